What follows belongs to an exercise in optimizing a design on an open flow for small area, a short achievable clock period and few clock cycles per item; a production flow would make more cautious choices. In this exercise RTL edits were held to simulation tests only and were not proved equivalent to the original. The runs stand in the order in which they began. Some may have run side by side, so a run need not build on the results above it, and the first need not be the original design. Not every run is shown, and edits may drop behaviour that the tests do not exercise. Power and IR drop assume default switching activity.

File: flow/config.mk
export PLATFORM = sky130hd
export DESIGN_NAME = vce
export DESIGN_NICKNAME = vce
export VERILOG_FILES = /design/flow/design.v
export SDC_FILE = /design/flow/constraint.sdc
export NUM_CORES = 4
export LEC_CHECK = 0
export CAP_MARGIN = 20
export CORE_MARGIN = 2
export CORE_UTILIZATION = 30
export PLACE_DENSITY = 0.45
export SLEW_MARGIN = 20
File: flow/design.v
module vce #(
    parameter ADDR_BITS = 16
) (
    input  wire                 clk,
    input  wire                 rst,         
    input  wire                 csr_en,
    input  wire                 csr_we,
    input  wire [7:0]           csr_addr,
    input  wire [63:0]          csr_wdata,
    output reg  [63:0]          csr_rdata,
    output reg                  mem_req,
    output reg                  mem_we,
    output reg  [ADDR_BITS-1:0] mem_addr,
    output reg  [7:0]           mem_wdata,
    input  wire                 mem_ready,
    input  wire [7:0]           mem_rdata,
    input  wire                 mem_err,
    output wire                 irq
);
    localparam CW = ADDR_BITS + 1;           
    localparam [7:0] E_OK        = 8'd0;
    localparam [7:0] E_BADCMD    = 8'd1;
    localparam [7:0] E_BADREGION = 8'd2;
    localparam [7:0] E_OVERLAP   = 8'd3;
    localparam [7:0] E_TOOSMALL  = 8'd4;
    localparam [7:0] E_TRUNC     = 8'd5;
    localparam [7:0] E_MALFORMED = 8'd6;
    localparam [7:0] E_MISMATCH  = 8'd7;
    localparam [7:0] E_BUS       = 8'd8;
    localparam [3:0] C_LEB  = 4'd0;
    localparam [3:0] C_PV   = 4'd1;
    localparam [3:0] C_SQ   = 4'd2;
    localparam [3:0] C_SQ2  = 4'd3;
    localparam [3:0] C_NL   = 4'd4;
    localparam [63:0] ID_VALUE = 64'h5643_4531_001F_0001;
    localparam [2:0] S_IDLE   = 3'd0;
    localparam [2:0] S_CHECK  = 3'd1;
    localparam [2:0] S_ERD    = 3'd2;    
    localparam [2:0] S_ECAP   = 3'd3;    
    localparam [2:0] S_EWR    = 3'd4;    
    localparam [2:0] S_DRD    = 3'd5;    
    localparam [2:0] S_DWR    = 3'd6;    
    localparam [2:0] S_FIN    = 3'd7;    
    reg         ctrl_ie, ctrl_strict;
    reg         st_done, st_drop;
    reg  [7:0]  st_err;
    reg  [63:0] r_cmd, r_src, r_slen, r_dst, r_cap, r_count;
    reg  [63:0] r_rbytes, r_rcount, r_erraddr;
    reg  [63:0] i_cmd, i_src, i_slen, i_dst, i_cap, i_cnt;
    reg         i_strict;
    reg  [2:0]    state;
    reg  [CW-1:0] rc, wc, ei;    
    reg  [4:0]    bi;            
    reg  [4:0]    gtot;          
    reg  [4:0]    glen_q;        
    reg  [7:0]    buf_q [0:16];  
    wire busy = (state != S_IDLE);
    assign irq = ctrl_ie & st_done;
    wire [3:0] codec  = i_cmd[3:0];
    wire       is_dec = i_cmd[4];
    wire       nl_pair = (codec == C_NL) && (ei + 1 < i_cnt);
    always @* begin
        csr_rdata = 64'd0;
        if (csr_addr[2:0] == 3'd0) begin
            case (csr_addr[7:3])
                5'h00: csr_rdata = ID_VALUE;
                5'h01: csr_rdata = {62'd0, ctrl_strict, ctrl_ie};
                5'h02: csr_rdata = {48'd0, st_err, 5'd0, st_drop, st_done, busy};
                5'h03: csr_rdata = r_cmd;
                5'h04: csr_rdata = r_src;
                5'h05: csr_rdata = r_slen;
                5'h06: csr_rdata = r_dst;
                5'h07: csr_rdata = r_cap;
                5'h08: csr_rdata = r_count;
                5'h09: csr_rdata = r_rbytes;
                5'h0A: csr_rdata = r_rcount;
                5'h0B: csr_rdata = r_erraddr;
                default: csr_rdata = 64'd0;
            endcase
        end
    end
    wire [67:0] len_sr   = is_dec ? {4'd0, i_slen} : {1'b0, i_cnt, 3'b000};
    wire [67:0] src_end  = {4'd0, i_src} + len_sr;
    wire [67:0] dst_end  = {4'd0, i_dst} + {4'd0, i_cap};
    wire [67:0] mem_top  = 68'd1 << ADDR_BITS;
    wire        cmd_legal = (i_cmd[63:5] == 59'd0) && (i_cmd[3:0] <= 4'd4);
    wire        overlap  = (len_sr != 68'd0) && (i_cap != 64'd0) &&
                           ({4'd0, i_src} < dst_end) && ({4'd0, i_dst} < src_end);
    wire        dec_small = is_dec && ({1'b0, i_cnt, 3'b000} > {4'd0, i_cap});
    reg  [63:0]  ev_a, ev_b;
    reg  [135:0] eg;        
    reg  [4:0]   eglen;
    reg  [3:0]   ela, elb;
    integer      k;
    function [7:0] sq_lo(input sel2, input [3:0] row);
        begin
            if (!sel2) case (row)
                4'd0: sq_lo = 8'd0;   4'd1: sq_lo = 8'd241; 4'd2: sq_lo = 8'd249;
                4'd3: sq_lo = 8'd250; 4'd4: sq_lo = 8'd251; 4'd5: sq_lo = 8'd252;
                default: sq_lo = 8'd253;
            endcase else case (row)
                4'd0: sq_lo = 8'd0;   4'd1: sq_lo = 8'd192; 4'd2: sq_lo = 8'd240;
                4'd3: sq_lo = 8'd248; 4'd4: sq_lo = 8'd249; 4'd5: sq_lo = 8'd250;
                4'd6: sq_lo = 8'd251; 4'd7: sq_lo = 8'd252;
                default: sq_lo = 8'd253;
            endcase
        end
    endfunction
    function [7:0] sq_hi(input sel2, input [3:0] row);
        begin
            if (!sel2) case (row)
                4'd0: sq_hi = 8'd240; 4'd1: sq_hi = 8'd248; 4'd2: sq_hi = 8'd249;
                4'd3: sq_hi = 8'd250; 4'd4: sq_hi = 8'd251; 4'd5: sq_hi = 8'd252;
                default: sq_hi = 8'd253;
            endcase else case (row)
                4'd0: sq_hi = 8'd191; 4'd1: sq_hi = 8'd239; 4'd2: sq_hi = 8'd247;
                4'd3: sq_hi = 8'd248; 4'd4: sq_hi = 8'd249; 4'd5: sq_hi = 8'd250;
                4'd6: sq_hi = 8'd251; 4'd7: sq_hi = 8'd252;
                default: sq_hi = 8'd253;
            endcase
        end
    endfunction
    function [3:0] sq_p(input sel2, input [3:0] row);
        begin
            if (!sel2) case (row)
                4'd0: sq_p = 4'd0; 4'd1: sq_p = 4'd1; 4'd2: sq_p = 4'd2; 4'd3: sq_p = 4'd3;
                4'd4: sq_p = 4'd5; 4'd5: sq_p = 4'd7;
                default: sq_p = 4'd8;
            endcase else case (row)
                4'd0: sq_p = 4'd0; 4'd1: sq_p = 4'd1; 4'd2: sq_p = 4'd2; 4'd3: sq_p = 4'd3;
                4'd4: sq_p = 4'd4; 4'd5: sq_p = 4'd5; 4'd6: sq_p = 4'd6; 4'd7: sq_p = 4'd7;
                default: sq_p = 4'd8;
            endcase
        end
    endfunction
    function [3:0] sq_rows(input sel2);
        sq_rows = sel2 ? 4'd9 : 4'd7;
    endfunction
    function [3:0] byte_len(input [63:0] v);
        integer j;
        begin
            byte_len = 4'd1;
            for (j = 1; j < 8; j = j + 1)
                if ((v >> (8 * j)) != 64'd0) byte_len = j + 1;
        end
    endfunction
    function [63:0] byte_mask(input [3:0] n);
        byte_mask = (n >= 4'd8) ? {64{1'b1}} : ((64'd1 << (8 * n)) - 64'd1);
    endfunction
    reg  [3:0]  e_row, e_p;
    reg  [7:0]  e_lo;
    reg  [64:0] e_max;
    reg         e_found;
    reg  [3:0]  e_k;
    reg  [63:0] e_pv;
    reg  [63:0] e_t;
    always @* begin
        for (k = 0; k < 8; k = k + 1) begin
            ev_a[8*k +: 8] = buf_q[k];
            ev_b[8*k +: 8] = buf_q[k + 8];
        end
        eg    = 136'd0;
        eglen = 5'd1;
        ela   = 4'd1;
        elb   = 4'd1;
        e_row = 4'd0; e_p = 4'd0; e_lo = 8'd0; e_max = 65'd0; e_found = 1'b0;
        e_k   = 4'd1; e_pv = 64'd0; e_t = 64'd0;
        case (codec)
            C_LEB: begin
                eglen = 5'd1;
                for (k = 1; k < 10; k = k + 1)
                    if ((ev_a >> (7 * k)) != 64'd0) eglen = k + 1;
                for (k = 0; k < 10; k = k + 1) begin
                    e_t = ev_a >> (7 * k);
                    if (k < eglen) eg[8*k +: 8] = {(k + 1 < eglen), e_t[6:0]};
                end
            end
            C_PV: begin
                e_k = 4'd9;
                for (k = 8; k >= 1; k = k - 1)
                    if ((ev_a >> (7 * k)) == 64'd0) e_k = k;
                eglen = {1'b0, e_k};
                if (e_k == 4'd9) begin
                    eg[7:0]  = 8'hFF;
                    eg[71:8] = ev_a;
                end else begin
                    e_pv = (ev_a << e_k) | ((64'd1 << (e_k - 1)) - 64'd1);
                    eg[63:0] = e_pv & byte_mask(e_k);
                end
            end
            C_SQ, C_SQ2: begin
                for (k = 0; k < 9; k = k + 1) begin
                    if (!e_found && (k < sq_rows(codec[0]))) begin
                        e_max = (({57'd0, sq_hi(codec[0], k)} - {57'd0, sq_lo(codec[0], k)} + 65'd1)
                                 << (8 * sq_p(codec[0], k))) - 65'd1;
                        if ({1'b0, ev_a} <= e_max) begin
                            e_found = 1'b1;
                            e_row   = k;
                        end
                    end
                end
                e_lo  = sq_lo(codec[0], e_row);
                e_p   = sq_p(codec[0], e_row);
                eglen = 5'd1 + e_p;
                e_t = (e_p == 4'd8) ? 64'd0 : (ev_a >> (8 * e_p));
                eg[7:0] = e_lo + e_t[7:0];
                eg[71:8] = (e_p == 4'd0) ? 64'd0 : (ev_a & byte_mask(e_p));
            end
            C_NL: begin
                ela = byte_len(ev_a);
                elb = byte_len(ev_b);
                if (nl_pair) begin
                    eg[7:0] = {ela, elb};
                    eg = eg | ({72'd0, ev_a & byte_mask(ela)} << 8)
                            | ({72'd0, ev_b & byte_mask(elb)} << (8 * (1 + ela)));
                    eglen = 5'd1 + ela + elb;
                end else begin
                    eg[7:0]  = {ela, 4'd0};            
                    eg[71:8] = ev_a & byte_mask(ela);
                    eglen = 5'd1 + ela;
                end
            end
            default: ;
        endcase
    end
    reg  [4:0] d_tot;        
    reg        d_malf0;      
    reg  [3:0] d_t;
    reg  [3:0] d_row;
    reg        d_rowfound;
    reg  [7:0] rb;           
    always @* begin
        rb = mem_rdata;
        d_tot = 5'd1;
        d_malf0 = 1'b0;
        d_t = 4'd0;
        d_row = 4'd0;
        d_rowfound = 1'b0;
        case (codec)
            C_PV: begin
                d_t = 4'd8;
                for (k = 7; k >= 0; k = k - 1)
                    if (!rb[k]) d_t = k;
                d_tot = {1'b0, d_t} + 5'd1;
            end
            C_SQ, C_SQ2: begin
                for (k = 0; k < 9; k = k + 1)
                    if (k < sq_rows(codec[0]) &&
                        rb >= sq_lo(codec[0], k) && rb <= sq_hi(codec[0], k)) begin
                        d_rowfound = 1'b1;
                        d_row = k;
                    end
                d_malf0 = !d_rowfound;
                d_tot = 5'd1 + sq_p(codec[0], d_row);
            end
            C_NL: begin
                if (rb[7:4] < 4'd1 || rb[7:4] > 4'd8) d_malf0 = 1'b1;
                if (nl_pair && (rb[3:0] < 4'd1 || rb[3:0] > 4'd8)) d_malf0 = 1'b1;
                d_tot = 5'd1 + rb[7:4] + (nl_pair ? {1'b0, rb[3:0]} : 5'd0);
            end
            default: d_tot = 5'd1;
        endcase
    end
    reg  [135:0] dg;
    reg  [63:0]  dv_a, dv_b;
    reg  [3:0]   dla, dlb, d_p;
    reg  [7:0]   d_lo;
    reg  [3:0]   d_row2;
    reg  [127:0] d_sh;
    always @* begin
        for (k = 0; k < 17; k = k + 1)
            dg[8*k +: 8] = buf_q[k];
        dv_a = 64'd0;
        dv_b = 64'd0;
        dla = 4'd0; dlb = 4'd0; d_p = 4'd0; d_lo = 8'd0; d_row2 = 4'd0; d_sh = 128'd0;
        case (codec)
            C_LEB: begin
                for (k = 0; k < 10; k = k + 1)
                    if (k < glen_q) dv_a = dv_a | ({57'd0, dg[8*k +: 7]} << (7 * k));
            end
            C_PV: begin
                if (glen_q == 5'd9)
                    dv_a = dg[71:8];
                else
                    dv_a = (dg[63:0] & byte_mask(glen_q[3:0])) >> glen_q[3:0];
            end
            C_SQ, C_SQ2: begin
                for (k = 0; k < 9; k = k + 1)
                    if (k < sq_rows(codec[0]) &&
                        dg[7:0] >= sq_lo(codec[0], k) && dg[7:0] <= sq_hi(codec[0], k))
                        d_row2 = k;
                d_lo = sq_lo(codec[0], d_row2);
                d_p  = sq_p(codec[0], d_row2);
                dv_a = (d_p == 4'd0) ? {56'd0, dg[7:0] - d_lo}
                                     : ((d_p == 4'd8) ? dg[71:8]
                                        : (({56'd0, dg[7:0] - d_lo} << (8 * d_p))
                                           | (dg[71:8] & byte_mask(d_p))));
            end
            C_NL: begin
                dla = dg[7:4];
                dlb = dg[3:0];
                dv_a = dg[71:8] & byte_mask(dla);
                d_sh = dg[135:8] >> (8 * dla);
                dv_b = d_sh[63:0] & byte_mask(dlb);
            end
            default: ;
        endcase
    end
    wire [ADDR_BITS-1:0] a_erd = i_src[ADDR_BITS-1:0] + {ei, 3'b000} + bi;
    wire [ADDR_BITS-1:0] a_ewr = i_dst[ADDR_BITS-1:0] + wc + bi;
    wire [ADDR_BITS-1:0] a_drd = i_src[ADDR_BITS-1:0] + rc + bi;
    wire [ADDR_BITS-1:0] a_dwr = i_dst[ADDR_BITS-1:0] + {ei, 3'b000} + bi;
    wire [4:0] e_nread = ((codec == C_NL) && nl_pair) ? 5'd16 : 5'd8;
    wire [4:0] d_nwrite = ((codec == C_NL) && nl_pair) ? 5'd16 : 5'd8;
    wire [CW:0] d_pos = {1'b0, rc} + bi;        
    wire [4:0] d_tot_now = (bi == 5'd0) ? d_tot : gtot;
    always @* begin
        mem_req   = 1'b0;
        mem_we    = 1'b0;
        mem_addr  = {ADDR_BITS{1'b0}};
        mem_wdata = 8'd0;
        case (state)
            S_ERD: begin
                mem_req  = 1'b1;
                mem_addr = a_erd;
            end
            S_EWR: begin
                mem_req   = 1'b1;
                mem_we    = 1'b1;
                mem_addr  = a_ewr;
                mem_wdata = eg[8*bi +: 8];
            end
            S_DRD: begin
                mem_req  = ({{(64-CW-1){1'b0}}, d_pos} < i_slen);
                mem_addr = a_drd;
            end
            S_DWR: begin
                mem_req   = 1'b1;
                mem_we    = 1'b1;
                mem_addr  = a_dwr;
                mem_wdata = (bi < 5'd8) ? dv_a[8*bi[2:0] +: 8] : dv_b[8*bi[2:0] +: 8];
            end
            default: ;
        endcase
    end
    wire [CW-1:0] ei_step = ei + (nl_pair ? 2 : 1);
    reg           fin;
    reg  [7:0]    fin_code;
    reg  [63:0]   fin_addr;
    always @* begin
        fin      = 1'b0;
        fin_code = E_OK;
        fin_addr = 64'd0;
        case (state)
            S_CHECK: begin
                fin = 1'b1;
                if (!cmd_legal)             fin_code = E_BADCMD;
                else if (src_end > mem_top) begin fin_code = E_BADREGION; fin_addr = i_src; end
                else if (dst_end > mem_top) begin fin_code = E_BADREGION; fin_addr = i_dst; end
                else if (overlap)           begin fin_code = E_OVERLAP;   fin_addr = i_dst; end
                else if (dec_small)         begin fin_code = E_TOOSMALL;  fin_addr = i_dst; end
                else fin = 1'b0;
            end
            S_ERD: begin
                if (mem_ready && mem_err) begin
                    fin = 1'b1; fin_code = E_BUS; fin_addr = {{(64-ADDR_BITS){1'b0}}, a_erd};
                end
            end
            S_ECAP: begin
                if ({{(64-CW){1'b0}}, wc} + eglen > i_cap) begin
                    fin = 1'b1; fin_code = E_TOOSMALL; fin_addr = i_dst + {{(64-CW){1'b0}}, wc};
                end
            end
            S_EWR: begin
                if (mem_ready && mem_err) begin
                    fin = 1'b1; fin_code = E_BUS; fin_addr = {{(64-ADDR_BITS){1'b0}}, a_ewr};
                end
            end
            S_DRD: begin
                if (!mem_req) begin
                    fin = 1'b1; fin_code = E_TRUNC; fin_addr = i_src + i_slen;
                end else if (mem_ready && mem_err) begin
                    fin = 1'b1; fin_code = E_BUS; fin_addr = {{(64-ADDR_BITS){1'b0}}, a_drd};
                end else if (mem_ready && (codec == C_LEB ? (mem_rdata[7] && bi == 5'd9)
                                                          : (bi == 5'd0 && d_malf0))) begin
                    fin = 1'b1; fin_code = E_MALFORMED; fin_addr = {{(64-ADDR_BITS){1'b0}}, a_drd};
                end
            end
            S_DWR: begin
                if (mem_ready && mem_err) begin
                    fin = 1'b1; fin_code = E_BUS; fin_addr = {{(64-ADDR_BITS){1'b0}}, a_dwr};
                end
            end
            S_FIN: begin
                fin = 1'b1;
                if (is_dec && i_strict && ({{(64-CW){1'b0}}, rc} != i_slen)) begin
                    fin_code = E_MISMATCH; fin_addr = i_src + {{(64-CW){1'b0}}, rc};
                end
            end
            default: ;
        endcase
    end
    wire       host_wr  = csr_en & csr_we & (csr_addr[2:0] == 3'd0);
    wire [4:0] host_reg = csr_addr[7:3];
    always @(posedge clk) begin
        if (rst) begin
            ctrl_ie     <= 1'b0;
            ctrl_strict <= 1'b1;
            st_done     <= 1'b0;
            st_drop     <= 1'b0;
            st_err      <= 8'd0;
            r_cmd       <= 64'd0;
            r_src       <= 64'd0;
            r_slen      <= 64'd0;
            r_dst       <= 64'd0;
            r_cap       <= 64'd0;
            r_count     <= 64'd0;
            r_rbytes    <= 64'd0;
            r_rcount    <= 64'd0;
            r_erraddr   <= 64'd0;
            state       <= S_IDLE;
        end else begin
            if (host_wr) begin
                case (host_reg)
                    5'h01: begin
                        ctrl_ie     <= csr_wdata[0];
                        ctrl_strict <= csr_wdata[1];
                    end
                    5'h02: begin
                        if (csr_wdata[1]) st_done <= 1'b0;
                        if (csr_wdata[2]) st_drop <= 1'b0;
                    end
                    5'h03: begin
                        if (busy) begin
                            st_drop <= 1'b1;
                        end else begin
                            r_cmd     <= csr_wdata;
                            i_cmd     <= csr_wdata;
                            i_src     <= r_src;
                            i_slen    <= r_slen;
                            i_dst     <= r_dst;
                            i_cap     <= r_cap;
                            i_cnt     <= r_count;
                            i_strict  <= ctrl_strict;
                            rc        <= {CW{1'b0}};
                            wc        <= {CW{1'b0}};
                            ei        <= {CW{1'b0}};
                            st_done   <= 1'b0;
                            st_err    <= 8'd0;
                            r_rbytes  <= 64'd0;
                            r_rcount  <= 64'd0;
                            r_erraddr <= 64'd0;
                            state     <= S_CHECK;
                        end
                    end
                    5'h04: r_src   <= csr_wdata;
                    5'h05: r_slen  <= csr_wdata;
                    5'h06: r_dst   <= csr_wdata;
                    5'h07: r_cap   <= csr_wdata;
                    5'h08: r_count <= csr_wdata;
                    default: ;
                endcase
            end
            if (fin) begin
                r_rbytes  <= {{(64-CW){1'b0}}, is_dec ? rc : wc};
                r_rcount  <= {{(64-CW){1'b0}}, ei};
                r_erraddr <= fin_addr;
                st_err    <= fin_code;
                st_done   <= 1'b1;
                state     <= S_IDLE;
            end else begin
                case (state)
                    S_CHECK: begin
                        bi   <= 5'd0;
                        gtot <= 5'd0;
                        if (i_cnt == 64'd0) state <= S_FIN;
                        else                state <= is_dec ? S_DRD : S_ERD;
                    end
                    S_ERD: begin
                        if (mem_ready) begin
                            buf_q[bi] <= mem_rdata;
                            if (bi == e_nread - 5'd1) begin
                                bi    <= 5'd0;
                                state <= S_ECAP;
                            end else begin
                                bi <= bi + 5'd1;
                            end
                        end
                    end
                    S_ECAP: state <= S_EWR;
                    S_EWR: begin
                        if (mem_ready) begin
                            if (bi == eglen - 5'd1) begin
                                bi    <= 5'd0;
                                wc    <= wc + eglen;
                                ei    <= ei_step;
                                state <= ({{(64-CW){1'b0}}, ei_step} < i_cnt) ? S_ERD : S_FIN;
                            end else begin
                                bi <= bi + 5'd1;
                            end
                        end
                    end
                    S_DRD: begin
                        if (mem_ready) begin
                            buf_q[bi] <= mem_rdata;
                            if (bi == 5'd0) gtot <= d_tot;
                            if (codec == C_LEB ? !mem_rdata[7] : (bi + 5'd1 == d_tot_now)) begin
                                glen_q <= bi + 5'd1;
                                bi     <= 5'd0;
                                state  <= S_DWR;
                            end else begin
                                bi <= bi + 5'd1;
                            end
                        end
                    end
                    S_DWR: begin
                        if (mem_ready) begin
                            if (bi == d_nwrite - 5'd1) begin
                                bi    <= 5'd0;
                                rc    <= rc + glen_q;
                                ei    <= ei_step;
                                state <= ({{(64-CW){1'b0}}, ei_step} < i_cnt) ? S_DRD : S_FIN;
                            end else begin
                                bi <= bi + 5'd1;
                            end
                        end
                    end
                    default: ;
                endcase
            end
        end
    end
endmodule
File: flow/run.sh
#!/bin/bash
# synth_recipe.tcl (not shown) runs the flow's synth.tcl, then flattens the netlist and writes it again
# the make line also repeats each setting of config.mk as NAME=value (left out here)
make -C /OpenROAD-flow-scripts/flow DESIGN_CONFIG=/design/flow/config.mk WORK_HOME=/design/flow/orfs CLKGATE_MAP_FILE= SYNTH_SCRIPT=/design/flow/synth_recipe.tcl finish
File: flow/constraint.sdc
create_clock -name core_clock -period 14.0 [get_ports {clk}]
set_input_delay 2.8000 -clock core_clock [delete_from_list [all_inputs] [get_ports {clk}]]
set_output_delay 2.8000 -clock core_clock [all_outputs]
set_load 0.01 [all_outputs]
==> impl_results.md, run 1 <==
* Total CTS buffers at 137
* Top cell type's share of synthesized area at 18.5%
* Clock root buffer: clkbuf_16
* Final Hold Viols at 0
* CTS tree: done
* Placed instance area at 103,000 sq um
* Startpoint type of the worst setup path: flip-flop
* Maximum clock path buffer count at 4
* CP top delay family: compound AO/OA/AOI/OAI gates
* All-Layer GR Usage at 37.1%
* # setup viols final at 0
* DR vias at 104,000
* Main synth FF type: edfxtp_1
* Routability cong. at 1.05
* CTS sink cnt at 1,080
* RSZ-0062 raised after global routing: false
* Crit Path Max Fanout at 34
* Worst Hold Class: reg2reg
* Post-DRT Antenna Nets at 0
* Die height at 567 um
* Crit end category: primary output
* Slowest-stage cell, CP: o211ai_1
* Max incr delay on CP at 0.91 ns
* Post-synthesis cell count at 11,900
* Place WS at 1.50 ns
* Std-Cell Rows at 206
* CTS H-tree depth at 4
* Top cells by area, synth: edfxtp_1 19%, dfxtp_1 10%, ha_1 9.2%, nand2_1 7.5%, a21oi_1 6.8%
* Detailed-route DRC error count at 0
* # resized after CTS at 0
* Hpwl dp at 473,000 um
* Clock Latency Late Sink at 0.85 ns
* Nets at 12,600
* Largest net degree at the start of global routing at 158
* Critical path class: reg2out
* Share of cells above drive strength 1 at 8.53%
* Relative slew slack at 12.5%
* Initial Util at 30.2%
* Final slew viol count at 0
* Slew @ Worst Pin at 1.30 ns
* Drt pass-1 iters at 7
* Setup TNS at 0 ns
* Detailed Route WL at 623,000 um
* Synth cell types at 108
* M1 GR Usage at 48.2%
* Vias in the first global route at 97,300
* # port buffers at 176
* Gr busiest metal: met2
* Maximum VDD drop at 0.104 mV
* Avg WL per Cell at 38.7 um
* Area grow syn2layout at 12.8%
* GR Util met3 at 6.81%
* Final Power at 0.00737 W
* Yosys warning count at 1
* Required @ worst endpoint at 11.20 ns
* Status: no timing/DRC/antenna violations
* GR Overflow Total at 0
* Largest register FFs at 136
* Skew final at 0.0884 ns
* Die W at 567 um
* Synthesized area at 95,200 sq um
* Top cells by count, synth: 1,892 x nand2_1, 1,296 x a21oi_1, 746 x nor2_1
* Post-synth top area cell: edfxtp_1
* FFs w/ async S/R, synth at 0%
* Postcts setup bufs at 0
* Seq cells post-synth at 1,080
* Largest register by flop count: buf_q
* Leakage at 40.3 nW
* Reg clk slew, reported paths at 0.07 ns
* Post-cts hold buffer count at 0
* Max-Cap Viols at 0
* Final Cycle Share at 96.1%
* Grt met2 use at 56.2%
* Design area at 107,000 sq um
* WP data arrival at 10.65 ns
* I/O pin count at 177
* Die ar. at 322,000 sq um
* Synth Net Count at 12,700
* Power per cell area at 68.6 nW/um^2
* Count leader, synth: nand2_1
* Post-synthesis average cell area at 7.99 sq um
* F_max at 0.0744 GHz
* Initial drt markers at 13,600
* Crit path buffers/inverters at 5
* Final critical-path required period at 13.45 ns
* DR vias/cell at 6.43
* PnR worst setup slack at 0.551 ns
* Post-synth EDFFs at 587
* Post-synthesis sequential area ratio at 28.9%
* First-pass GRT wire length at 839,000 um
* Initial antenna violation count at 44
* Core area at 315,000 sq um
-- per-layer routing --
metal | up-vias | part of all wire [%] | routed length [um]
met3 | 1391 | 8.4 | 52000
met4 | 24 | 7.7 | 47700
met1 | 51600 | 41 | 256000
met5 | - | 0.030 | 186
li1 | 44300 | - | -
met2 | 6181 | 43 | 267000
-- power breakdown --
| group | total (W) | internal (W) | switching, W |
|---|---|---|---|
| Combinational | 0.000361 | 0.000109 | 0.000252 |
| Sequential | 0.00337 | 0.00333 | 0.0000336 |
| Clock | 0.00364 | 0.00210 | 0.00154 |
| Total | 0.00737 | 0.00555 | 0.00182 |
-- kinds of logic after synthesis --
kind of cell | synth area share (%)
buffers and inverters | 4.73
AOI/OAI and AO/OA | 26.8
xor gates and xnor gates | 4.34
DFF | 28.9
muxes | 6.20
adders and majority gates | 10.2
and+or+nand+nor | 18.8
other | 0.00394
-- layout make-up --
| class | count | area, sq um |
|---|---|---|
| diodes | 19 | 47.5 |
| clock buffers | 191 | 3920 |
| clock inverters | 54 | 588 |
| fillers | 33200 | 208000 |
| inverters | 339 | 1270 |
| multi-input cells | 9643 | 63700 |
| flip-flops and latches | 1080 | 27500 |
| well taps | 4160 | 5200 |
| repair buffers | 607 | 5160 |
-- path summary, 6_finish.rpt --
check                                 start      endpoint  slack, ns  cells past startpoint
worst min register to register    r_dst[38]     i_dst[38]       0.45                      0
worst min-delay path              r_dst[38]     i_dst[38]       0.45                      0
worst max-delay path               i_cmd[0]  mem_wdata[3]       0.55                     28
worst max register to register  buf_q[5][4]   buf_q[3][2]       1.18                     39
-- placed cells by master, fill, tap and decap left out, types with 127 or more instances in the layout --
cell type,instances
a22oi_1,188
nand2_1,1883
a21oi_1,1293
nand3_1,279
xor2_1,193
xnor2_1,279
a221oi_1,161
nor2_1,730
buf_4,417
edfxtp_1,587
nor3_1,179
a31oi_1,188
mux2i_1,402
nor4_1,127
o211ai_1,130
ha_1,697
nand4_1,194
clkbuf_16,144
dfxtp_1,493
inv_1,322
a21o_1,219
clkdlybuf4s50_1,173
o21ai_0,632
a211oi_1,139
-- stage by stage --
step | util (%) | instances | hold WS (ns)
after floorplan | - | 11900 | 0.429
after global placement | 32.6 | 15800 | 0.436
after global routing | 34.0 | 16100 | 0.457
after CTS | 34.0 | 16100 | 0.443
after detailed placement | 32.6 | 15800 | 0.443
final | 34.1 | 16100 | 0.453
Testbench counts, summed over its fixed seeds: cycles 124,691, items 10,572.
==> run 2, diff against run 1 <==
==> flow/design.v (replaced) <==
module vce #(
    parameter ADDR_BITS = 16
) (
    input  wire                 clk,
    input  wire                 rst,         
    input  wire                 csr_en,
    input  wire                 csr_we,
    input  wire [7:0]           csr_addr,
    input  wire [63:0]          csr_wdata,
    output reg  [63:0]          csr_rdata,
    output reg                  mem_req,
    output reg                  mem_we,
    output reg  [ADDR_BITS-1:0] mem_addr,
    output reg  [7:0]           mem_wdata,
    input  wire                 mem_ready,
    input  wire [7:0]           mem_rdata,
    input  wire                 mem_err,
    output wire                 irq
);
    localparam [63:0] ID_VALUE = 64'h5643_4531_001F_0001;
    localparam [3:0] E_OK        = 4'd0;
    localparam [3:0] E_BADCMD    = 4'd1;
    localparam [3:0] E_BADREGION = 4'd2;
    localparam [3:0] E_OVERLAP   = 4'd3;
    localparam [3:0] E_TOOSMALL  = 4'd4;
    localparam [3:0] E_TRUNC     = 4'd5;
    localparam [3:0] E_MALFORMED = 4'd6;
    localparam [3:0] E_MISMATCH  = 4'd7;
    localparam [3:0] E_BUS       = 4'd8;
    localparam [1:0] S_IDLE = 2'd0;
    localparam [1:0] S_RD   = 2'd1;      
    localparam [1:0] S_WR   = 2'd2;      
    localparam [1:0] S_FIN  = 2'd3;      
    localparam [1:0] EA_NONE = 2'd0;
    localparam [1:0] EA_RPTR = 2'd1;
    localparam [1:0] EA_WPTR = 2'd2;
    reg         ctrl_ie, ctrl_strict;
    reg         st_done, st_drop;
    reg  [3:0]  st_err;
    reg  [63:0] r_cmd, r_src, r_slen, r_dst, r_cap, r_count;
    reg         v_cmd, v_src, v_slen, v_dst, v_cap, v_count;
    reg         rvalid;                  
    reg         hi_flag;                 
    reg  [46:0] err_hi;
    reg  [1:0]  eas;                     
    reg  [1:0]  state;
    reg         strict;
    reg  [16:0] rptr, wptr;              
    reg  [16:0] lim;                     
    reg  [16:0] bc;                      
    reg  [13:0] ei;                      
    reg  [13:0] rem;                     
    reg  [4:0]  bi;                      
    reg  [4:0]  gl;                      
    reg  [5:0]  tb;                      
    reg  [3:0]  lenb;                    
    reg         f0, f1;                  
    reg  [63:0] V, W;
    reg  [7:0]  H;
    wire busy = (state != S_IDLE);
    assign irq = ctrl_ie & st_done;
    wire       is_dec = r_cmd[4];
    wire       c_leb  = (r_cmd[2:0] == 3'd0);
    wire       c_pv   = (r_cmd[2:0] == 3'd1);
    wire       c_sq   = (r_cmd[2:1] == 2'b01);   
    wire       c_sq2  = r_cmd[0];                
    wire       c_nl   = r_cmd[2];
    wire       pair   = c_nl & (rem[13:1] != 13'd0);
    wire [1:0] step   = pair ? 2'd2 : 2'd1;
    wire       last_g = (rem == {12'd0, step});
    wire        rd_ok = rvalid & ~busy;
    wire [16:0] ea_lo = (eas == EA_RPTR) ? rptr : (eas == EA_WPTR) ? wptr : 17'd0;
    always @* begin
        csr_rdata = 64'd0;
        if (csr_addr[2:0] == 3'd0) begin
            case (csr_addr[7:3])
                5'h00: csr_rdata = ID_VALUE;
                5'h01: csr_rdata = {62'd0, ctrl_strict, ctrl_ie};
                5'h02: csr_rdata = {48'd0, 4'd0, st_err & {4{rd_ok}}, 5'd0, st_drop, st_done, busy};
                5'h03: csr_rdata = r_cmd & {64{v_cmd}};
                5'h04: csr_rdata = r_src & {64{v_src}};
                5'h05: csr_rdata = r_slen & {64{v_slen}};
                5'h06: csr_rdata = r_dst & {64{v_dst}};
                5'h07: csr_rdata = r_cap & {64{v_cap}};
                5'h08: csr_rdata = r_count & {64{v_count}};
                5'h09: csr_rdata = {47'd0, bc & {17{rd_ok}}};
                5'h0A: csr_rdata = {50'd0, ei & {14{rd_ok}}};
                5'h0B: csr_rdata = {err_hi & {47{rd_ok & hi_flag}}, ea_lo & {17{rd_ok}}};
                default: csr_rdata = 64'd0;
            endcase
        end
    end
    wire        w_dec   = csr_wdata[4];
    wire        w_legal = (csr_wdata[63:5] == 59'd0) && (csr_wdata[3:0] <= 4'd4);
    wire        src_hz  = v_src   & (|r_src[63:17]);
    wire        slen_hz = v_slen  & (|r_slen[63:17]);
    wire        dst_hz  = v_dst   & (|r_dst[63:17]);
    wire        cap_hz  = v_cap   & (|r_cap[63:17]);
    wire        cnt_hz  = v_count & (|r_count[63:14]);
    wire [16:0] src_l   = r_src[16:0]   & {17{v_src}};
    wire [16:0] slen_l  = r_slen[16:0]  & {17{v_slen}};
    wire [16:0] dst_l   = r_dst[16:0]   & {17{v_dst}};
    wire [16:0] cap_l   = r_cap[16:0]   & {17{v_cap}};
    wire [13:0] cnt_l   = r_count[13:0] & {14{v_count}};
    wire        len_hz  = w_dec ? slen_hz : cnt_hz;
    wire [16:0] len_l   = w_dec ? slen_l : {cnt_l, 3'b000};
    wire [17:0] src_end = {1'b0, src_l} + {1'b0, len_l};
    wire [17:0] dst_end = {1'b0, dst_l} + {1'b0, cap_l};
    wire        src_bad = src_hz | len_hz | (src_end > 18'h10000);
    wire        dst_bad = dst_hz | cap_hz | (dst_end > 18'h10000);
    wire        ovl     = (len_l != 17'd0) && (cap_l != 17'd0) &&
                          ({1'b0, src_l} < dst_end) && ({1'b0, dst_l} < src_end);
    wire        dsmall  = w_dec & (cnt_hz | ({cnt_l, 3'b000} > cap_l));
    reg  [3:0]  s_code;
    reg  [1:0]  s_eas;
    always @* begin
        s_code = E_OK;
        s_eas  = EA_NONE;
        if (!w_legal)     begin s_code = E_BADCMD; end
        else if (src_bad) begin s_code = E_BADREGION; s_eas = EA_RPTR; end
        else if (dst_bad) begin s_code = E_BADREGION; s_eas = EA_WPTR; end
        else if (ovl)     begin s_code = E_OVERLAP;   s_eas = EA_WPTR; end
        else if (dsmall)  begin s_code = E_TOOSMALL;  s_eas = EA_WPTR; end
    end
    reg  [3:0] e_L;          
    reg  [3:0] e_p;          
    reg  [7:0] e_b0;         
    always @* begin
        if      (tb < 6'd7)  e_L = 4'd1;
        else if (tb < 6'd14) e_L = 4'd2;
        else if (tb < 6'd21) e_L = 4'd3;
        else if (tb < 6'd28) e_L = 4'd4;
        else if (tb < 6'd35) e_L = 4'd5;
        else if (tb < 6'd42) e_L = 4'd6;
        else if (tb < 6'd49) e_L = 4'd7;
        else if (tb < 6'd56) e_L = 4'd8;
        else if (tb < 6'd63) e_L = 4'd9;
        else                 e_L = 4'd10;
        if (!c_sq2) begin
            if      (tb <= 6'd7 && f0) e_p = 4'd0;
            else if (tb <= 6'd10)      e_p = 4'd1;
            else if (tb <= 6'd15)      e_p = 4'd2;
            else if (tb <= 6'd23)      e_p = 4'd3;
            else if (tb <= 6'd39)      e_p = 4'd5;
            else if (tb <= 6'd55)      e_p = 4'd7;
            else                       e_p = 4'd8;
        end else begin
            if      (tb <= 6'd7 && f0) e_p = 4'd0;
            else if (tb <= 6'd12 || (tb == 6'd13 && !f1)) e_p = 4'd1;
            else if (tb <= 6'd18)      e_p = 4'd2;
            else if (tb <= 6'd23)      e_p = 4'd3;
            else if (tb <= 6'd31)      e_p = 4'd4;
            else if (tb <= 6'd39)      e_p = 4'd5;
            else if (tb <= 6'd47)      e_p = 4'd6;
            else if (tb <= 6'd55)      e_p = 4'd7;
            else                       e_p = 4'd8;
        end
        if (e_p == 4'd0)  e_b0 = V[7:0];
        else if (!c_sq2) begin
            case (e_p)
                4'd1:    e_b0 = 8'hF1 + {5'd0, V[10:8]};
                4'd2:    e_b0 = 8'd249;
                4'd3:    e_b0 = 8'd250;
                4'd5:    e_b0 = 8'd251;
                4'd7:    e_b0 = 8'd252;
                default: e_b0 = 8'd253;
            endcase
        end else begin
            case (e_p)
                4'd1:    e_b0 = {2'b11, V[13:8]};
                4'd2:    e_b0 = {5'b11110, V[18:16]};
                default: e_b0 = 8'd245 + {4'd0, e_p};
            endcase
        end
    end
    wire [3:0] e_k   = (e_L == 4'd10) ? 4'd9 : e_L;      
    wire [3:0] e_la  = {1'b0, tb[5:3]} + 4'd1;           
    reg  [4:0] eglen;
    always @* begin
        if (c_nl)       eglen = 5'd1 + {1'b0, e_la} + (pair ? {1'b0, lenb} : 5'd0);
        else if (c_sq)  eglen = 5'd1 + {1'b0, e_p};
        else if (c_pv)  eglen = {1'b0, e_k};
        else            eglen = {1'b0, e_L};
    end
    wire fits = (lim[16:5] != 12'd0) || (eglen <= lim[4:0]);
    wire [7:0] rb = mem_rdata;
    reg  [4:0] d_tot;
    reg        d_malf0;
    reg  [3:0] d_p;          
    reg  [7:0] d_val;        
    integer    k;
    always @* begin
        d_tot   = 5'd1;
        d_malf0 = 1'b0;
        d_p     = 4'd0;
        d_val   = rb;
        if (c_pv) begin
            d_tot = 5'd9;
            for (k = 7; k >= 0; k = k - 1)
                if (!rb[k]) d_tot = k + 1;
        end else if (c_sq) begin
            d_val = 8'd0;
            if (!c_sq2) begin
                if      (rb <= 8'd240) begin d_p = 4'd0; d_val = rb; end
                else if (rb <= 8'd248) begin d_p = 4'd1; d_val = {5'd0, rb[2:0] - 3'd1}; end
                else if (rb == 8'd249) d_p = 4'd2;
                else if (rb == 8'd250) d_p = 4'd3;
                else if (rb == 8'd251) d_p = 4'd5;
                else if (rb == 8'd252) d_p = 4'd7;
                else                   d_p = 4'd8;
            end else begin
                if      (rb <= 8'd191) begin d_p = 4'd0; d_val = rb; end
                else if (rb <= 8'd239) begin d_p = 4'd1; d_val = {2'd0, rb[5:0]}; end
                else if (rb <= 8'd247) begin d_p = 4'd2; d_val = {5'd0, rb[2:0]}; end
                else                   d_p = rb[3:0] - 4'd5;     
            end
            d_malf0 = (rb[7:1] == 7'h7F);
            d_tot   = 5'd1 + {1'b0, d_p};
        end else if (c_nl) begin
            d_malf0 = (rb[7:4] == 4'd0) || (rb[7:4] > 4'd8) ||
                      (pair && ((rb[3:0] == 4'd0) || (rb[3:0] > 4'd8)));
            d_tot   = 5'd1 + {1'b0, rb[7:4]} + (pair ? {1'b0, rb[3:0]} : 5'd0);
        end
    end
    wire       bi0     = (bi == 5'd0);
    wire       d_malf  = c_leb ? (rb[7] && bi == 5'd9) : (bi0 && d_malf0);
    wire [4:0] d_totn  = bi0 ? d_tot : gl;
    wire       d_gdone = c_leb ? !rb[7] : (bi + 5'd1 == d_totn);
    wire [3:0] la_h = H[7:4];
    wire [3:0] lb_h = H[3:0];
    reg  [3:0] fs;
    always @* begin
        if (is_dec)     fs = (c_pv && gl != 5'd9) ? gl[3:0] : 4'd8;
        else if (c_leb) fs = (bi == 5'd9) ? 4'd7 : (4'd8 - bi[3:0]);
        else if (c_pv)  fs = (e_k == 4'd9) ? 4'd0 : (4'd8 - e_k);
        else            fs = 4'd0;
    end
    wire [15:0] fsrc = {V[7:0], H};
    wire [7:0]  fout = fsrc >> fs;
    reg  [6:0] vb;
    always @* begin
        if (c_nl)       vb = {(bi[3] ? lb_h : la_h), 3'b000};
        else if (c_sq)  vb = (gl <= 5'd3) ? {gl[3:0], 3'b000} : {gl[3:0] - 4'd1, 3'b000};
        else if (c_pv && gl == 5'd9) vb = 7'd64;
        else            vb = {gl[3:0], 3'b000} - {3'd0, gl[3:0]};
    end
    wire [7:0] vd = {1'b0, vb} - {2'd0, bi[2:0], 3'b000};
    reg  [7:0] dmask;
    always @* begin
        if (vd[7])                dmask = 8'h00;
        else if (vd[6:3] != 4'd0) dmask = 8'hFF;
        else                      dmask = ~(8'hFF << vd[2:0]);
    end
    wire       e_selw = c_nl & ({1'b0, bi} > {1'b0, e_la});
    reg  [7:0] wd;
    always @* begin
        if (is_dec) begin
            wd = (bi[3] ? W[7:0] : fout) & dmask;
        end else if (bi0 && c_nl) begin
            wd = {e_la, pair ? lenb : 4'd0};
        end else if (bi0 && c_sq) begin
            wd = e_b0;
        end else if (bi0 && c_pv && e_k == 4'd9) begin
            wd = 8'hFF;
        end else if (c_leb) begin
            wd = {({1'b0, bi} + 5'd1 != {1'b0, eglen}), fout[6:0]};
        end else if (e_selw) begin
            wd = W[7:0];
        end else begin
            wd = fout;
        end
    end
    wire lim_nz = (lim != 17'd0);
    always @* begin
        mem_req   = 1'b0;
        mem_we    = 1'b0;
        mem_addr  = rptr[ADDR_BITS-1:0];
        mem_wdata = wd;
        case (state)
            S_RD: mem_req = is_dec ? lim_nz : 1'b1;
            S_WR: begin
                mem_req  = is_dec | ~bi0 | fits;
                mem_we   = 1'b1;
                mem_addr = wptr[ADDR_BITS-1:0];
            end
            default: ;
        endcase
    end
    wire acc = mem_req & mem_ready;
    reg        fin;
    reg  [3:0] fin_code;
    reg  [1:0] fin_eas;
    reg        g_end;            
    always @* begin
        fin      = 1'b0;
        fin_code = E_OK;
        fin_eas  = EA_NONE;
        g_end    = 1'b0;
        case (state)
            S_FIN: begin
                fin      = 1'b1;
                fin_code = st_err;
                fin_eas  = eas;
                if (st_err == E_OK && is_dec && strict && lim_nz) begin
                    fin_code = E_MISMATCH; fin_eas = EA_RPTR;
                end
            end
            S_RD: begin
                if (is_dec && !lim_nz) begin
                    fin = 1'b1; fin_code = E_TRUNC; fin_eas = EA_RPTR;
                end else if (mem_ready && mem_err) begin
                    fin = 1'b1; fin_code = E_BUS; fin_eas = EA_RPTR;
                end else if (mem_ready && is_dec && d_malf) begin
                    fin = 1'b1; fin_code = E_MALFORMED; fin_eas = EA_RPTR;
                end
            end
            S_WR: begin
                if (!is_dec && bi0 && !fits) begin
                    fin = 1'b1; fin_code = E_TOOSMALL; fin_eas = EA_WPTR;
                end else if (mem_ready && mem_err) begin
                    fin = 1'b1; fin_code = E_BUS; fin_eas = EA_WPTR;
                end else if (mem_ready) begin
                    g_end = is_dec ? (bi[2:0] == 3'd7 && (bi[3] || !pair))
                                   : ({1'b0, bi} + 5'd1 == {1'b0, eglen});
                    if (g_end && last_g) begin
                        fin = 1'b1;
                        if (is_dec && strict && (lim != 17'd0)) begin
                            fin_code = E_MISMATCH; fin_eas = EA_RPTR;
                        end
                    end
                end
            end
            default: ;
        endcase
    end
    wire       rd_acc = (state == S_RD) & acc & ~mem_err & ~(is_dec & d_malf);
    wire       wr_acc = (state == S_WR) & acc & ~mem_err;
    reg        ld_en;
    reg  [3:0] ld_ix;
    reg  [7:0] ld_d;
    always @* begin
        ld_en = 1'b0;
        ld_ix = bi[3:0];
        ld_d  = rb;
        if (!is_dec) begin
            ld_en = 1'b1;
        end else if (c_nl) begin
            ld_en = ~bi0;
            ld_ix = (bi <= {1'b0, la_h}) ? (bi[3:0] - 4'd1) : (bi[3:0] + 4'd7 - la_h);
        end else if (c_sq | c_pv) begin
            ld_en = ~bi0 | (c_sq & (d_p <= 4'd2));
            ld_ix = bi0 ? d_p : (bi[3:0] - 4'd1);
            ld_d  = bi0 ? d_val : rb;
        end
    end
    wire vsh = wr_acc & (is_dec | (bi != 5'd8));
    wire wsh = wr_acc & (is_dec ? bi[3] : e_selw);
    wire hsh = vsh & ~(is_dec & c_nl);
    reg [63:0] Vn, Wn;
    integer b;
    always @* begin
        Vn = V;
        Wn = W;
        if (vsh) Vn = {8'd0, V[63:8]};
        if (wsh) Wn = {8'd0, W[63:8]};
        if (rd_acc && ld_en) begin
            for (b = 0; b < 8; b = b + 1) begin
                if (ld_ix == b)     Vn[8*b +: 8] = ld_d;
                if (ld_ix == b + 8) Wn[8*b +: 8] = ld_d;
            end
        end
        if (rd_acc && is_dec && c_leb) begin
            for (b = 0; b < 9; b = b + 1)
                if (bi == b) Vn[7*b +: 7] = rb[6:0];
            if (bi == 5'd9) Vn[63] = rb[0];
        end
    end
    reg [2:0] msb;
    always @* begin
        msb = 3'd0;
        for (k = 1; k < 8; k = k + 1)
            if (rb[k]) msb = k;
    end
    wire       host_wr  = csr_en & csr_we & ~rst & (csr_addr[2:0] == 3'd0);
    wire [4:0] host_reg = csr_addr[7:3];
    wire       accept   = host_wr & (host_reg == 5'h03) & ~busy;
    always @(posedge clk) begin
        if (rst) begin
            ctrl_ie     <= 1'b0;
            ctrl_strict <= 1'b1;
            st_done     <= 1'b0;
            st_drop     <= 1'b0;
            v_cmd       <= 1'b0;
            v_src       <= 1'b0;
            v_slen      <= 1'b0;
            v_dst       <= 1'b0;
            v_cap       <= 1'b0;
            v_count     <= 1'b0;
            rvalid      <= 1'b0;
            state       <= S_IDLE;
        end else begin
            if (host_wr) begin
                case (host_reg)
                    5'h01: begin
                        ctrl_ie     <= csr_wdata[0];
                        ctrl_strict <= csr_wdata[1];
                    end
                    5'h02: begin
                        if (csr_wdata[1]) st_done <= 1'b0;
                        if (csr_wdata[2]) st_drop <= 1'b0;
                    end
                    5'h03: begin
                        if (busy) st_drop <= 1'b1;
                        else begin
                            v_cmd   <= 1'b1;
                            rvalid  <= 1'b1;
                            st_done <= 1'b0;
                            state   <= (s_code != E_OK || cnt_l == 14'd0) ? S_FIN : S_RD;
                        end
                    end
                    5'h04: v_src   <= 1'b1;
                    5'h05: v_slen  <= 1'b1;
                    5'h06: v_dst   <= 1'b1;
                    5'h07: v_cap   <= 1'b1;
                    5'h08: v_count <= 1'b1;
                    default: ;
                endcase
            end
            if (fin) begin
                st_done <= 1'b1;
                state   <= S_IDLE;
            end else if (state == S_RD && rd_acc && (is_dec ? d_gdone : bi[2:0] == 3'd7 && (bi[3] || !pair))) begin
                state <= S_WR;
            end else if (state == S_WR && g_end) begin
                state <= S_RD;
            end
        end
    end
    always @(posedge clk) begin
        if (host_wr) begin
            case (host_reg)
                5'h04: r_src   <= csr_wdata;
                5'h05: r_slen  <= csr_wdata;
                5'h06: r_dst   <= csr_wdata;
                5'h07: r_cap   <= csr_wdata;
                5'h08: r_count <= csr_wdata;
                default: ;
            endcase
        end
        if (accept) begin
            r_cmd   <= csr_wdata;
            strict  <= ctrl_strict;
            st_err  <= s_code;
            eas     <= s_eas;
            hi_flag <= w_legal & (src_bad ? src_hz : dst_bad & dst_hz);
            err_hi  <= src_bad ? r_src[63:17] : r_dst[63:17];
            rptr    <= src_l;
            wptr    <= dst_l;
            lim     <= w_dec ? slen_l : cap_l;
            rem     <= cnt_l;
            bc      <= 17'd0;
            ei      <= 14'd0;
            bi      <= 5'd0;
        end
        if (fin) begin
            st_err <= fin_code;
            eas    <= fin_eas;
        end
        V <= Vn;
        W <= Wn;
        if (rd_acc) begin
            rptr <= rptr + 17'd1;
            if (is_dec) begin
                lim <= lim - 17'd1;
                if (c_leb)    gl <= bi + 5'd1;
                else if (bi0) gl <= d_tot;
                if (bi0) H <= rb;
                bi <= d_gdone ? 5'd0 : bi + 5'd1;
            end else begin
                if (bi[3] == 1'b0) begin
                    if (bi0) begin
                        tb <= (rb != 8'd0) ? {3'd0, msb} : 6'd0;
                        f0 <= c_sq2 ? (rb[7:6] != 2'b11) : (rb <= 8'd240);
                    end else if (rb != 8'd0) begin
                        tb <= {bi[2:0], msb};
                    end
                    if (bi == 5'd1) f1 <= rb[4];
                end else begin
                    if (rb != 8'd0 || bi == 5'd8) lenb <= bi[3:0] - 4'd7;
                end
                if (bi[2:0] == 3'd7 && (bi[3] || !pair)) begin
                    bi <= 5'd0;
                    H  <= 8'h7F;
                end else begin
                    bi <= bi + 5'd1;
                end
            end
        end
        if (wr_acc) begin
            wptr <= wptr + 17'd1;
            if (!is_dec) lim <= lim - 17'd1;
            if (hsh) H <= V[7:0];
            if (g_end) begin
                bc  <= bc + {12'd0, is_dec ? gl : eglen};
                ei  <= ei + {12'd0, step};
                rem <= rem - {12'd0, step};
                bi  <= 5'd0;
            end else begin
                bi <= bi + 5'd1;
            end
        end
    end
endmodule
==> run 2 against run 1 <==
Against the previous run: cell area down 57%; register-to-register slack better by 5.3 ns; final cell count decreased by 64%; flip-flop and latch count shrank 375; core utilization grew 1.3 points; non-clock buffer count is 351 lower; count of clock-buffer cells in the layout shrank 81.
==> impl_results.md, run 2 <==
* Initial antenna violation count at 16 (-64%)
* Final Cycle Share at 68.4% (-28 points)
* Final critical-path required period at 9.58 ns (-3.87 ns)
* Post-DRT Antenna Nets at 0 (unchanged)
* Maximum clock path buffer count at 3 (-1)
* Hpwl dp at 111,000 um (-77%)
* Placed cells at 5,572 (-65%)
* Switching share of power at 22.0% (-2.7 points)
* Reg clk slew, reported paths at 0.06 ns (about the same)
* CTS tree: done
* Max incr delay on CP at 0.82 ns (-0.09 ns)
* Clock Power Share at 49.1% (-0.3 points)
* Count leader, synth: edfxtp_1
* Die ar. at 134,000 sq um (-58%)
* Final Hold Viols at 0 (unchanged)
* Post-cts hold buffer count at 0 (unchanged)
* Post-synth EDFFs at 495 (-16%)
* Crit. Startpoint: tb[4]
* Seq cells post-synth at 705 (-35%)
* RSZ-0062 raised after global routing: false
* Setup TNS at 0 ns (unchanged)
* CTS sink cnt at 705 (-35%)
* P_sw at 0.00102 W (-44%)
* DR vias at 32,900 (-68%)
* Slew @ Worst Pin at 1.12 ns (-0.179 ns)
* Synth Net Count at 4,053 (-68%)
* Detailed-route DRC error count at 0 (unchanged)
* Routability cong. at 0.912 (-13%)
* Initial Util at 30.3% (+0.12 points)
* Relative slew slack at 24.9% (+12 points)
* Crit path buffers/inverters at 3 (-2)
* Worst r2r dst: V[40]
* Final slew viol count at 0 (unchanged)
* Clock root buffer: clkbuf_16
* Total CTS buffers at 83 (-39%)
* Avg WL per Cell at 27.5 um (-29%)
* FFs w/ async S/R, synth at 0% (unchanged)
* Power per cell area at 101 nW/um^2 (+47%)
* First-pass GRT wire length at 228,000 um (-73%)
* Final hold slack at 0.456 ns (+0.00247 ns)
* Post-synth top area cell: edfxtp_1
* Share of cells above drive strength 1 at 9.82% (+1.3 points)
* DR vias/cell at 5.75 (-11%)
* Max-Cap Viols at 0 (unchanged)
* Crit end category: primary output
* # port buffers at 176 (unchanged)
* Startpoint type of the worst setup path: flip-flop
* Clock Latency Late Sink at 0.68 ns (-0.17 ns)
* Post-Layout Cell Count at 5,728 (-64%)
* Maximum VDD drop at 0.105 mV (+0.91%)
* Top cells by count, synth: 495 x edfxtp_1, 396 x nand2_1, 227 x nor2_1
* Drt pass-1 iters at 8 (+1)
* Postcts setup bufs at 0 (unchanged)
* Yosys warning count at 1 (unchanged)
* Detailed Route WL at 157,000 um (-75%)
* CP cell instances: inv_1, ha_1, nor2b_1, a21oi_1, a31oi_1, nand2_1, inv_1, ha_1, o31ai_1, a21oi_1, o31ai_1, nor2_1, ha_1, o21a_1, o211ai_1, a21o_1, a21oi_1, nor2b_1, clkdlybuf4s50_1
* Int Pwr at 0.00363 W (-35%)
* Vias in the first global route at 31,600 (-68%)
* Post-synthesis sequential area ratio at 48.4% (+19 points)
* RR Startpoint: tb[4]
* Most frequent cells in the layout: 495 x edfxtp_1, 395 x nand2_1, 221 x nor2_1
* All-Layer GR Usage at 22.6% (-14 points)
* Critical path class: reg2out
* Leakage at 15.7 nW (-61%)
* Most common cell after layout, fill and taps aside: edfxtp_1
* Top cells by area, synth: edfxtp_1 38%, dfxtp_1 11%, ha_1 4.7%, mux2i_1 4.0%, nand2_1 3.8%
* Area grow syn2layout at 16.7%
* Slowest-stage cell, CP: edfxtp_1
* Top cell type's share of synthesized area at 37.7% (+19 points)
* Final Power at 0.00465 W (-37%)
* Std-Cell Rows at 132 (-36%)
* Seq pwr share at 47.9% (+2.2 points)
* Nets at 4,159 (-67%)
* F_max at 0.104 GHz (+40%)
* CP top delay family: compound AO/OA/AOI/OAI gates
* Worst Hold Class: reg2reg
* Crit Path Max Fanout at 21 (-38%)
* Post-synthesis cell count at 3,809 (-68%)
* Die W at 366 um (-35%)
* # resized after CTS at 0 (unchanged)
* Post-synthesis average cell area at 10.3 sq um (+29%)
* Die height at 366 um (-35%)
* Skew final at 0.0262 ns (-0.0622 ns)
* Crit path depth at 19 (-32%)
* Synthesized area at 39,400 sq um (-59%)
* Required @ worst endpoint at 11.20 ns (about the same)
* FF-to-FF path depth at 21 (-46%)
* CTS H-tree depth at 3 (-1)
* GR Overflow Total at 0 (unchanged)
* WP data arrival at 6.78 ns (-3.87 ns)
* Synth cell types at 101 (-6.5%)
* Main synth FF type: edfxtp_1
* Largest net degree at the start of global routing at 63 (-60%)
* Worst R2R Setup Slack at 6.45 ns (+5.27 ns)
* # setup viols final at 0 (unchanged)
* Comb power frac at 3.1% (-1.8 points)
* I/O pin count at 177 (unchanged)
* Initial drt markers at 4,169 (-69%)
* Core area at 130,000 sq um (-59%)
* Crit path to: mem_req
* Status: no timing/DRC/antenna violations
==> run 2: through the flow <==
| stage | worst slack [ns] | cell area, sq um | utilization (%) |
|---|---|---|---|
| 6_report | 4.42 | 46000 | 35.4 |
| 5_1_grt | 4.04 | 46000 | 35.4 |
| 4_1_cts | 4.49 | 46000 | 35.4 |
| 3_5_place_dp | 4.61 | 43100 | 33.2 |
| 3_3_place_gp | 4.62 | 43100 | 33.2 |
| 2_1_floorplan | 5.75 | 39400 | - |
==> run 2: logic make-up after synthesis <==
group	after synthesis	synth area share, %
AND/OR/NAND/NOR	1185	14.8
AO/OA/AOI/OAI	1059	19.1
flip-flops	705	48.4
buffers and inverters	351	3.48
multiplexers	255	6.90
adder cells (fa/ha/maj)	159	5.21
XOR/XNOR	95	2.11
==> run 2: how the worst min path moves through the flow <==
stage / start / slack (ns) / cells past startpoint / end
floorplan: ctrl_strict / 0.42 / 0 / strict
global placement: W[57] / 0.44 / 2 / W[57]
detailed placement: W[62] / 0.45 / 2 / W[62]
CTS: W[62] / 0.46 / 2 / W[62]
global route: W[59] / 0.48 / 2 / W[59]
finish: W[59] / 0.46 / 2 / W[59]
==> run 2: power groups by stage <==
stage               clock network (W)  registers (W)   logic, W
detailed placement                  0        0.00227   0.000141
global placement                    0        0.00227   0.000141
global route                  0.00241        0.00223   0.000152
finish                        0.00228        0.00223   0.000143
floorplan                           0        0.00227  0.0000545
CTS                           0.00233        0.00223   0.000142
==> run 2: routing by layer <==
metal	global-route usage, %	part of all wire [%]	up-vias
met5	0	0.074	-
met4	5.87	2.3	18
met2	35.5	45	1376
met1	32.3	46	16400
met3	3.61	6.9	202
li1	-	-	15000
==> run 2: cell type report <==
class | instances | area, sq um
Tap cell | 1742 | 2180
Clock buffer | 110 | 2290
Clock inverter | 42 | 527
Multi-Input combinational cell | 2753 | 19100
Inverter | 116 | 440
Antenna cell | 4 | 10.0
Sequential cell | 705 | 19100
Fill cell | 13100 | 84000
Timing Repair Buffer | 256 | 2360
==> run 2: worst min-delay path, cell delays in order (launching register included) <==
cell and delay (ns):
dfxtp_1 0.31, nand2_1 0.05, mux2i_1 0.05
Testbench counts for the RTL of run 2, summed over its fixed seeds: cycles 118,654, items 10,572.
==> run 3, diff against run 2 <==
--- a/flow/design.v
+++ b/flow/design.v
@@ -58,2 +58,6 @@
     reg  [63:0] V, W;
+    reg  [4:0]  eg;                      
+    reg         fits_q;                  
+    reg         lz;                      
+    integer     k;
     reg  [7:0]  H;
@@ -94,7 +98,5 @@
     wire        w_legal = (csr_wdata[63:5] == 59'd0) && (csr_wdata[3:0] <= 4'd4);
-    wire        src_hz  = v_src   & (|r_src[63:17]);
-    wire        slen_hz = v_slen  & (|r_slen[63:17]);
-    wire        dst_hz  = v_dst   & (|r_dst[63:17]);
-    wire        cap_hz  = v_cap   & (|r_cap[63:17]);
-    wire        cnt_hz  = v_count & (|r_count[63:14]);
+    reg         src_hz, slen_hz, dst_hz, cap_hz, cnt_hz;
+    wire        wd_hz17 = |csr_wdata[63:17];
+    wire        wd_hz14 = wd_hz17 | (|csr_wdata[16:14]);
     wire [16:0] src_l   = r_src[16:0]   & {17{v_src}};
@@ -124,38 +126,80 @@
     end
+    reg [2:0] msb;
+    always @* begin
+        msb = 3'd0;
+        for (k = 1; k < 8; k = k + 1)
+            if (mem_rdata[k]) msb = k;
+    end
+    reg  [5:0] tb_n;
+    reg  [3:0] lenb_n;
+    reg        f0_n, f1_n;
+    always @* begin
+        tb_n   = tb;
+        lenb_n = lenb;
+        f0_n   = f0;
+        f1_n   = f1;
+        if (!bi[3]) begin
+            if (bi == 5'd0) begin
+                tb_n = (mem_rdata != 8'd0) ? {3'd0, msb} : 6'd0;
+                f0_n = c_sq2 ? (mem_rdata[7:6] != 2'b11) : (mem_rdata <= 8'd240);
+            end else if (mem_rdata != 8'd0) begin
+                tb_n = {bi[2:0], msb};
+            end
+            if (bi == 5'd1) f1_n = mem_rdata[4];
+        end else if (mem_rdata != 8'd0 || bi == 5'd8) begin
+            lenb_n = bi[3:0] - 4'd7;
+        end
+    end
     reg  [3:0] e_L;          
     reg  [3:0] e_p;          
-    reg  [7:0] e_b0;         
     always @* begin
-        if      (tb < 6'd7)  e_L = 4'd1;
-        else if (tb < 6'd14) e_L = 4'd2;
-        else if (tb < 6'd21) e_L = 4'd3;
-        else if (tb < 6'd28) e_L = 4'd4;
-        else if (tb < 6'd35) e_L = 4'd5;
-        else if (tb < 6'd42) e_L = 4'd6;
-        else if (tb < 6'd49) e_L = 4'd7;
-        else if (tb < 6'd56) e_L = 4'd8;
-        else if (tb < 6'd63) e_L = 4'd9;
-        else                 e_L = 4'd10;
+        if      (tb_n < 6'd7)  e_L = 4'd1;
+        else if (tb_n < 6'd14) e_L = 4'd2;
+        else if (tb_n < 6'd21) e_L = 4'd3;
+        else if (tb_n < 6'd28) e_L = 4'd4;
+        else if (tb_n < 6'd35) e_L = 4'd5;
+        else if (tb_n < 6'd42) e_L = 4'd6;
+        else if (tb_n < 6'd49) e_L = 4'd7;
+        else if (tb_n < 6'd56) e_L = 4'd8;
+        else if (tb_n < 6'd63) e_L = 4'd9;
+        else                   e_L = 4'd10;
         if (!c_sq2) begin
-            if      (tb <= 6'd7 && f0) e_p = 4'd0;
-            else if (tb <= 6'd10)      e_p = 4'd1;
-            else if (tb <= 6'd15)      e_p = 4'd2;
-            else if (tb <= 6'd23)      e_p = 4'd3;
-            else if (tb <= 6'd39)      e_p = 4'd5;
-            else if (tb <= 6'd55)      e_p = 4'd7;
-            else                       e_p = 4'd8;
+            if      (tb_n <= 6'd7 && f0_n) e_p = 4'd0;
+            else if (tb_n <= 6'd10)        e_p = 4'd1;
+            else if (tb_n <= 6'd15)        e_p = 4'd2;
+            else if (tb_n <= 6'd23)        e_p = 4'd3;
+            else if (tb_n <= 6'd39)        e_p = 4'd5;
+            else if (tb_n <= 6'd55)        e_p = 4'd7;
+            else                           e_p = 4'd8;
         end else begin
-            if      (tb <= 6'd7 && f0) e_p = 4'd0;
-            else if (tb <= 6'd12 || (tb == 6'd13 && !f1)) e_p = 4'd1;
-            else if (tb <= 6'd18)      e_p = 4'd2;
-            else if (tb <= 6'd23)      e_p = 4'd3;
-            else if (tb <= 6'd31)      e_p = 4'd4;
-            else if (tb <= 6'd39)      e_p = 4'd5;
-            else if (tb <= 6'd47)      e_p = 4'd6;
-            else if (tb <= 6'd55)      e_p = 4'd7;
-            else                       e_p = 4'd8;
-        end
-        if (e_p == 4'd0)  e_b0 = V[7:0];
+            if      (tb_n <= 6'd7 && f0_n) e_p = 4'd0;
+            else if (tb_n <= 6'd12 || (tb_n == 6'd13 && !f1_n)) e_p = 4'd1;
+            else if (tb_n <= 6'd18)        e_p = 4'd2;
+            else if (tb_n <= 6'd23)        e_p = 4'd3;
+            else if (tb_n <= 6'd31)        e_p = 4'd4;
+            else if (tb_n <= 6'd39)        e_p = 4'd5;
+            else if (tb_n <= 6'd47)        e_p = 4'd6;
+            else if (tb_n <= 6'd55)        e_p = 4'd7;
+            else                           e_p = 4'd8;
+        end
+    end
+    wire [3:0] la_n = {1'b0, tb_n[5:3]} + 4'd1;
+    reg  [4:0] eglen_n;
+    always @* begin
+        if (c_nl)       eglen_n = 5'd1 + {1'b0, la_n} + (pair ? {1'b0, lenb_n} : 5'd0);
+        else if (c_sq)  eglen_n = 5'd1 + {1'b0, e_p};
+        else if (c_pv)  eglen_n = (e_L == 4'd10) ? 5'd9 : {1'b0, e_L};
+        else            eglen_n = {1'b0, e_L};
+    end
+    wire fits_n = (lim[16:5] != 12'd0) || (eglen_n <= lim[4:0]);
+    wire [4:0] eglen = eg;
+    wire       fits  = fits_q;
+    wire [3:0] e_k   = eg[3:0];                          
+    wire [3:0] e_la  = {1'b0, tb[5:3]} + 4'd1;           
+    wire [3:0] e_pq  = eg[3:0] - 4'd1;                   
+    reg  [7:0] e_b0;                                     
+    always @* begin
+        if (e_pq == 4'd0)  e_b0 = V[7:0];
         else if (!c_sq2) begin
-            case (e_p)
+            case (e_pq)
                 4'd1:    e_b0 = 8'hF1 + {5'd0, V[10:8]};
@@ -168,6 +212,6 @@
         end else begin
-            case (e_p)
+            case (e_pq)
                 4'd1:    e_b0 = {2'b11, V[13:8]};
                 4'd2:    e_b0 = {5'b11110, V[18:16]};
-                default: e_b0 = 8'd245 + {4'd0, e_p};
+                default: e_b0 = 8'd245 + {4'd0, e_pq};
             endcase
@@ -175,12 +219,2 @@
     end
-    wire [3:0] e_k   = (e_L == 4'd10) ? 4'd9 : e_L;      
-    wire [3:0] e_la  = {1'b0, tb[5:3]} + 4'd1;           
-    reg  [4:0] eglen;
-    always @* begin
-        if (c_nl)       eglen = 5'd1 + {1'b0, e_la} + (pair ? {1'b0, lenb} : 5'd0);
-        else if (c_sq)  eglen = 5'd1 + {1'b0, e_p};
-        else if (c_pv)  eglen = {1'b0, e_k};
-        else            eglen = {1'b0, e_L};
-    end
-    wire fits = (lim[16:5] != 12'd0) || (eglen <= lim[4:0]);
     wire [7:0] rb = mem_rdata;
@@ -190,3 +224,2 @@
     reg  [7:0] d_val;        
-    integer    k;
     always @* begin
@@ -241,3 +274,3 @@
     always @* begin
-        if (c_nl)       vb = {(bi[3] ? lb_h : la_h), 3'b000};
+        if (c_nl)       vb = {la_h, 3'b000};
         else if (c_sq)  vb = (gl <= 5'd3) ? {gl[3:0], 3'b000} : {gl[3:0] - 4'd1, 3'b000};
@@ -257,3 +290,3 @@
         if (is_dec) begin
-            wd = (bi[3] ? W[7:0] : fout) & dmask;
+            wd = bi[3] ? W[7:0] : (fout & dmask);
         end else if (bi0 && c_nl) begin
@@ -272,3 +305,3 @@
     end
-    wire lim_nz = (lim != 17'd0);
+    wire lim_nz = lz;
     always @* begin
@@ -326,3 +359,3 @@
                         fin = 1'b1;
-                        if (is_dec && strict && (lim != 17'd0)) begin
+                        if (is_dec && strict && lz) begin
                             fin_code = E_MISMATCH; fin_eas = EA_RPTR;
@@ -338,16 +371,20 @@
     reg        ld_en;
-    reg  [3:0] ld_ix;
+    reg  [2:0] ld_ix;
     reg  [7:0] ld_d;
+    reg        w_in;
     always @* begin
         ld_en = 1'b0;
-        ld_ix = bi[3:0];
+        ld_ix = bi[2:0];
         ld_d  = rb;
+        w_in  = 1'b0;
         if (!is_dec) begin
-            ld_en = 1'b1;
+            ld_en = ~bi[3];
+            w_in  = bi[3];
         end else if (c_nl) begin
-            ld_en = ~bi0;
-            ld_ix = (bi <= {1'b0, la_h}) ? (bi[3:0] - 4'd1) : (bi[3:0] + 4'd7 - la_h);
+            ld_en = ~bi0 & (bi <= {1'b0, la_h});
+            ld_ix = bi[2:0] - 3'd1;
+            w_in  = (bi > {1'b0, la_h});
         end else if (c_sq | c_pv) begin
             ld_en = ~bi0 | (c_sq & (d_p <= 4'd2));
-            ld_ix = bi0 ? d_p : (bi[3:0] - 4'd1);
+            ld_ix = bi0 ? d_p[2:0] : (bi[2:0] - 3'd1);
             ld_d  = bi0 ? d_val : rb;
@@ -356,3 +393,3 @@
     wire vsh = wr_acc & (is_dec | (bi != 5'd8));
-    wire wsh = wr_acc & (is_dec ? bi[3] : e_selw);
+    wire wsh = wr_acc & (is_dec ? (bi[3] | ({1'b0, bi[2:0]} + lb_h < 4'd8)) : e_selw);
     wire hsh = vsh & ~(is_dec & c_nl);
@@ -365,7 +402,6 @@
         if (wsh) Wn = {8'd0, W[63:8]};
+        if (rd_acc && w_in) Wn = {rb, W[63:8]};
         if (rd_acc && ld_en) begin
-            for (b = 0; b < 8; b = b + 1) begin
-                if (ld_ix == b)     Vn[8*b +: 8] = ld_d;
-                if (ld_ix == b + 8) Wn[8*b +: 8] = ld_d;
-            end
+            for (b = 0; b < 8; b = b + 1)
+                if (ld_ix == b) Vn[8*b +: 8] = ld_d;
         end
@@ -377,8 +413,2 @@
     end
-    reg [2:0] msb;
-    always @* begin
-        msb = 3'd0;
-        for (k = 1; k < 8; k = k + 1)
-            if (rb[k]) msb = k;
-    end
     wire       host_wr  = csr_en & csr_we & ~rst & (csr_addr[2:0] == 3'd0);
@@ -398,2 +428,7 @@
             v_count     <= 1'b0;
+            src_hz      <= 1'b0;
+            slen_hz     <= 1'b0;
+            dst_hz      <= 1'b0;
+            cap_hz      <= 1'b0;
+            cnt_hz      <= 1'b0;
             rvalid      <= 1'b0;
@@ -420,7 +455,7 @@
                     end
-                    5'h04: v_src   <= 1'b1;
-                    5'h05: v_slen  <= 1'b1;
-                    5'h06: v_dst   <= 1'b1;
-                    5'h07: v_cap   <= 1'b1;
-                    5'h08: v_count <= 1'b1;
+                    5'h04: begin v_src   <= 1'b1; src_hz  <= wd_hz17; end
+                    5'h05: begin v_slen  <= 1'b1; slen_hz <= wd_hz17; end
+                    5'h06: begin v_dst   <= 1'b1; dst_hz  <= wd_hz17; end
+                    5'h07: begin v_cap   <= 1'b1; cap_hz  <= wd_hz17; end
+                    5'h08: begin v_count <= 1'b1; cnt_hz  <= wd_hz14; end
                     default: ;
@@ -454,3 +489,3 @@
             eas     <= s_eas;
-            hi_flag <= w_legal & (src_bad ? src_hz : dst_bad & dst_hz);
+            hi_flag <= w_legal & (src_bad ? src_hz : (dst_bad & dst_hz));
             err_hi  <= src_bad ? r_src[63:17] : r_dst[63:17];
@@ -459,2 +494,3 @@
             lim     <= w_dec ? slen_l : cap_l;
+            lz      <= (w_dec ? slen_l : cap_l) != 17'd0;
             rem     <= cnt_l;
@@ -474,2 +510,3 @@
                 lim <= lim - 17'd1;
+                lz  <= (lim != 17'd1);
                 if (c_leb)    gl <= bi + 5'd1;
@@ -479,13 +516,8 @@
             end else begin
-                if (bi[3] == 1'b0) begin
-                    if (bi0) begin
-                        tb <= (rb != 8'd0) ? {3'd0, msb} : 6'd0;
-                        f0 <= c_sq2 ? (rb[7:6] != 2'b11) : (rb <= 8'd240);
-                    end else if (rb != 8'd0) begin
-                        tb <= {bi[2:0], msb};
-                    end
-                    if (bi == 5'd1) f1 <= rb[4];
-                end else begin
-                    if (rb != 8'd0 || bi == 5'd8) lenb <= bi[3:0] - 4'd7;
-                end
+                tb     <= tb_n;
+                lenb   <= lenb_n;
+                f0     <= f0_n;
+                f1     <= f1_n;
+                eg     <= eglen_n;
+                fits_q <= fits_n;
                 if (bi[2:0] == 3'd7 && (bi[3] || !pair)) begin
@@ -500,3 +532,6 @@
             wptr <= wptr + 17'd1;
-            if (!is_dec) lim <= lim - 17'd1;
+            if (!is_dec) begin
+                lim <= lim - 17'd1;
+                lz  <= (lim != 17'd1);
+            end
             if (hsh) H <= V[7:0];
==> flow/flow/run.sh (new file) <==
#!/bin/bash
# Standard layout, with two changes to how timing repair may work:
#  - ports are buffered with buf_2 (not the default delay-cell buffer), and
#  - repair may resize gates across footprints and aims for extra setup slack.
set -euo pipefail
export BUFFER_PORTS_ARGS="-buffer_cell sky130_fd_sc_hd__buf_2"
bash standard.sh MATCH_CELL_FOOTPRINT=0 SETUP_SLACK_MARGIN=7 finish > standard.log 2>&1
==> flow/standard.sh (new file) <==
#!/bin/bash
# synth_recipe.tcl (not shown) runs the flow's synth.tcl, then flattens the netlist and writes it again
# the make line also repeats each setting of config.mk as NAME=value (left out here)
make -C /OpenROAD-flow-scripts/flow DESIGN_CONFIG=/design/flow/config.mk WORK_HOME=/design/flow/orfs CLKGATE_MAP_FILE= SYNTH_SCRIPT=/design/flow/synth_recipe.tcl "${@:-finish}"
--- a/flow/config.mk
+++ b/flow/config.mk
@@ -7,6 +7,7 @@
 export LEC_CHECK = 0
-export CAP_MARGIN = 20
+export ABC_CLOCK_PERIOD_IN_PS = 6000
+export CAP_MARGIN = 40
 export CORE_MARGIN = 2
-export CORE_UTILIZATION = 30
-export PLACE_DENSITY = 0.45
-export SLEW_MARGIN = 20
+export CORE_UTILIZATION = 55
+export PLACE_DENSITY = 0.7
+export SLEW_MARGIN = 30
removed: flow/run.sh
==> run 3 against run 2 <==
Against the previous run: register-to-register slack improved by 2.0 ns; worst setup slack improved by 2.1 ns; wire length decreased by 11%; core utilization increased by 31 points; critical endpoint is now csr_rdata[16]; highest routed layer unchanged.
==> impl_results.md, run 3 <==
* Hpwl dp at 88,900 um (-20%)
* Final hold slack at 0.412 ns (-0.0442 ns)
* F_max at 0.133 GHz (+27%)
* Slew @ Worst Pin at 1.06 ns (-0.0620 ns)
* Final Cycle Share at 53.7% (-15 points)
* FF-to-FF path depth at 18 (-14%)
* Post-synthesis cell count at 3,517 (-7.7%)
* First-pass GRT wire length at 202,000 um (-11%)
* Synth Net Count at 3,760 (-7.2%)
* Post-Layout Cell Count at 4,798 (-16%)
* Status: no timing/DRC/antenna violations
* Clock root buffer: clkbuf_16
* Vias in the first global route at 31,500 (-0.19%)
* Hold depth at 0 (-2)
* Leakage at 17.0 nW (+7.8%)
* Relative slew slack at 29.2% (+4.4 points)
* Post-synth top area cell: edfxtp_1
* Critical path class: in2out
* Power per cell area at 96.4 nW/um^2 (-4.7%)
* Synthesized area at 38,800 sq um (-1.6%)
* Post-synthesis sequential area ratio at 51.6% (+3.2 points)
* Clock Latency Late Sink at 0.65 ns (-0.03 ns)
* Maximum VDD drop at 0.117 mV (+11%)
* Routability cong. at 1.03 (+13%)
* Slowest-stage cell, CP: nor4_2
* Worst R2R Setup Slack at 8.40 ns (+1.95 ns)
* Top cells by area, synth: edfxtp_1 44%, dfxtp_1 7.8%, ha_1 4.8%, mux2i_1 4.0%, mux2_2 3.1%
* Count leader, synth: edfxtp_1
* Design area at 46,500 sq um (+1.3%)
* # port buffers at 176 (unchanged)
* Post-DRT Antenna Nets at 0 (unchanged)
* Post-cts hold buffer count at 0 (unchanged)
* Core area at 69,900 sq um (-46%)
* Max-Cap Viols at 0 (unchanged)
* Nets at 4,038 (-2.9%)
* Die ar. at 72,700 sq um (-46%)
* Crit Path Max Fanout at 3 (-86%)
* DR vias at 33,200 (+0.83%)
* Total CTS buffers at 77 (-7.2%)
* CTS tree: done
* Largest net degree at the start of global routing at 65 (+3.2%)
* Worst Hold Class: reg2reg
* FFs w/ async S/R, synth at 0% (unchanged)
* Most frequent cells in the layout: 565 x edfxtp_1, 292 x nand2_1, 198 x nor2_1
* Initial Util at 55.5% (+25 points)
* Maximum clock path buffer count at 3 (unchanged)
* Main synth FF type: edfxtp_1
* Final Hold Viols at 0 (unchanged)
* Final critical-path required period at 7.52 ns (-2.06 ns)
* Placed instance area at 41,200 sq um (-4.4%)
* Required @ worst endpoint at 11.20 ns (about the same)
* Most common cell after layout, fill and taps aside: edfxtp_1
* Initial drt markers at 5,241 (+26%)
* Die W at 270 um (-26%)
* Post-synthesis average cell area at 11.0 sq um (+6.6%)
* Die height at 270 um (-26%)
* Yosys warning count at 1 (unchanged)
* Max incr delay on CP at 0.56 ns (-0.26 ns)
* Skew final at 0.0287 ns (+0.00256 ns)
* All-Layer GR Usage at 36.6% (+14 points)
* Drt pass-1 iters at 13 (+5)
* Area grow syn2layout at 20.0%
* Top cell type's share of synthesized area at 43.7% (+6.0 points)
* Share of cells above drive strength 1 at 22.1% (+12 points)
* WP data arrival at 4.72 ns (-2.06 ns)
* Initial antenna violation count at 3 (-13)
* Crit end category: primary output
* CP cell instances: buf_12, nand3b_1, buf_4, nor4_2, o211ai_1, a31oi_2, buf_2
* Fillcell total at 5,221 (-60%)
* Detailed Route WL at 140,000 um (-11%)
* # setup viols final at 0 (unchanged)
* Synth cell types at 106 (+5.0%)
* RSZ-0062 raised after global routing: true
* CTS H-tree depth at 3 (unchanged)
* DR vias/cell at 6.92 (+20%)
* Setup TNS at 0 ns (unchanged)
* I/O pin count at 177 (unchanged)
* Top cells by count, synth: 565 x edfxtp_1, 306 x nand2_1, 206 x nor2_1
* Detailed-route DRC error count at 0 (unchanged)
* Final core utilization at 66.6% (+31 points)
* Final slew viol count at 0 (unchanged)
* Placed cells at 4,511 (-19%)
* Seq cells post-synth at 717 (+1.7%)
* Std-Cell Rows at 97 (-27%)
* CTS sink cnt at 717 (+1.7%)
* Post-synth EDFFs at 565 (+14%)
* Startpoint type of the worst setup path: input port
* GR Overflow Total at 0 (unchanged)
* Avg WL per Cell at 29.1 um (+5.9%)
* Reg clk slew, reported paths at 0.06 ns (about the same)
run 3: changes by cell type after synthesis, sizes merged, moves of 25 or more:
cell	previous run	this run
nand4	68	37
mux2	93	119
nor2	233	208
dfxtp	210	152
nand2	396	307
nor4	91	45
clkbuf	186	160
o221a	29	1
edfxtp	495	565
run 3: worst paths after layout:
| kind | endpoint | start |
|---|---|---|
| max | csr_rdata[16] | csr_addr[5] |
| min | W[32] | W[40] |
| max reg2reg | st_err[2] | v_cap |
| min reg2reg | W[32] | W[40] |
run 3: cell type report:
class / instances / area [sq um] / area share, %
antenna: 1 / 2.50 / 0.00538
tap: 940 / 1180 / 2.53
timing repair buffer: 394 / 3540 / 7.61
sequential: 717 / 20000 / 43.0
multi-input combinational: 2486 / 18700 / 40.3
clock inverter: 41 / 452 / 0.970
clock buffer: 100 / 2150 / 4.61
inverter: 119 / 473 / 1.02
run 3: critical path, delay by kind of cell:
kind,cells,cell delay (ns)
compound gates,2,0.71
simple gates,2,0.75
buf+inv,3,0.46
run 3: cells by family (layout without fill, tap and decap cells):
kind of cell | Yosys count | count (layout) | synth area share [%]
AOI/OAI and AO/OA | 976 | 976 | 17.9
muxes | 275 | 275 | 7.48
DFF | 717 | 717 | 51.6
other | 0 | 1 | 0
and+or+nand+nor | 988 | 990 | 12.7
buffers and inverters | 316 | 654 | 3.15
adders and majority gates | 162 | 162 | 5.33
xor gates and xnor gates | 83 | 83 | 1.91
run 3: where the power goes:
part	internal (W)	leakage (nW)	switching, W
clock	0.00118	1.27	0.000898
sequential	0.00229	6.26	0.00000245
combinational	0.0000414	9.45	0.0000865
run 3: what timing repair did:
item                       4_1_cts  5_1_grt
setup endpoints to repair       78       78
pin swaps                       82       56
setup buffers                   64       36
cloned                          26        8
gates resized for setup        195       90
run 3: stage by stage:
| step | setup WS (ns) | total power, W |
|---|---|---|
| 3_5_place_dp | 5.46 | 0.00244 |
| 4_1_cts | 6.52 | 0.00448 |
| 3_3_place_gp | 5.50 | 0.00244 |
| 5_1_grt | 6.45 | 0.00458 |
| 2_1_floorplan | 6.85 | 0.00238 |
| 6_report | 6.48 | 0.00449 |
run 3: routing by layer:
layer | track usage [%] | wire length (um) | vias up | part of all wire [%]
li1 | - | - | 14300 | -
met1 | 49.0 | 52600 | 16200 | 38
met2 | 57.1 | 63300 | 2259 | 45
met3 | 7.01 | 15400 | 445 | 11
met4 | 18.4 | 8160 | 4 | 5.8
met5 | 0 | 27 | - | 0.019
Testbench counts for the RTL of run 3, summed over its fixed seeds: cycles 118,654, items 10,572.
==> run 4, diff against run 3 <==
==> flow/run.sh (new file) <==
#!/bin/bash
# synth_recipe.tcl (not shown) runs the flow's synth.tcl, then flattens the netlist and writes it again
# the make line also repeats each setting of config.mk as NAME=value (left out here)
make -C /OpenROAD-flow-scripts/flow DESIGN_CONFIG=/design/flow/config.mk WORK_HOME=/design/flow/orfs CLKGATE_MAP_FILE= SYNTH_SCRIPT=/design/flow/synth_recipe.tcl finish
--- a/flow/config.mk
+++ b/flow/config.mk
@@ -12,2 +12,3 @@
 export PLACE_DENSITY = 0.7
+export SETUP_SLACK_MARGIN = 5
 export SLEW_MARGIN = 30
removed: flow/flow/run.sh
removed: flow/standard.sh
==> run 4 against run 3 <==
Against the previous run: highest routed layer unchanged; largest cell class unchanged; critical endpoint is now csr_rdata[1]; largest power group unchanged; flip-flop and latch count unchanged; non-clock buffer count decreased by 119; combinational power about the same; still clean on timing, DRC and antenna; critical path depth increased by 4; synthesized cell count unchanged; clock power increased by 4%; count of clock-buffer cells in the layout decreased by 2.
==> impl_results.md, run 4 <==
* Vias in the first global route at 30,200 (-4.2%)
* RR Startpoint: v_count
* Crit. Startpoint: csr_addr[4]
* Critical path class: in2out
* Std-Cell Rows at 97 (unchanged)
* Crit Path Max Fanout at 49 (+46)
* Count leader, synth: edfxtp_1
* Routability cong. at 1.04 (+0.79%)
* Post-synthesis average cell area at 11.0 sq um (unchanged)
* FFs w/ async S/R, synth at 0% (unchanged)
* FF-to-FF path depth at 18 (unchanged)
* Final hold slack at 0.417 ns (+0.00476 ns)
* Relative slew slack at 36.1% (+6.8 points)
* Max incr delay on CP at 0.69 ns (+0.13 ns)
* I/O pin count at 177 (unchanged)
* Post-cts hold buffer count at 0 (unchanged)
* Reg clk slew, reported paths at 0.06 ns (about the same)
* All-Layer GR Usage at 35.4% (-1.2 points)
* F_max at 0.109 GHz (-18%)
* Initial Util at 55.5% (unchanged)
* Top cell type's share of synthesized area at 43.7% (unchanged)
* Yosys warning count at 1 (unchanged)
* Slowest-stage cell, CP: clkdlybuf4s50_1
* Core area at 69,900 sq um (unchanged)
* Hold Startpoint: W[46]
* Die ar. at 72,700 sq um (unchanged)
* Slew @ Worst Pin at 0.945 ns (-0.116 ns)
* Post-synthesis sequential area ratio at 51.6% (unchanged)
* Setup TNS at 0 ns (unchanged)
* Most common cell after layout, fill and taps aside: edfxtp_1
* Final slew viol count at 0 (unchanged)
* Post-synth top area cell: edfxtp_1
* Hpwl dp at 91,000 um (+2.4%)
* Maximum clock path buffer count at 3 (unchanged)
* Postcts setup bufs at 0 (-100%)
* Crit end category: primary output
* Required @ worst endpoint at 11.20 ns (about the same)
* Max-Cap Viols at 0 (unchanged)
* Worst R2R Setup Slack at 7.70 ns (-0.70 ns)
* Top cells by count, synth: 565 x edfxtp_1, 306 x nand2_1, 206 x nor2_1
* Area grow syn2layout at 15.4%
* Drt pass-1 iters at 6 (-7)
* Nets at 3,921 (-2.9%)
* CTS tree: done
* DR vias at 32,000 (-3.6%)
* CP cell instances: clkdlybuf4s50_1, nor2b_1, nand2_1, nor3_2, buf_4, and2_2, clkbuf_8, a22o_1, a221oi_1, a41oi_1, clkdlybuf4s50_1
* Hold depth at 0 (unchanged)
* Die height at 270 um (unchanged)
* Total CTS buffers at 79 (+2.6%)
* Final Power at 0.00457 W (+1.8%)
* Most frequent cells in the layout: 565 x edfxtp_1, 304 x nand2_1, 201 x nor2_1
* Worst r2r dst: st_err[0]
* CTS H-tree depth at 3 (unchanged)
* Synth cell types at 106 (unchanged)
* Power per cell area at 102 nW/um^2 (+5.8%)
* Startpoint type of the worst setup path: input port
* Skew final at 0.0425 ns (+0.0138 ns)
* Die W at 270 um (unchanged)
* # setup viols final at 0 (unchanged)
* Post-synth EDFFs at 565 (unchanged)
* Detailed-route DRC error count at 0 (unchanged)
* # port buffers at 176 (unchanged)
* WP data arrival at 6.36 ns (+1.64 ns)
* Initial drt markers at 4,399 (-16%)
* GR Overflow Total at 0 (unchanged)
* Synth Net Count at 3,760 (unchanged)
* Top cells by area, synth: edfxtp_1 44%, dfxtp_1 7.8%, ha_1 4.8%, mux2i_1 4.0%, mux2_2 3.1%
* Maximum VDD drop at 0.108 mV (-8.0%)
* Detailed Route WL at 133,000 um (-4.9%)
* RSZ-0062 raised after global routing: true
* Share of cells above drive strength 1 at 11.2% (-11 points)
* Final critical-path required period at 9.16 ns (+1.64 ns)
* Seq cells post-synth at 717 (unchanged)
* Largest net degree at the start of global routing at 67 (+3.1%)
* Final core utilization at 64.0% (-2.5 points)
* Most prevalent standard cell on the critical path: clkdlybuf4s50_1
* Post-DRT Antenna Nets at 0 (unchanged)
* WHS Endpoint: W[38]
* CTS sink cnt at 717 (unchanged)
* Final Cycle Share at 65.4% (+12 points)
* Fillcell total at 5,507 (+5.5%)
* Clock root buffer: clkbuf_16
* Avg WL per Cell at 28.3 um (-2.6%)
* Main synth FF type: edfxtp_1
* Status: no timing/DRC/antenna violations
* Worst Hold Class: reg2reg
* Final Hold Viols at 0 (unchanged)
* Post-synthesis cell count at 3,517 (unchanged)
* DR vias/cell at 6.83 (-1.3%)
* Leakage at 15.9 nW (-6.5%)
* Synthesized area at 38,800 sq um (unchanged)
* Clock Latency Late Sink at 0.66 ns (about the same)
* Initial antenna violation count at 3 (unchanged)
* First-pass GRT wire length at 195,000 um (-3.5%)
==> run 4: cell counts after synthesis <==
No cell type changed its count.
==> run 4: worst max-delay path by stage <==
stage                              end  slack [ns]  cells past startpoint
after floorplan                 dst_hz        3.59                      5
after global routing      csr_rdata[1]        4.86                     11
final                     csr_rdata[1]        4.84                     11
after CTS                 csr_rdata[1]        4.98                      7
after detailed placement  csr_rdata[1]        4.38                      8
after global placement    csr_rdata[1]        4.41                      8
==> run 4: per-layer routing <==
layer  track usage [%]  up-vias  part of all wire [%]
met5                 0        -                 0.020
met4              13.2        4                   3.8
met3              8.77      356                    12
met2              52.6     1977                    44
met1              50.2    15700                    41
li1                  -    14000                     -
==> run 4: area by class of cell <==
class | instances | area (sq um) | area share [%]
Sequential cell | 717 | 20000 | 44.7
Multi-Input combinational cell | 2486 | 17700 | 39.6
Timing Repair Buffer | 275 | 2670 | 5.95
Clock buffer | 98 | 2150 | 4.80
Tap cell | 940 | 1180 | 2.63
Clock inverter | 48 | 579 | 1.29
Inverter | 119 | 452 | 1.01
Antenna cell | 3 | 7.51 | 0.0168
==> run 4: cells by family after synthesis <==
group,count (synthesis),share of synthesized area (%)
simple gates,988,12.7
compound gates,976,17.9
flops,717,51.6
buf+inv,316,3.15
mux,275,7.48
fa+ha+maj,162,5.33
xor+xnor,83,1.91
==> run 4: stage by stage <==
step                      setup WS [ns]  area, sq um  instances
final                              4.84        44800       4686
after global routing               4.86        44800       4683
after CTS                          4.98        44600       4668
after detailed placement           4.38        41800       4520
after global placement             4.41        41600       4507
after floorplan                    3.59        38800       3517
==> run 4: worst max-delay path, delay by kind of cell <==
kind | cells | cell delay, ns
buf+inv | 4 | 1.87
simple gates | 4 | 0.80
compound gates | 3 | 0.88
==> run 4: power by group <==
group	internal [W]	total, W	switching, W
logic	0.0000435	0.000125	0.0000813
clock network	0.00124	0.00215	0.000915
registers	0.00229	0.00229	0.00000239
total	0.00357	0.00457	0.000999
==> run 4: timing repair <==
| item | in CTS | in global routing |
|---|---|---|
| endpoints found under the setup margin | 56 | 37 |
| hold endpoints to repair | 0 | 0 |
| gates cloned | 2 | 0 |
| pin swaps | 1 | 0 |
| gates resized for setup | 7 | 8 |
==> run 5, diff against run 4 <==
==> flow/flow/run.sh (new file) <==
#!/bin/bash
# Standard layout, with two changes to how timing repair may work:
#  - ports are buffered with buf_2 (not the default delay-cell buffer), and
#  - repair may resize gates across footprints and aims for extra setup slack.
set -euo pipefail
export BUFFER_PORTS_ARGS="-buffer_cell sky130_fd_sc_hd__buf_2"
bash standard.sh MATCH_CELL_FOOTPRINT=0 SETUP_SLACK_MARGIN=7 finish > standard.log 2>&1
==> flow/standard.sh (new file) <==
#!/bin/bash
# synth_recipe.tcl (not shown) runs the flow's synth.tcl, then flattens the netlist and writes it again
# the make line also repeats each setting of config.mk as NAME=value (left out here)
make -C /OpenROAD-flow-scripts/flow DESIGN_CONFIG=/design/flow/config.mk WORK_HOME=/design/flow/orfs CLKGATE_MAP_FILE= SYNTH_SCRIPT=/design/flow/synth_recipe.tcl "${@:-finish}"
--- a/flow/config.mk
+++ b/flow/config.mk
@@ -11,4 +11,5 @@
 export CORE_UTILIZATION = 55
+export CTS_CLUSTER_DIAMETER = 70
+export CTS_CLUSTER_SIZE = 25
 export PLACE_DENSITY = 0.7
-export SETUP_SLACK_MARGIN = 5
 export SLEW_MARGIN = 30
removed: flow/run.sh
==> run 5 against run 4 <==
Against the previous run: still clean on timing, DRC and antenna; die area is the same; via count grew 1.8%; synthesized area is the same; maximum frequency grew 21%; final cell count grew 0.66%; total power shrank 16%; sequential power is essentially flat; count of clock-buffer cells in the layout shrank 48; largest cell class unchanged; largest power group unchanged; highest routed layer unchanged.
==> impl_results.md, run 5 <==
* Reg clk slew, reported paths at 0.09 ns (+0.03 ns)
* Maximum VDD drop at 0.104 mV (-3.4%)
* DR vias at 32,600 (+1.8%)
* CTS sink cnt at 717 (unchanged)
* Status: no timing/DRC/antenna violations
* Largest family of logic cells by synthesized area: compound AO/OA/AOI/OAI gates
* Required @ worst endpoint at 11.20 ns (about the same)
* Drt pass-1 iters at 9 (+3)
* GR Overflow Total at 0 (unchanged)
* DR vias/cell at 6.91 (+1.2%)
* FFs w/ async S/R, synth at 0% (unchanged)
* Fillcell total at 5,358 (-2.7%)
* Hold depth at 0 (unchanged)
* Slew @ Worst Pin at 1.07 ns (+0.121 ns)
* WP data arrival at 4.76 ns (-1.60 ns)
* Synth Net Count at 3,760 (unchanged)
* Final slew viol count at 0 (unchanged)
* All-Layer GR Usage at 36.1% (+0.74 points)
* Synthesized area at 38,800 sq um (unchanged)
* Detailed-route DRC error count at 0 (unchanged)
* Initial antenna violation count at 3 (unchanged)
* F_max at 0.132 GHz (+21%)
* Count leader, synth: edfxtp_1
* Top cells by count, synth: 565 x edfxtp_1, 306 x nand2_1, 206 x nor2_1
* Switching share of power at 22.7% (+0.84 points)
* Int Pwr at 0.00297 W (-17%)
* Final Hold Viols at 0 (unchanged)
* Largest net degree at the start of global routing at 65 (-3.0%)
* Xor/xnor share of the synthesized area at 1.91% (unchanged)
* Top cells by area, synth: edfxtp_1 44%, dfxtp_1 7.8%, ha_1 4.8%, mux2i_1 4.0%, mux2_2 3.1%
* Post-synth EDFFs at 565 (unchanged)
* Most common cell after layout, fill and taps aside: edfxtp_1
* Clock Latency Late Sink at 0.64 ns (-0.02 ns)
* Vias in the first global route at 30,900 (+2.1%)
* Setup TNS at 0 ns (unchanged)
* Avg WL per Cell at 28.9 um (+2.1%)
* Power per cell area at 85.0 nW/um^2 (-17%)
* Seq pwr share at 59.4% (+9.3 points)
* Clock Power Share at 37.3% (-9.9 points)
* Adder-Cell Fraction of Synth Area at 5.33% (unchanged)
* Main synth FF type: edfxtp_1
* Post-synthesis average cell area at 11.0 sq um (unchanged)
* P_sw at 0.000873 W (-13%)
* Post-synthesis sequential area ratio at 51.6% (unchanged)
* Std-Cell Rows at 97 (unchanged)
* Critical path class: in2out
* Comb power frac at 3.2% (+0.5 points)
* I/O pin count at 177 (unchanged)
* First-pass GRT wire length at 200,000 um (+2.6%)
* Die height at 270 um (unchanged)
* Routability cong. at 1.03 (-0.78%)
* RSZ-0062 raised after global routing: true
* Placed cells at 4,511 (-0.20%)
* Crit Path Max Fanout at 5 (-90%)
* CTS tree: done
* Leakage at 16.4 nW (+3.0%)
* FF-to-FF path depth at 17 (-1)
* Synth cell types at 106 (unchanged)
* Post-synth top area cell: edfxtp_1
* # port buffers at 176 (unchanged)
* # setup viols final at 0 (unchanged)
* Startpoint type of the worst setup path: input port
* Yosys warning count at 1 (unchanged)
* Hpwl dp at 88,900 um (-2.3%)
* Post-synthesis simple-gate area fraction at 12.7% (unchanged)
* Nets at 3,989 (+1.7%)
* Seq cells post-synth at 717 (unchanged)
* CTS H-tree depth at 2 (-1)
* Relative slew slack at 28.9% (-7.2 points)
* Area grow syn2layout at 16.6%
* Max-Cap Viols at 0 (unchanged)
* Die ar. at 72,700 sq um (unchanged)
* Clock root buffer: clkbuf_16
* Post-cts hold buffer count at 0 (unchanged)
* Die W at 270 um (unchanged)
* Post-synthesis cell count at 3,517 (unchanged)
* Final core utilization at 64.7% (+0.67 points)
* Detailed Route WL at 136,000 um (+2.8%)
* Post-DRT Antenna Nets at 0 (unchanged)
* Final critical-path required period at 7.56 ns (-1.60 ns)
* Core area at 69,900 sq um (unchanged)
* Crit end category: primary output
* Post-Layout Cell Count at 4,717 (+0.66%)
* Skew final at 0.0420 ns (-0.000501 ns)
* Initial drt markers at 5,283 (+20%)
* Initial Util at 55.5% (unchanged)
* Worst Hold Class: reg2reg
* Most frequent cells in the layout: 565 x edfxtp_1, 293 x nand2_1, 198 x nor2_1
* Top cell type's share of synthesized area at 43.7% (unchanged)
* Mux cell area share after synthesis at 7.48% (unchanged)
* Compound-gate portion of the synthesized area at 17.9% (unchanged)
* Final Cycle Share at 54.0% (-11 points)
* Total CTS buffers at 42 (-47%)
* Share of cells above drive strength 1 at 20.9% (+9.8 points)
* Maximum clock path buffer count at 3 (unchanged)
## run 5: logic make-up (layout without fill, tap and decap cells)
group	count (synthesis)	count (layout)
other cells	0	1
buf+inv	316	573
xor+xnor	83	83
fa+ha+maj	162	162
flops	717	717
compound gates	976	976
mux	275	275
simple gates	988	990
## run 5: power by group through the flow
stage	combinational (W)	sequential [W]	clock [W]
2_1_floorplan	0.0000486	0.00233	0
3_3_place_gp	0.000101	0.00233	0
3_5_place_dp	0.000105	0.00233	0
4_1_cts	0.000116	0.00229	0.00144
5_1_grt	0.000130	0.00229	0.00152
6_report	0.000124	0.00229	0.00144
## run 5: path summary, 6_finish.rpt
check	startpoint	endpoint	slack, ns
max	csr_addr[5]	csr_rdata[16]	6.44
min reg2reg	W[18]	W[10]	0.42
max reg2reg	v_count	st_err[2]	8.44
min	W[18]	W[10]	0.42
## run 5: per-stage QoR
step                      hold WS [ns]  power (W)  setup slack, ns  instance area (sq um)
after CTS                        0.421    0.00384             6.52                  44500
final                            0.420    0.00384             6.44                  45200
after floorplan                  0.400    0.00238             6.85                  39300
after global placement           0.401    0.00244             5.50                  41000
after detailed placement         0.405    0.00244             5.46                  41200
after global routing             0.423    0.00393             6.46                  45200
## run 5: per-layer routing
| layer | global-route usage [%] | up-vias | part of all wire [%] |
|---|---|---|---|
| met1 | 49.2 | 16000 | 38 |
| met3 | 5.71 | 385 | 10 |
| li1 | - | 14100 | - |
| met4 | 16.7 | 4 | 5.2 |
| met5 | 0 | - | 0.016 |
| met2 | 57.1 | 2108 | 46 |
## run 5: critical path: stages
cell,delay [ns]
buf_12,0.10
nand3b_1,0.19
buf_6,0.16
or3b_4,0.47
a221o_1,0.36
o211ai_1,0.26
a31oi_2,0.22
buf_2,0.20
## run 5: cell type report
class	instances	area (sq um)	area share, %
diodes	1	2.50	0.00553
well taps	940	1180	2.60
clock inverters	24	355	0.785
multi-input cells	2486	18700	41.4
clock buffers	50	1110	2.46
repair buffers	380	3380	7.47
inverters	119	473	1.05
flip-flops and latches	717	20000	44.2
## run 5: timing repair
item / in CTS / in global routing
setup endpoints to repair: 78 / 77
cloned: 25 / 4
pin swaps: 75 / 49
resized for setup: 197 / 74
setup buffers: 64 / 28
==> run 6, diff against run 5 <==
--- a/flow/flow/run.sh
+++ b/flow/flow/run.sh
@@ -6,2 +6,2 @@
 export BUFFER_PORTS_ARGS="-buffer_cell sky130_fd_sc_hd__buf_2"
-bash standard.sh MATCH_CELL_FOOTPRINT=0 SETUP_SLACK_MARGIN=7 finish > standard.log 2>&1
+bash standard.sh MATCH_CELL_FOOTPRINT=0 SETUP_SLACK_MARGIN=6 finish > standard.log 2>&1
==> run 6 against run 5 <==
Against the previous run: clock skew grew 0.017 ns; sequential share of layout area is 2.7 points higher; first-iteration DRC count fell by 11%; synthesized area is the same; non-clock buffer count shrank 123; final cell count down 2.4%; flip-flop and latch count unchanged; register-to-register slack got worse by 0.65 ns; via count fell by 2.2%; die area unchanged; global-route usage fell by 1.6 points; critical path type unchanged; sequential power about the same.
==> impl_results.md, run 6 <==
* Initial Util at 55.5% (unchanged)
* Status: no timing/DRC/antenna violations
* Hpwl dp at 90,100 um (+1.4%)
* CTS tree: done
* Avg WL per Cell at 28.2 um (-2.5%)
* Clock root buffer: clkbuf_16
* Post-synth EDFFs at 565 (unchanged)
* Maximum VDD drop at 0.107 mV (+2.2%)
* Critical path class: in2out
* Area grow syn2layout at 9.91%
* Adder-Cell Fraction of Synth Area at 5.33% (unchanged)
* Total CTS buffers at 44 (+4.8%)
* # port buffers at 176 (unchanged)
* Post-synth top area cell: edfxtp_1
* Detailed-route DRC error count at 0 (unchanged)
* Most common cell after layout, fill and taps aside: edfxtp_1
* Largest family of logic cells by synthesized area: compound AO/OA/AOI/OAI gates
* Vias in the first global route at 30,600 (-0.98%)
* Worst Hold Class: reg2reg
* CTS H-tree depth at 2 (unchanged)
* Die W at 270 um (unchanged)
* Nets at 3,866 (-3.1%)
* Slew @ Worst Pin at 0.918 ns (-0.148 ns)
* Detailed Route WL at 130,000 um (-4.9%)
* Most frequent cells in the layout: 565 x edfxtp_1, 303 x nand2_1, 200 x nor2_1
* Compound-gate portion of the synthesized area at 17.9% (unchanged)
* Seq cells post-synth at 717 (unchanged)
* Skew final at 0.0585 ns (+0.0165 ns)
* Clock Latency Late Sink at 0.65 ns (about the same)
* Relative slew slack at 38.2% (+9.2 points)
* Post-DRT Antenna Nets at 0 (unchanged)
* Std-Cell Rows at 97 (unchanged)
* Final Cycle Share at 57.1% (+3.1 points)
* Mux cell area share after synthesis at 7.48% (unchanged)
* Synthesized area at 38,800 sq um (unchanged)
* Post-synthesis simple-gate area fraction at 12.7% (unchanged)
* All-Layer GR Usage at 34.5% (-1.6 points)
* Top cell type's share of synthesized area at 43.7% (unchanged)
* Post-Layout Cell Count at 4,603 (-2.4%)
* Die ar. at 72,700 sq um (unchanged)
* # setup viols final at 0 (unchanged)
* Post-synthesis cell count at 3,517 (unchanged)
* Routability cong. at 1.01 (-2.1%)
* Crit end category: primary output
* CTS sink cnt at 717 (unchanged)
* Xor/xnor share of the synthesized area at 1.91% (unchanged)
* Synth cell types at 106 (unchanged)
* Share of cells above drive strength 1 at 14.3% (-6.6 points)
* Initial antenna violation count at 8 (+5)
* Power per cell area at 91.4 nW/um^2 (+7.5%)
* DR vias/cell at 6.92 (+0.18%)
* Drt pass-1 iters at 10 (+1)
* First-pass GRT wire length at 192,000 um (-3.9%)
* FF-to-FF path depth at 18 (+1)
* Top cells by area, synth: edfxtp_1 44%, dfxtp_1 7.8%, ha_1 4.8%, mux2i_1 4.0%, mux2_2 3.1%
* Largest net degree at the start of global routing at 76 (+17%)
* Post-synthesis average cell area at 11.0 sq um (unchanged)
* Top cells by count, synth: 565 x edfxtp_1, 306 x nand2_1, 206 x nor2_1
* Leakage at 15.3 nW (-6.2%)
* Final slew viol count at 0 (unchanged)
* Max-Cap Viols at 0 (unchanged)
* Die height at 270 um (unchanged)
* I/O pin count at 177 (unchanged)
* Initial drt markers at 4,698 (-11%)
* Final critical-path required period at 8.00 ns (+0.438 ns)
* Core area at 69,900 sq um (unchanged)
* Hold depth at 0 (unchanged)
* FFs w/ async S/R, synth at 0% (unchanged)
* Reg clk slew, reported paths at 0.10 ns (about the same)
* Post-cts hold buffer count at 0 (unchanged)
* GR Overflow Total at 0 (unchanged)
* DR vias at 31,900 (-2.2%)
* Synth Net Count at 3,760 (unchanged)
* Startpoint type of the worst setup path: input port
* RSZ-0062 raised after global routing: true
* Crit Path Max Fanout at 14 (+9)
* Yosys warning count at 1 (unchanged)
* Final Hold Viols at 0 (unchanged)
* Maximum clock path buffer count at 3 (unchanged)
* Main synth FF type: edfxtp_1
* F_max at 0.125 GHz (-5.5%)
* Required @ worst endpoint at 11.20 ns (about the same)
* Placed cells at 4,505 (-0.13%)
* WP data arrival at 5.20 ns (+0.44 ns)
* Setup TNS at 0 ns (unchanged)
* Fillcell total at 5,727 (+6.9%)
* Post-synthesis sequential area ratio at 51.6% (unchanged)
* Count leader, synth: edfxtp_1
==> run 6: cell counts after synthesis <==
No cell type changed its count.
==> run 6: layout make-up <==
cell class	count	area (sq um)	share of cell area, %
clock buffers	58	1180	2.78
inverters	119	463	1.09
repair buffers	257	1640	3.84
clock inverters	24	408	0.957
well taps	940	1180	2.76
flip-flops and latches	717	20000	46.9
multi-input cells	2484	17800	41.6
diodes	4	10.0	0.0235
==> run 6: path summary, 6_finish.rpt <==
check | start | end | slack (ns)
worst max register to register | v_count | st_err[2] | 7.79
worst min register to register | W[48] | W[40] | 0.41
worst max-delay path | csr_addr[3] | csr_rdata[10] | 6.00
worst min-delay path | W[48] | W[40] | 0.41
==> run 6: kinds of logic after synthesis <==
logic type / count (synthesis)
adder cells (fa/ha/maj): 162
buffers and inverters: 316
XOR/XNOR: 83
AO/OA/AOI/OAI: 976
AND/OR/NAND/NOR: 988
flip-flops: 717
multiplexers: 275
==> run 6: critical path, stage by stage <==
cell,delay [ns]
buf_2,0.30
nand3b_1,0.27
nor2_2,0.63
a22o_1,0.31
o21ai_0,0.36
a31oi_1,0.34
buf_2,0.18
==> run 6: power by group <==
| group | internal [W] | leakage [nW] | total [W] | switching [W] |
|---|---|---|---|---|
| Combinational | 0.0000295 | 8.32 | 0.000110 | 0.0000803 |
| Clock | 0.000708 | 0.768 | 0.00150 | 0.000794 |
| Sequential | 0.00228 | 6.26 | 0.00229 | 0.00000250 |
==> run 6: repair_timing <==
action / CTS / global route
resized for setup: 12 / 19
cloned: 0 / 1
setup endpoints to repair: 50 / 24
pin swaps: 0 / 1
setup buffers: 0 / 3
==> run 6: through the flow <==
step / utilization (%) / total power (W) / hold WS (ns) / area, sq um / setup slack (ns)
4_1_cts: 60.7 / 0.00390 / 0.422 / 42400 / 5.96
2_1_floorplan: - / 0.00238 / 0.400 / 38800 / 3.59
6_report: 61.0 / 0.00390 / 0.414 / 42600 / 6.00
3_3_place_gp: 58.1 / 0.00243 / 0.401 / 40600 / 5.08
5_1_grt: 61.0 / 0.00399 / 0.431 / 42600 / 5.93
3_5_place_dp: 58.3 / 0.00244 / 0.405 / 40800 / 5.50
==> run 6: layer usage <==
metal  share of wire [%]  vias to the layer above  GRT usage [%]
li1                    -                    13900              -
met1                  41                    15700           49.2
met2                  45                     1936           52.8
met3                  11                      320           6.76
met4                 3.6                        6           12.0
met5               0.032                        -              0
==> run 7, diff against run 6 <==
--- a/flow/flow/run.sh
+++ b/flow/flow/run.sh
@@ -6,2 +6,2 @@
 export BUFFER_PORTS_ARGS="-buffer_cell sky130_fd_sc_hd__buf_2"
-bash standard.sh MATCH_CELL_FOOTPRINT=0 SETUP_SLACK_MARGIN=6 finish > standard.log 2>&1
+bash standard.sh MATCH_CELL_FOOTPRINT=0 SETUP_SLACK_MARGIN=7 finish > standard.log 2>&1
--- a/flow/config.mk
+++ b/flow/config.mk
@@ -10,6 +10,6 @@
 export CORE_MARGIN = 2
-export CORE_UTILIZATION = 55
+export CORE_UTILIZATION = 60
 export CTS_CLUSTER_DIAMETER = 70
-export CTS_CLUSTER_SIZE = 25
-export PLACE_DENSITY = 0.7
+export CTS_CLUSTER_SIZE = 28
+export PLACE_DENSITY = 0.74
 export SLEW_MARGIN = 30
==> run 7 against run 6 <==
Against the previous run: still clean; first-iteration DRC count grew 2.2%; count of clock-buffer cells in the layout down 5; final cell count up 0.33%; cell area grew 5.1%; clock skew decreased by 0.010 ns; sequential share of layout area fell by 2.3 points; wire length grew 5.2%; worst hold slack gained 0.011 ns; via count is 2.4% higher; die area is 8.2% lower; synthesized cell count unchanged; synthesized area unchanged; critical endpoint is now csr_rdata[0].
==> impl_results.md, run 7 <==
* Post-synthesis sequential area ratio at 51.6% (unchanged)
* Maximum clock path buffer count at 3 (unchanged)
* Initial Util at 60.4% (+4.9 points)
* Clock Latency Late Sink at 0.65 ns (about the same)
* GR Overflow Total at 0 (unchanged)
* WP data arrival at 4.83 ns (-0.37 ns)
* Hpwl dp at 90,100 um (about the same)
* Count leader, synth: edfxtp_1
* Initial antenna violation count at 7 (-1)
* Status: no timing/DRC/antenna violations
* Seq cells post-synth at 717 (unchanged)
* Crit Path Max Fanout at 8 (-6)
* Post-DRT Antenna Nets at 0 (unchanged)
* DR vias/cell at 7.06 (+2.0%)
* Crit end category: primary output
* Routability cong. at 1.05 (+4.0%)
* Max-Cap Viols at 0 (unchanged)
* Slew @ Worst Pin at 1.02 ns (+0.106 ns)
* FFs w/ async S/R, synth at 0% (unchanged)
* Post-synth top area cell: edfxtp_1
* Share of cells above drive strength 1 at 20.6% (+6.3 points)
* I/O pin count at 177 (unchanged)
* Die ar. at 66,700 sq um (-8.2%)
* Reg clk slew, reported paths at 0.09 ns (about the same)
* Required @ worst endpoint at 11.20 ns (about the same)
* Power per cell area at 86.4 nW/um^2 (-5.5%)
* Drt pass-1 iters at 10 (unchanged)
* Area grow syn2layout at 15.5%
* Synthesized area at 38,800 sq um (unchanged)
* Final Hold Viols at 0 (unchanged)
* Startpoint type of the worst setup path: input port
* Yosys warning count at 1 (unchanged)
* Area of the multi-input gates at 18,700 sq um (+5.6%)
* Clock root buffer: clkbuf_16
* Detailed Route WL at 136,000 um (+5.2%)
* RSZ-0062 raised after global routing: true
* Top cells by area, synth: edfxtp_1 44%, dfxtp_1 7.8%, ha_1 4.8%, mux2i_1 4.0%, mux2_2 3.1%
* Skew final at 0.0484 ns (-0.0102 ns)
* Final Cycle Share at 54.5% (-2.7 points)
* CTS tree: done
* # port buffers at 176 (unchanged)
* All-Layer GR Usage at 39.8% (+5.3 points)
* Avg WL per Cell at 29.6 um (+4.9%)
* First-pass GRT wire length at 199,000 um (+3.8%)
* Final Power at 0.00387 W (-0.69%)
* Worst Hold Class: reg2reg
* CTS H-tree depth at 2 (unchanged)
* CTS sink cnt at 717 (unchanged)
* F_max at 0.131 GHz (+4.9%)
* Relative slew slack at 31.1% (-7.0 points)
* Main synth FF type: edfxtp_1
* Final critical-path required period at 7.63 ns (-0.374 ns)
* Die height at 258 um (-4.2%)
* Critical path class: in2out
* DR vias at 32,600 (+2.4%)
* Fillcell total at 4,670 (-18%)
* Std-Cell Rows at 93 (-4.1%)
* Detailed-route DRC error count at 0 (unchanged)
* Core area at 64,200 sq um (-8.1%)
* Vias in the first global route at 31,100 (+1.8%)
* Initial drt markers at 4,800 (+2.2%)
* # setup viols final at 0 (unchanged)
* Final slew viol count at 0 (unchanged)
* Maximum VDD drop at 0.140 mV (+31%)
* Post-Layout Cell Count at 4,618 (+0.33%)
* Top cells by count, synth: 565 x edfxtp_1, 306 x nand2_1, 206 x nor2_1
* Largest net degree at the start of global routing at 65 (-14%)
* Top cell type's share of synthesized area at 43.7% (unchanged)
* Post-synthesis cell count at 3,517 (unchanged)
* Nets at 3,968 (+2.6%)
* Setup TNS at 0 ns (unchanged)
* Synth cell types at 106 (unchanged)
* Leakage at 16.2 nW (+5.5%)
* Reg area at 20,000 sq um (unchanged)
* Post-synth EDFFs at 565 (unchanged)
* Die W at 258 um (-4.2%)
* Total CTS buffers at 43 (-2.3%)
* Placed cells at 4,427 (-1.7%)
* Synth Net Count at 3,760 (unchanged)
* Most common cell after layout, fill and taps aside: edfxtp_1
* Post-synthesis average cell area at 11.0 sq um (unchanged)
* Most frequent cells in the layout: 565 x edfxtp_1, 292 x nand2_1, 197 x nor2_1
-- run 7: cell counts after synthesis --
Identical to the previous run, type by type.
-- run 7: cells by family (layout without fill, tap and decap cells) --
logic type	count (synthesis)	count (layout)	synth area share, %
AOI/OAI and AO/OA	976	976	17.9
xor gates and xnor gates	83	83	1.91
adders and majority gates	162	162	5.33
buffers and inverters	316	557	3.15
DFF	717	717	51.6
muxes	275	275	7.48
other	0	4	0
and+or+nand+nor	988	989	12.7
-- run 7: final cells by class --
| type | instances | area share [%] |
|---|---|---|
| antenna | 4 | 0.0223 |
| clock buffer | 53 | 2.58 |
| timing repair buffer | 359 | 6.65 |
| multi-input combinational | 2485 | 41.8 |
| clock inverter | 26 | 0.849 |
| inverter | 119 | 1.03 |
| sequential | 717 | 44.7 |
| tap | 855 | 2.39 |
-- run 7: timing repair --
| item | 4_1_cts | 5_1_grt |
|---|---|---|
| hold buffers | 0 | 0 |
| setup endpoints to repair | 76 | 77 |
| gates resized for setup | 182 | 63 |
| setup buffers | 56 | 24 |
| pin swaps | 75 | 45 |
| gates cloned | 19 | 2 |
-- run 7: path summary, 6_finish.rpt --
check,startpoint,end,slack [ns],cells after the start
setup / recovery,csr_addr[5],csr_rdata[0],6.37,10
hold / removal,W[61],W[53],0.43,0
setup reg to reg,v_cap,st_err[2],8.14,17
hold reg to reg,W[61],W[53],0.43,0
-- run 7: routing by layer --
layer | routed length [um] | up-vias | global-route usage, %
met3 | 14900 | 434 | 7.04
met4 | 7300 | 6 | 19.4
li1 | - | 14100 | -
met1 | 51500 | 15800 | 53.5
met2 | 62800 | 2271 | 63.0
met5 | 37 | - | 0
-- run 7: power by group --
group	total, W	internal, W	switching (W)
combinational	0.000121	0.0000363	0.0000843
clock	0.00146	0.000655	0.000810
sequential	0.00229	0.00228	0.00000248
-- run 7: worst max-delay path, cell delays in order --
cell	delay (ns)
buf_12	0.10
nand3b_1	0.18
buf_6	0.15
or3b_4	0.49
buf_4	0.18
buf_6	0.11
o21ai_4	0.21
nand2_2	0.14
a31oi_4	0.28
buf_2	0.18
-- run 7: stage by stage --
stage	instance area, sq um	setup WS, ns	utilization, %	hold WS (ns)
detailed placement	41200	5.29	64.1	0.405
floorplan	39300	6.85	-	0.400
global placement	40900	5.33	63.7	0.404
finish	44800	6.37	69.8	0.425
CTS	44300	6.46	68.9	0.420
global route	44800	6.37	69.8	0.430
==> run 8, diff against run 7 <==
--- a/flow/flow/run.sh
+++ b/flow/flow/run.sh
@@ -6,2 +6,2 @@
 export BUFFER_PORTS_ARGS="-buffer_cell sky130_fd_sc_hd__buf_2"
-bash standard.sh MATCH_CELL_FOOTPRINT=0 SETUP_SLACK_MARGIN=7 finish > standard.log 2>&1
+bash standard.sh MATCH_CELL_FOOTPRINT=0 SETUP_SLACK_MARGIN=6.5 finish > standard.log 2>&1
--- a/flow/config.mk
+++ b/flow/config.mk
@@ -10,6 +10,6 @@
 export CORE_MARGIN = 2
-export CORE_UTILIZATION = 60
+export CORE_UTILIZATION = 55
 export CTS_CLUSTER_DIAMETER = 70
-export CTS_CLUSTER_SIZE = 28
-export PLACE_DENSITY = 0.74
+export CTS_CLUSTER_SIZE = 25
+export PLACE_DENSITY = 0.7
 export SLEW_MARGIN = 30
==> run 8 against run 7 <==
Against the previous run: worst setup slack better by 0.11 ns; core utilization down 7.4 points; worst hold slack worse by 0.0047 ns; cell area down 2.7%; final cell count up 0.87%; non-clock buffer count down 47; die area up 8.9%; highest routed layer unchanged; maximum frequency up 1.4%; clock power about the same; register-to-register slack worse by 0.14 ns; first-iteration DRC count down 0.10%; sequential share of layout area up 1.3 points.
==> impl_results.md, run 8 <==
* Main synth FF type: edfxtp_1
* Hpwl dp at 91,600 um (+1.6%)
* Post-cts hold buffer count at 0 (unchanged)
* CTS tree: done
* Reg clk slew, reported paths at 0.10 ns (about the same)
* Clock Latency Late Sink at 0.64 ns (about the same)
* Top cells by area, synth: edfxtp_1 44%, dfxtp_1 7.8%, ha_1 4.8%, mux2i_1 4.0%, mux2_2 3.1%
* Detailed-route DRC error count at 0 (unchanged)
* Final critical-path required period at 7.52 ns (-0.108 ns)
* DR vias at 32,200 (-1.2%)
* FF-to-FF path depth at 18 (+1)
* Initial Util at 55.5% (-4.9 points)
* Post-synthesis sequential area ratio at 51.6% (unchanged)
* Seq cells post-synth at 717 (unchanged)
* All-Layer GR Usage at 35.4% (-4.5 points)
* Nets at 3,922 (-1.2%)
* Fillcell total at 5,603 (+20%)
* Placed cells at 4,511 (+1.9%)
* Maximum VDD drop at 0.120 mV (-14%)
* F_max at 0.133 GHz (+1.4%)
* CTS sink cnt at 717 (unchanged)
* PnR worst setup slack at 6.48 ns (+0.108 ns)
* First-pass GRT wire length at 195,000 um (-1.9%)
* Final core utilization at 62.3% (-7.4 points)
* # setup viols final at 0 (unchanged)
* Synthesized area at 38,800 sq um (unchanged)
* Hold depth at 0 (unchanged)
* Post-Layout Cell Count at 4,658 (+0.87%)
* Synth Net Count at 3,760 (unchanged)
* Crit end category: primary output
* Status: no timing/DRC/antenna violations
* Die W at 270 um (+4.4%)
* Relative slew slack at 41.0% (+9.9 points)
* Clock root buffer: clkbuf_16
* Largest net degree at the start of global routing at 70 (+7.7%)
* Synth cell types at 106 (unchanged)
* Initial antenna violation count at 10 (+3)
* M1 wire length at 54,200 um (+5.2%)
* Crit Path Max Fanout at 7 (-1)
* Die ar. at 72,700 sq um (+8.9%)
* Max-Cap Viols at 0 (unchanged)
* Setup TNS at 0 ns (unchanged)
* Avg WL per Cell at 28.8 um (-2.5%)
* Share of cells above drive strength 1 at 16.1% (-4.6 points)
* Uppermost layer routed: met5
* Routability cong. at 1.03 (-1.4%)
* Maximum clock path buffer count at 3 (unchanged)
* Area grow syn2layout at 12.3%
* GR Overflow Total at 0 (unchanged)
* Total CTS buffers at 45 (+4.7%)
* Met2 routed WL at 59,500 um (-5.2%)
* Top cell type's share of synthesized area at 43.7% (unchanged)
* Worst Hold Class: reg2reg
* Critical path class: in2out
* Count leader, synth: edfxtp_1
* FFs w/ async S/R, synth at 0% (unchanged)
* Power per cell area at 88.8 nW/um^2 (+2.8%)
* Post-synthesis average cell area at 11.0 sq um (unchanged)
* Top cells by count, synth: 565 x edfxtp_1, 306 x nand2_1, 206 x nor2_1
* # port buffers at 176 (unchanged)
* Std-Cell Rows at 97 (+4.3%)
* WP data arrival at 4.72 ns (-0.11 ns)
* Required @ worst endpoint at 11.20 ns (about the same)
* Final Hold Viols at 0 (unchanged)
* Initial drt markers at 4,795 (-0.10%)
* CTS H-tree depth at 2 (unchanged)
* Post-synthesis cell count at 3,517 (unchanged)
* Slew @ Worst Pin at 0.875 ns (-0.149 ns)
* I/O pin count at 177 (unchanged)
* Yosys warning count at 1 (unchanged)
* Startpoint type of the worst setup path: input port
* Post-synth EDFFs at 565 (unchanged)
* Final slew viol count at 0 (unchanged)
* Post-synth top area cell: edfxtp_1
* Post-DRT Antenna Nets at 0 (unchanged)
* Die height at 270 um (+4.4%)
* Vias in the first global route at 30,200 (-3.0%)
* RSZ-0062 raised after global routing: true
* Final hold slack at 0.421 ns (-0.00472 ns)
* Most frequent cells in the layout: 565 x edfxtp_1, 301 x nand2_1, 201 x nor2_1
* WL met3 at 15,600 um (+4.7%)
* Detailed Route WL at 134,000 um (-1.7%)
* Final Cycle Share at 53.7% (-0.77 points)
* Leakage at 15.8 nW (-2.7%)
* Skew final at 0.0478 ns (-0.000532 ns)
* Most common cell after layout, fill and taps aside: edfxtp_1
* Drt pass-1 iters at 12 (+2)
* DR vias/cell at 6.92 (-2.0%)
* Place WS at 5.45 ns (+0.165 ns)
* Core area at 69,900 sq um (+8.8%)
==> run 8: kinds of logic (layout without fill, tap and decap cells) <==
family,count (synthesis),after routing,synth area share (%)
AOI/OAI and AO/OA,976,976,17.9
xor gates and xnor gates,83,83,1.91
adders and majority gates,162,162,5.33
buffers and inverters,316,515,3.15
DFF,717,717,51.6
muxes,275,275,7.48
other,0,2,0
and+or+nand+nor,988,988,12.7
==> run 8: power by group <==
group          switching, W  internal [W]  total (W)
Combinational     0.0000838     0.0000346   0.000118
Sequential       0.00000250       0.00228    0.00229
Clock              0.000802      0.000665    0.00147
==> run 8: what timing repair did <==
action,CTS,global route
hold endpoints to repair,0,0
setup buffers,10,28
gates resized for setup,69,44
pin swaps,11,12
cloned,8,4
endpoints found under the setup margin,69,71
==> run 8: worst paths after layout <==
kind | from | end | slack (ns)
setup / recovery | csr_addr[5] | csr_rdata[15] | 6.48
hold / removal | W[59] | W[51] | 0.42
setup reg to reg | v_count | st_err[2] | 8.00
hold reg to reg | W[59] | W[51] | 0.42
==> run 8: stage by stage <==
step / total power, W / instance area [sq um]
CTS: 0.00387 / 43000
global placement: 0.00244 / 40600
global route: 0.00396 / 43600
finish: 0.00387 / 43600
detailed placement: 0.00244 / 40900
floorplan: 0.00238 / 38900
==> run 8: layer usage <==
layer / track usage (%) / vias to the layer above
li1: - / 14000
met1: 49.8 / 15900
met2: 53.8 / 1957
met3: 8.34 / 324
met4: 12.4 / 16
met5: 0 / -
==> run 8: worst max-delay path, cell delays in order <==
cell      delay (ns)
buf_12          0.11
nand3b_1        0.23
or3b_4          0.49
a221o_1         0.28
o211ai_1        0.29
a41oi_2         0.29
buf_2           0.22
==> run 8: final cells by class <==
type	instances	area, sq um	share of cell area (%)
Sequential cell	717	20000	45.9
Timing Repair Buffer	312	2420	5.56
Multi-Input combinational cell	2484	18000	41.2
Tap cell	940	1180	2.70
Inverter	119	462	1.06
Antenna cell	2	5.00	0.0115
Clock inverter	24	319	0.732
Clock buffer	60	1230	2.83
==> run 9, diff against run 8 <==
--- a/flow/config.mk
+++ b/flow/config.mk
@@ -10,6 +10,6 @@
 export CORE_MARGIN = 2
-export CORE_UTILIZATION = 55
+export CORE_UTILIZATION = 60
 export CTS_CLUSTER_DIAMETER = 70
-export CTS_CLUSTER_SIZE = 25
-export PLACE_DENSITY = 0.7
+export CTS_CLUSTER_SIZE = 28
+export PLACE_DENSITY = 0.74
 export SLEW_MARGIN = 30
==> run 9 against run 8 <==
Against the previous run: count of clock-buffer cells in the layout is 10 lower; core utilization is 4.9 points higher; die area shrank 8.2%; largest cell class unchanged; highest routed layer unchanged.
==> impl_results.md, run 9 <==
* Leakage at 15.6 nW (-0.75%)
* Clock Latency Late Sink at 0.63 ns (about the same)
* Most frequent cells in the layout: 565 x edfxtp_1, 299 x nand2_1, 201 x nor2_1
* Placed cells at 4,420 (-2.0%)
* Final Power at 0.00383 W (-1.0%)
* Most common cell after layout, fill and taps aside: edfxtp_1
* Post-synthesis sequential area ratio at 51.6% (unchanged)
* First-pass GRT wire length at 193,000 um (-1.4%)
* Maximum VDD drop at 0.132 mV (+11%)
* Post-synthesis cell count at 3,517 (unchanged)
* All-Layer GR Usage at 38.2% (+2.9 points)
* Max-Cap Viols at 0 (unchanged)
* Std-Cell Rows at 93 (-4.1%)
* Skew final at 0.0330 ns (-0.0149 ns)
* Largest net degree at the start of global routing at 65 (-7.1%)
* Clock root buffer: clkbuf_16
* Final hold slack at 0.413 ns (-0.00735 ns)
* Reg clk slew, reported paths at 0.10 ns (about the same)
* Post-cts hold buffer count at 0 (unchanged)
* DR vias/cell at 7.07 (+2.2%)
* GR Overflow Total at 0 (unchanged)
* Max incr delay on CP at 0.50 ns (about the same)
* Worst Hold Class: reg2reg
* PnR worst setup slack at 6.45 ns (-0.0289 ns)
* Slew @ Worst Pin at 0.934 ns (+0.0586 ns)
* Startpoint type of the worst setup path: input port
* Die height at 258 um (-4.2%)
* Main synth FF type: edfxtp_1
* FFs w/ async S/R, synth at 0% (unchanged)
* Share of cells above drive strength 1 at 16.1% (about the same)
* Final slew viol count at 0 (unchanged)
* Post-DRT Antenna Nets at 0 (unchanged)
* Synthesized area at 38,800 sq um (unchanged)
* Area grow syn2layout at 11.4%
* Crit end category: primary output
* Final Hold Viols at 0 (unchanged)
* Drt pass-1 iters at 9 (-3)
* Initial antenna violation count at 5 (-5)
* Top cells by area, synth: edfxtp_1 44%, dfxtp_1 7.8%, ha_1 4.8%, mux2i_1 4.0%, mux2_2 3.1%
* Initial drt markers at 4,872 (+1.6%)
* CTS H-tree depth at 2 (unchanged)
* Core area at 64,200 sq um (-8.1%)
* Top cells by count, synth: 565 x edfxtp_1, 306 x nand2_1, 206 x nor2_1
* Top cell type's share of synthesized area at 43.7% (unchanged)
* Detailed Route WL at 133,000 um (-1.2%)
* Slowest-stage cell, CP: or3b_4
* Post-synthesis average cell area at 11.0 sq um (unchanged)
* F_max at 0.133 GHz (-0.38%)
* Count leader, synth: edfxtp_1
* CTS sink cnt at 717 (unchanged)
* Final Cycle Share at 53.9% (+0.21 points)
* Status: no timing/DRC/antenna violations
* Total CTS buffers at 42 (-6.7%)
* Hpwl dp at 89,400 um (-2.4%)
* Synth cell types at 106 (unchanged)
* Maximum clock path buffer count at 3 (unchanged)
* Required @ worst endpoint at 11.20 ns (about the same)
* Avg WL per Cell at 29.1 um (+1.1%)
* Nets at 3,907 (-0.38%)
* Vias in the first global route at 30,500 (+0.95%)
* DR vias at 32,200 (-0.074%)
* I/O pin count at 177 (unchanged)
* Setup TNS at 0 ns (unchanged)
* Initial Util at 60.4% (+4.9 points)
* Post-Layout Cell Count at 4,553 (-2.3%)
* Worst R2R Setup Slack at 8.03 ns (+0.03 ns)
* # setup viols final at 0 (unchanged)
* Die W at 258 um (-4.2%)
* Seq cells post-synth at 717 (unchanged)
* Die ar. at 66,700 sq um (-8.2%)
* Power per cell area at 88.7 nW/um^2 (-0.18%)
* Relative slew slack at 36.8% (-4.3 points)
* Final critical-path required period at 7.55 ns (+0.0289 ns)
* CP cell instances: buf_12, nand3b_1, buf_6, or3b_4, a221o_1, o211ai_1, a41oi_2, buf_2
* Routability cong. at 1.05 (+1.9%)
* Crit Path Max Fanout at 6 (-1)
* Fillcell total at 4,861 (-13%)
* Post-synth top area cell: edfxtp_1
* Yosys warning count at 1 (unchanged)
* # port buffers at 176 (unchanged)
* CTS tree: done
* Critical path class: in2out
* RSZ-0062 raised after global routing: true
* Post-synth EDFFs at 565 (unchanged)
* Synth Net Count at 3,760 (unchanged)
* WP data arrival at 4.75 ns (+0.03 ns)
* Detailed-route DRC error count at 0 (unchanged)
* Place WS at 5.37 ns (-0.0820 ns)
run 9: cell types whose count changed in the layout (fill, tap and decap cells not counted), moves of 3 or more:
cell,change
buf_12,-7
inv_12,+3
buf_4,-4
clkbuf_2,-3
clkinvlp_4,-4
inv_6,+3
clkbuf_1,-5
clkbuf_16,-4
o21ai_2,+3
inv_8,+3
o21ai_0,-4
run 9: routing by layer:
layer,routed length [um],vias to the layer above,global-route usage [%]
met5,9,-,0
met4,7300,2,18.7
met3,14200,375,6.37
met2,60400,2214,60.3
met1,50700,15700,51.7
li1,-,14000,-
run 9: power breakdown:
part / leakage, nW / switching (W) / internal (W)
combinational: 8.66 / 0.0000807 / 0.0000345
sequential: 6.26 / 0.00000244 / 0.00228
clock: 0.709 / 0.000797 / 0.000634
total: 15.6 / 0.000880 / 0.00295
run 9: kinds of logic after synthesis:
logic type / count (synthesis) / share of synthesized area [%]
compound gates: 976 / 17.9
xor+xnor: 83 / 1.91
fa+ha+maj: 162 / 5.33
buf+inv: 316 / 3.15
flops: 717 / 51.6
mux: 275 / 7.48
simple gates: 988 / 12.7
run 9: worst paths after layout:
kind	from	endpoint	depth (start not counted)
worst min-delay path	W[52]	W[44]	0
worst max-delay path	csr_addr[5]	csr_rdata[15]	8
worst min register to register	W[52]	W[44]	0
worst max register to register	v_count	st_err[2]	18
run 9: critical path: cells and delay by family:
family | cells | cell delay, ns
compound gates | 3 | 0.82
buf+inv | 3 | 0.45
simple gates | 2 | 0.67
run 9: layout make-up:
cell class	instances	area, sq um	share of cell area (%)
multi-input combinational	2486	18000	41.6
clock inverter	26	365	0.845
sequential	717	20000	46.3
antenna	2	5.00	0.0116
timing repair buffer	298	2210	5.12
tap	855	1070	2.48
clock buffer	50	1100	2.55
inverter	119	458	1.06
run 9: timing repair:
item | CTS | global route
endpoints found under the setup margin | 72 | 74
gates cloned | 9 | 6
endpoints found under the hold margin | 0 | 0
setup buffers | 11 | 21
pin swaps | 15 | 14
gates resized for setup | 93 | 34
run 9: per-stage QoR:
stage	area [sq um]	utilization, %
after floorplan	38900	-
after global placement	40600	63.2
after detailed placement	40700	63.3
after CTS	42700	66.5
after global routing	43200	67.3
final	43200	67.3

==> afterwards: timing with drivers on the ports <==
The results above use ideal ports. As a check the final layouts listed here were re-extracted and re-timed, cells and wires unchanged.
Step 1 assumes that a clkbuf_16 drives the clock port and a buf_2 every other input.
Step 2 adds t to the input delays and takes it off the output delays; t is the mean of the earliest and latest rising clock arrival at the registers after step 1. Input paths then give back, and output paths get back, about the clock's delay inside the block.
Three values: ideal, step 1, step 2; two values: the first two.
run | t (ns) | slack for setup (ns) | worst setup path after step 2 | latest minus earliest clock arrival (ns) | worst register clock-pin slew, ns
run 1 | 0.912 | 0.551 / 0.447 / 1.182 | register to register | 0.088 / 0.088 | 0.09 / 0.09
run 2 | 0.736 | 4.420 / 4.349 / 4.402 | input to output | 0.030 / 0.030 | 0.06 / 0.06
run 3 | 0.703 | 6.481 / 6.424 / 6.424 | input to output | 0.031 / 0.032 | 0.07 / 0.07
run 4 | 0.712 | 4.839 / 4.797 / 4.797 | input to output | 0.044 / 0.043 | 0.07 / 0.07
run 5 | 0.688 | 6.438 / 6.353 / 6.353 | input to output | 0.044 / 0.043 | 0.10 / 0.10
run 6 | 0.693 | 6.000 / 5.966 / 5.628 | input to register | 0.069 / 0.069 | 0.10 / 0.10
run 7 | 0.698 | 6.374 / 6.294 / 6.294 | input to output | 0.055 / 0.056 | 0.11 / 0.11
run 8 | 0.681 | 6.482 / 6.321 / 6.095 | input to register | 0.049 / 0.049 | 0.10 / 0.10
run 9 | 0.679 | 6.453 / 6.408 / 6.089 | input to register | 0.034 / 0.034 | 0.11 / 0.11
After both steps every run listed still meets setup and hold. For run 8, which loses most, drivers alone change the setup slack by -0.161 ns; drivers and shift together by -0.387 ns.
